Background: an optimization exercise with open tools, aiming at small area, a short achievable clock period and few clock cycles. Do not read the settings as production practice.
The RTL was checked by simulation tests, not by an equivalence proof against the original design.
Runs are listed by start time; runs that overlapped did not see each other's results, and the first one shown may already differ from the original design.
The series may have gaps, and a smaller design here may also do less where the tests do not look.
Power is estimated from default activity; no workload was simulated.

[design.v]
module frame_codec (
    input  wire        clk,
    input  wire        rst,           
    input  wire        tx_start,
    input  wire [16:0] tx_len,
    output wire        tx_busy,
    output reg  [1:0]  tx_status,
    output reg  [2:0]  tx_cause,
    output reg  [16:0] tx_flen,
    output wire        txpay_re,
    output wire [15:0] txpay_addr,
    input  wire [7:0]  txpay_rdata,
    output reg         txfrm_we,
    output reg  [16:0] txfrm_addr,
    output reg  [7:0]  txfrm_wdata,
    input  wire        rx_start,
    input  wire [16:0] rx_len,
    input  wire        rx_mode,       
    output wire        rx_busy,
    output reg  [2:0]  rx_status,
    output reg  [2:0]  rx_cause,
    output reg  [16:0] rx_consumed,
    output reg  [3:0]  rx_flags,      
    output reg  [1:0]  rx_payidx,
    output reg  [15:0] rx_paylen,
    output reg  [16:0] rx_fsize,
    output wire        rxbuf_re,
    output wire [16:0] rxbuf_addr,
    input  wire [7:0]  rxbuf_rdata,
    output reg         rxpay_we,
    output reg  [15:0] rxpay_addr,
    output reg  [7:0]  rxpay_wdata
);
    localparam [7:0]  MARKER_SHORT = 8'h02;
    localparam [7:0]  MARKER_LONG  = 8'h03;
    localparam [7:0]  TERMINATOR   = 8'h03;
    localparam [16:0] RXBUF_CAP    = 17'd65541;
    localparam [1:0] TX_NONE = 2'd0, TX_BUSY = 2'd1, TX_OK = 2'd2, TX_FAULT = 2'd3;
    localparam [2:0] RX_NONE = 3'd0, RX_BUSY = 3'd1, RX_NOFRAME = 3'd2, RX_ACCEPT = 3'd3,
                     RX_DISCARD = 3'd4, RX_FAULT = 3'd5;
    localparam [2:0] C_NONE = 3'd0, C_EMPTY = 3'd1, C_TOO_LONG = 3'd2,
                     C_INVALID_CRC = 3'd3, C_INVALID_TERM = 3'd4;
    function [15:0] crc_upd;
        input [15:0] c;
        input [7:0]  b;
        integer i;
        reg [15:0] r;
        begin
            r = c;
            for (i = 7; i >= 0; i = i - 1) begin
                if (r[15] ^ b[i]) r = {r[14:0], 1'b0} ^ 16'h1021;
                else              r = {r[14:0], 1'b0};
            end
            crc_upd = r;
        end
    endfunction
    localparam [3:0] T_IDLE = 4'd0, T_CHECK = 4'd1, T_MARK = 4'd2, T_LENH = 4'd3,
                     T_LENL = 4'd4, T_PAY = 4'd5, T_CRCH = 4'd6, T_CRCL = 4'd7,
                     T_TERM = 4'd8, T_DONE = 4'd9;
    reg [3:0]  tx_phase;
    reg [16:0] tx_lenr;
    reg [16:0] tx_pos;
    reg [15:0] tx_cnt;
    reg [15:0] tx_crc;
    reg        tx_wait;      
    assign tx_busy = (tx_phase != T_IDLE);
    assign txpay_re   = (tx_phase == T_PAY) && !tx_wait;
    assign txpay_addr = tx_cnt;
    task tx_emit;
        input [7:0] b;
        begin
            txfrm_we    <= 1'b1;
            txfrm_addr  <= tx_pos;
            txfrm_wdata <= b;
            tx_pos      <= tx_pos + 17'd1;
        end
    endtask
    always @(posedge clk) begin
        txfrm_we <= 1'b0;
        if (rst) begin
            tx_phase    <= T_IDLE;
            tx_lenr     <= 17'd0;
            tx_pos      <= 17'd0;
            tx_cnt      <= 16'd0;
            tx_crc      <= 16'h0000;
            tx_wait     <= 1'b0;
            tx_status   <= TX_NONE;
            tx_cause    <= C_NONE;
            tx_flen     <= 17'd0;
            txfrm_addr  <= 17'd0;
            txfrm_wdata <= 8'd0;
        end else begin
            case (tx_phase)
                T_IDLE: begin
                    if (tx_start) begin
                        tx_lenr   <= tx_len;
                        tx_pos    <= 17'd0;
                        tx_cnt    <= 16'd0;
                        tx_crc    <= 16'h0000;
                        tx_wait   <= 1'b0;
                        tx_status <= TX_BUSY;
                        tx_cause  <= C_NONE;
                        tx_flen   <= 17'd0;
                        tx_phase  <= T_CHECK;
                    end
                end
                T_CHECK: begin
                    if (tx_lenr == 17'd0) begin
                        tx_status <= TX_FAULT;
                        tx_cause  <= C_EMPTY;
                        tx_phase  <= T_IDLE;
                    end else if (tx_lenr >= 17'd65536) begin
                        tx_status <= TX_FAULT;
                        tx_cause  <= C_TOO_LONG;
                        tx_phase  <= T_IDLE;
                    end else begin
                        tx_phase  <= T_MARK;
                    end
                end
                T_MARK: begin
                    if (tx_lenr < 17'd256) begin
                        tx_emit(MARKER_SHORT);
                        tx_phase <= T_LENL;
                    end else begin
                        tx_emit(MARKER_LONG);
                        tx_phase <= T_LENH;
                    end
                end
                T_LENH: begin
                    tx_emit(tx_lenr[15:8]);
                    tx_phase <= T_LENL;
                end
                T_LENL: begin
                    tx_emit(tx_lenr[7:0]);
                    tx_phase <= T_PAY;
                end
                T_PAY: begin
                    if (!tx_wait) begin
                        tx_wait <= 1'b1;
                    end else begin
                        tx_wait <= 1'b0;
                        tx_emit(txpay_rdata);
                        tx_crc  <= crc_upd(tx_crc, txpay_rdata);
                        tx_cnt  <= tx_cnt + 16'd1;
                        if ({1'b0, tx_cnt + 16'd1} == tx_lenr)
                            tx_phase <= T_CRCH;
                    end
                end
                T_CRCH: begin
                    tx_emit(tx_crc[15:8]);
                    tx_phase <= T_CRCL;
                end
                T_CRCL: begin
                    tx_emit(tx_crc[7:0]);
                    tx_phase <= T_TERM;
                end
                T_TERM: begin
                    tx_emit(TERMINATOR);
                    tx_phase <= T_DONE;
                end
                T_DONE: begin
                    tx_flen   <= tx_pos;
                    tx_status <= TX_OK;
                    tx_phase  <= T_IDLE;
                end
                default: tx_phase <= T_IDLE;
            endcase
        end
    end
    localparam [3:0] D_IDLE = 4'd0, D_MARK = 4'd1, D_LENH = 4'd2, D_LENL = 4'd3,
                     D_SIZE = 4'd4, D_PAY = 4'd5, D_CRCH = 4'd6, D_CRCL = 4'd7,
                     D_TERM = 4'd8, D_CHECK = 4'd9;
    reg [3:0]  rx_phase;
    reg [16:0] rx_n;
    reg        rx_moder;
    reg [16:0] rx_pos;
    reg [15:0] rx_cnt;
    reg [15:0] rx_crc;
    reg [15:0] rx_fcrc;
    reg [7:0]  rx_term;
    reg        rx_wait;      
    assign rx_busy = (rx_phase != D_IDLE);
    wire [16:0] rx_fsize_calc = {15'd0, rx_payidx} + {1'b0, rx_paylen} + 17'd3;
    wire        rx_crc_ok     = (rx_crc == rx_fcrc);
    wire        rx_term_ok    = (rx_term == TERMINATOR);
    reg rx_rd;
    always @(*) begin
        case (rx_phase)
            D_MARK:                          rx_rd = !rx_wait && (rx_n != 17'd0);
            D_LENH, D_LENL:                  rx_rd = !rx_wait && (rx_pos < rx_n);
            D_PAY, D_CRCH, D_CRCL, D_TERM:   rx_rd = !rx_wait;
            default:                         rx_rd = 1'b0;
        endcase
    end
    assign rxbuf_re   = rx_rd;
    assign rxbuf_addr = rx_pos;
    task rx_fetch;
        begin
            rx_pos  <= rx_pos + 17'd1;
            rx_wait <= 1'b1;
        end
    endtask
    task rx_finish;
        input [2:0]  status;
        input [2:0]  cause;
        input [16:0] consumed;
        begin
            rx_status   <= status;
            rx_cause    <= cause;
            rx_consumed <= consumed;
            rx_phase    <= D_IDLE;
        end
    endtask
    always @(posedge clk) begin
        rxpay_we <= 1'b0;
        if (rst) begin
            rx_phase    <= D_IDLE;
            rx_n        <= 17'd0;
            rx_moder    <= 1'b0;
            rx_pos      <= 17'd0;
            rx_cnt      <= 16'd0;
            rx_payidx   <= 2'd0;
            rx_paylen   <= 16'd0;
            rx_fsize    <= 17'd0;
            rx_crc      <= 16'h0000;
            rx_fcrc     <= 16'd0;
            rx_term     <= 8'd0;
            rx_flags    <= 4'd0;
            rx_status   <= RX_NONE;
            rx_cause    <= C_NONE;
            rx_consumed <= 17'd0;
            rx_wait     <= 1'b0;
            rxpay_addr  <= 16'd0;
            rxpay_wdata <= 8'd0;
        end else begin
            case (rx_phase)
                D_IDLE: begin
                    if (rx_start && rx_len <= RXBUF_CAP) begin
                        rx_n        <= rx_len;
                        rx_moder    <= rx_mode;
                        rx_pos      <= 17'd0;
                        rx_cnt      <= 16'd0;
                        rx_payidx   <= 2'd0;
                        rx_paylen   <= 16'd0;
                        rx_fsize    <= 17'd0;
                        rx_crc      <= 16'h0000;
                        rx_fcrc     <= 16'd0;
                        rx_term     <= 8'd0;
                        rx_flags    <= 4'd0;
                        rx_status   <= RX_BUSY;
                        rx_cause    <= C_NONE;
                        rx_consumed <= 17'd0;
                        rx_wait     <= 1'b0;
                        rx_phase    <= D_MARK;
                    end
                end
                D_MARK: begin
                    if (!rx_wait) begin
                        if (rx_n == 17'd0) rx_finish(RX_NOFRAME, C_NONE, 17'd0);
                        else               rx_fetch;
                    end else begin
                        rx_wait   <= 1'b0;
                        if (rxbuf_rdata == MARKER_SHORT) begin
                            rx_payidx <= 2'd2;
                            rx_phase  <= D_LENL;
                        end else if (rxbuf_rdata == MARKER_LONG) begin
                            rx_payidx <= 2'd3;
                            rx_phase  <= D_LENH;
                        end else begin
                            rx_finish(RX_NOFRAME, C_NONE, 17'd0);
                        end
                    end
                end
                D_LENH: begin
                    if (!rx_wait) begin
                        if (rx_pos >= rx_n) rx_finish(RX_NOFRAME, C_NONE, 17'd0);
                        else                rx_fetch;
                    end else begin
                        rx_wait         <= 1'b0;
                        rx_paylen[15:8] <= rxbuf_rdata;
                        rx_phase        <= D_LENL;
                    end
                end
                D_LENL: begin
                    if (!rx_wait) begin
                        if (rx_pos >= rx_n) rx_finish(RX_NOFRAME, C_NONE, 17'd0);
                        else                rx_fetch;
                    end else begin
                        rx_wait        <= 1'b0;
                        rx_paylen[7:0] <= rxbuf_rdata;
                        rx_phase       <= D_SIZE;
                    end
                end
                D_SIZE: begin
                    rx_fsize    <= rx_fsize_calc;
                    rx_flags[0] <= 1'b1;
                    if (rx_n < rx_fsize_calc) begin
                        rx_finish(RX_NOFRAME, C_NONE, 17'd0);
                    end else begin
                        rx_flags[1] <= 1'b1;
                        if (rx_paylen == 16'd0) rx_phase <= D_CRCH;
                        else                    rx_phase <= D_PAY;
                    end
                end
                D_PAY: begin
                    if (!rx_wait) begin
                        rx_fetch;
                    end else begin
                        rx_wait     <= 1'b0;
                        rxpay_we    <= 1'b1;
                        rxpay_addr  <= rx_cnt;
                        rxpay_wdata <= rxbuf_rdata;
                        rx_crc      <= crc_upd(rx_crc, rxbuf_rdata);
                        rx_cnt      <= rx_cnt + 16'd1;
                        if (rx_cnt + 16'd1 == rx_paylen)
                            rx_phase <= D_CRCH;
                    end
                end
                D_CRCH: begin
                    if (!rx_wait) begin
                        rx_fetch;
                    end else begin
                        rx_wait       <= 1'b0;
                        rx_fcrc[15:8] <= rxbuf_rdata;
                        rx_phase      <= D_CRCL;
                    end
                end
                D_CRCL: begin
                    if (!rx_wait) begin
                        rx_fetch;
                    end else begin
                        rx_wait      <= 1'b0;
                        rx_fcrc[7:0] <= rxbuf_rdata;
                        rx_phase     <= D_TERM;
                    end
                end
                D_TERM: begin
                    if (!rx_wait) begin
                        rx_fetch;
                    end else begin
                        rx_wait  <= 1'b0;
                        rx_term  <= rxbuf_rdata;
                        rx_phase <= D_CHECK;
                    end
                end
                D_CHECK: begin
                    rx_flags[2] <= rx_crc_ok;
                    rx_flags[3] <= rx_term_ok;
                    if (!rx_crc_ok) begin
                        if (!rx_moder) rx_finish(RX_DISCARD, C_NONE, rx_fsize);
                        else           rx_finish(RX_FAULT, C_INVALID_CRC, 17'd0);
                    end else if (!rx_term_ok) begin
                        rx_finish(RX_FAULT, C_INVALID_TERM, 17'd0);
                    end else begin
                        rx_finish(RX_ACCEPT, C_NONE, rx_fsize);
                    end
                end
                default: rx_phase <= D_IDLE;
            endcase
        end
    end
endmodule
[run.sh]
#!/bin/bash
# synth_recipe.tcl (not shown) runs the flow's synth.tcl, then flattens the netlist and writes it again
# the make line also repeats each setting of config.mk as NAME=value (left out here)
make -C /OpenROAD-flow-scripts/flow DESIGN_CONFIG=/design/flow/config.mk WORK_HOME=/design/flow/orfs CLKGATE_MAP_FILE= SYNTH_SCRIPT=/design/flow/synth_recipe.tcl finish
[config.mk]
export PLATFORM = sky130hd
export DESIGN_NAME = frame_codec
export DESIGN_NICKNAME = frame_codec
export VERILOG_FILES = /design/flow/design.v
export SDC_FILE = /design/flow/constraint.sdc
export NUM_CORES = 4
export LEC_CHECK = 0
export CAP_MARGIN = 20
export CORE_MARGIN = 2
export CORE_UTILIZATION = 40
export SLEW_MARGIN = 20
[constraint.sdc]
create_clock -name core_clock -period 5.0 [get_ports {clk}]
set_input_delay 1.0000 -clock core_clock [delete_from_list [all_inputs] [get_ports {clk}]]
set_output_delay 1.0000 -clock core_clock [all_outputs]
set_load 0.01 [all_outputs]
==> results.cfg, run 1 <==
[synthesis]
ys_ff_latch = 300
avgSynthCellArea_um2 = 7.75
async_flop_share_pct = 0
synth-edff-count = 0
synth_cell_type_count = 80
synthCells = 1951
yosysSeqAreaShare_pct = 39.7
yosysWarnings = 1
syn_nets = 2048
netlist_area_um2 = 15100
synth_ff_type = dfxtp_1

[timing]
skew_ns = 0.0137
rsz0062_at_grt = no
slew_viol_final = 0
min_period_over_period_pct = 87.4
setup_viol_count_final = 0
min_period_ns = 4.37
hold_viol_final = 0
worstMarginPinSlew_ns = 0.996
fmax_mhz = 229
fin_setup_tns_ns = 0
holdWs_ns = 0.452
relSlewSlack_pct = 33.6

[critical_path]
start_kind = flop
critPathKind = reg -> reg
crit_arrival_ns = 4.84
cp_max_fo = 20
critical_path_required_ns = 5.47
endpoint_kind = flop

[layout]
final_cell_area_um2 = 18800
drive_above_1_share_pct = 4.89
fillers = 3705
num_antenna_cells = 0
syn2layout_area_growth_pct = 24.5
final_nets = 2201

[die]
dieArea_um2 = 39400
fp.dieW_um = 198
initial_core_util_pct = 40.3
core_area_um2 = 37500
die_y_um = 198
rows = 71
io_pins = 227

[route]
ant_nets = 0
dr.pass1.iters = 5
routedWlPerCell_um = 17.3
routed_wl_mm = 45.7
top_layer = met4
wl_met2_mm = 21.2
route.detailed.drc = 0
drt_iter0_markers = 784
met3_wirelength_mm = 2.58
drt-met1-wl_mm = 20.6
via_count = 14332
vias_per_cell = 5.43

[placed_design]
gp_routability_congestion = 0.858
place_area_um2 = 17700
place.port_buffers = 225
place_hpwl_mm = 32.3

[cts]
clock_sinks = 300
cts_root_buffer = clkbuf_16
cts_resized = 0
cts_setup_buffers = 0
worstSkewPairLatency_ns = 0.54
cts_tree = built
cts_buffers = 36
clockBufferDepth = 3
clk_pin_slew_worst_paths_ns = 0.06
htreeDepth = 2
ctsHoldBuffers = 0

[flow_run]
cap_violations = 0

[power]
leakagePower_uw = 0.00674
power.density_nw_per_um2 = 322
ir_worst_vdd_v = 0.000223

[global_routing]
grt_pass1_wl_mm = 73.6
grtUsageTotal_pct = 23.2
grt_pass1_vias = 13575
grt_overflow_total = 0
grt_antenna_before_repair = 0
grt_max_degree = 121

[status]
status = finished clean

[worst_hold_path]
hp-class = reg -> reg
==> placed cells by master, fill, tap and decap left out, types with 46 or more instances in the layout <==
master / n
nand2_1: 293
xnor2_1: 74
xor2_1: 69
dfxtp_1: 300
nor2_1: 204
inv_1: 46
a21oi_1: 246
nand3_1: 108
clkdlybuf4s50_1: 224
o21ai_0: 69
==> layout make-up <==
cell class	instances	area (µm²)	area share (%)
multi-input combinational	1465	8390	44.6
sequential	300	6010	31.9
timing repair buffer	254	2470	13.1
clock buffer	51	1040	5.51
tap	511	639	3.39
inverter	47	176	0.937
clock inverter	10	105	0.558
==> where the power goes <==
part           switching [µW]  internal [µW]
Clock                    1020           1540
Combinational             588            356
Sequential                111           2450
Total                    1720           4350
==> stage by stage <==
stage          utilization (%)  power, µW  setup WS [ns]  instances
2_1_floorplan                -       3220           1.27       1951
3_3_place_gp              47.1       3530          0.814       2576
3_5_place_dp              47.2       3550          0.710       2577
4_1_cts                   50.2       6140          0.670       2638
5_1_grt                   50.2       6350          0.379       2638
6_report                  50.2       6070          0.628       2638
==> synthesized netlist by cell type, drive strengths merged, types with 7 or more instances <==
| cell type | instances | area [µm²] |
|---|---|---|
| nand2 | 293 | 1100 |
| or3 | 17 | 106 |
| clkbuf | 121 | 455 |
| nor2 | 207 | 785 |
| a21oi | 246 | 1230 |
| nand3b | 9 | 67.6 |
| nand4 | 24 | 150 |
| nand2b | 18 | 113 |
| and4 | 9 | 78.8 |
| ha | 41 | 513 |
| mux2i | 25 | 250 |
| nor2b | 7 | 43.8 |
| nand3 | 110 | 556 |
| buf | 18 | 115 |
| xor2 | 69 | 604 |
| a22o | 18 | 158 |
| xnor2 | 74 | 648 |
| nor3 | 43 | 215 |
| nor4 | 32 | 206 |
| o21ai | 70 | 350 |
| a31oi | 28 | 175 |
| dfxtp | 300 | 6010 |
| a22oi | 11 | 82.6 |
| a21o | 7 | 52.6 |
| and3 | 19 | 119 |
| inv | 46 | 173 |
==> worst paths after layout <==
kind | to | start | slack (ns) | cells after the start
max | rx_consumed[13] | rx_paylen[1] | 0.63 | 18
min | rxpay_addr[8] | rxpay_addr[8] | 0.45 | 2
max reg2reg | rx_consumed[13] | rx_paylen[1] | 0.63 | 18
min reg2reg | rxpay_addr[8] | rxpay_addr[8] | 0.45 | 2
==> worst max-delay path: stages, from the launching register on <==
cell	delay [ns]
dfxtp_1	0.41
inv_1	0.06
ha_1	0.27
inv_1	0.06
ha_1	0.16
inv_1	0.06
fa_1	0.43
nor4_1	0.53
nand2_1	0.15
xor2_1	0.19
ha_1	0.32
nand2_1	0.05
o21ai_0	0.24
a41oi_1	0.09
o31ai_1	0.29
buf_4	0.19
a211oi_2	0.12
nor2_4	0.49
a22o_1	0.20
==> metal layers <==
layer	vias to the layer above	GRT usage [%]
li1	7090	-
met1	6764	30.8
met5	-	0
met4	0	8.04
met2	389	37.5
met3	89	4.82
==> cells by family after synthesis <==
logic type | after synthesis | synth area share [%]
other | 1 | 0.0248
buffers and inverters | 186 | 4.94
muxes | 28 | 1.95
adders and majority gates | 42 | 3.52
and+or+nand+nor | 815 | 24.9
DFF | 300 | 39.7
xor gates and xnor gates | 143 | 8.28
AOI/OAI and AO/OA | 436 | 16.7
==> state kept, by name, indices dropped and copies added, names as in the netlist, 17 cells and up <==
| register | cells |
|---|---|
| tx_lenr | 17 |
| rx_pos | 17 |
| rx_fsize | 17 |
| tx_pos | 17 |
| rx_consumed | 17 |
| txfrm_addr | 17 |
| tx_flen | 17 |
| rx_n | 17 |
Testbench counts, summed over its fixed seeds: cycles 85,007.
==> inputs of run 2 (changes only) <==
==> design.v (replaced) <==
module frame_codec (
    input  wire        clk,
    input  wire        rst,           
    input  wire        tx_start,
    input  wire [16:0] tx_len,
    output wire        tx_busy,
    output reg  [1:0]  tx_status,
    output reg  [2:0]  tx_cause,
    output reg  [16:0] tx_flen,
    output wire        txpay_re,
    output wire [15:0] txpay_addr,
    input  wire [7:0]  txpay_rdata,
    output reg         txfrm_we,
    output reg  [16:0] txfrm_addr,
    output reg  [7:0]  txfrm_wdata,
    input  wire        rx_start,
    input  wire [16:0] rx_len,
    input  wire        rx_mode,       
    output wire        rx_busy,
    output reg  [2:0]  rx_status,
    output reg  [2:0]  rx_cause,
    output reg  [16:0] rx_consumed,
    output reg  [3:0]  rx_flags,      
    output reg  [1:0]  rx_payidx,
    output reg  [15:0] rx_paylen,
    output reg  [16:0] rx_fsize,
    output reg         rxbuf_re,
    output reg  [16:0] rxbuf_addr,
    input  wire [7:0]  rxbuf_rdata,
    output reg         rxpay_we,
    output reg  [15:0] rxpay_addr,
    output reg  [7:0]  rxpay_wdata
);
    localparam [1:0] TX_NONE = 2'd0, TX_BUSY = 2'd1, TX_OK = 2'd2, TX_FAULT = 2'd3;
    localparam [2:0] RX_NONE = 3'd0, RX_BUSY = 3'd1, RX_NOFRAME = 3'd2, RX_ACCEPT = 3'd3,
                     RX_DISCARD = 3'd4, RX_FAULT = 3'd5;
    localparam [2:0] C_NONE = 3'd0, C_EMPTY = 3'd1, C_TOO_LONG = 3'd2,
                     C_INVALID_CRC = 3'd3, C_INVALID_TERM = 3'd4;
    function [15:0] crc_upd;
        input [15:0] c;
        input [7:0]  b;
        integer i;
        reg [15:0] r;
        begin
            r = c;
            for (i = 7; i >= 0; i = i - 1) begin
                if (r[15] ^ b[i]) r = {r[14:0], 1'b0} ^ 16'h1021;
                else              r = {r[14:0], 1'b0};
            end
            crc_upd = r;
        end
    endfunction
    localparam [2:0] T_IDLE = 3'd0, T_H1 = 3'd1, T_H2 = 3'd2, T_PAY = 3'd3,
                     T_CRCH = 3'd4, T_CRCL = 3'd5, T_TERM = 3'd6, T_FIN = 3'd7;
    reg [2:0]  tx_st;
    reg        tx_long;
    reg        tx_rd;        
    reg        tx_v1;        
    reg [7:0]  tx_d1;
    reg [15:0] tx_crc;
    wire        tx_fault = (tx_len == 17'd0) || tx_len[16];
    wire [16:0] tx_ainc  = txfrm_addr + 17'd1;
    assign tx_busy    = (tx_st != T_IDLE);
    assign txpay_re   = tx_rd;
    assign txpay_addr = txfrm_addr[15:0];
    always @(posedge clk) begin
        txfrm_addr <= tx_busy ? tx_ainc : 17'd0;
        tx_d1      <= txpay_rdata;
        tx_v1      <= tx_rd;
        if (tx_v1) tx_crc <= crc_upd(tx_crc, txpay_rdata);
        if (rst) begin
            tx_st     <= T_IDLE;
            tx_rd     <= 1'b0;
            txfrm_we  <= 1'b0;
            tx_status <= TX_NONE;
            tx_cause  <= C_NONE;
            tx_flen   <= 17'd0;
        end else begin
            case (tx_st)
                T_IDLE: if (tx_start) begin
                    tx_status   <= TX_BUSY;
                    tx_cause    <= (tx_len == 17'd0) ? C_EMPTY : tx_len[16] ? C_TOO_LONG : C_NONE;
                    tx_flen     <= tx_fault ? 17'd0 : {1'b0, tx_len[15:0]};
                    tx_long     <= |tx_len[15:8];
                    tx_crc      <= 16'h0000;
                    txfrm_we    <= !tx_fault;
                    txfrm_wdata <= {7'd1, |tx_len[15:8]};
                    tx_rd       <= !tx_fault;
                    tx_st       <= tx_fault ? T_FIN : T_H1;
                end
                T_H1: begin
                    txfrm_wdata <= tx_long ? tx_flen[15:8] : tx_flen[7:0];
                    tx_st       <= tx_long ? T_H2 : T_PAY;
                end
                T_H2: begin
                    txfrm_wdata <= tx_flen[7:0];
                    tx_st       <= T_PAY;
                end
                T_PAY: begin
                    txfrm_wdata <= tx_long ? tx_d1 : txpay_rdata;
                    if (tx_long ? !tx_v1 : !tx_rd) tx_st <= T_CRCH;
                end
                T_CRCH: begin
                    txfrm_wdata <= tx_crc[15:8];
                    tx_st       <= T_CRCL;
                end
                T_CRCL: begin
                    txfrm_wdata <= tx_crc[7:0];
                    tx_st       <= T_TERM;
                end
                T_TERM: begin
                    txfrm_wdata <= 8'h03;
                    tx_st       <= T_FIN;
                end
                default: begin  
                    txfrm_we  <= 1'b0;
                    tx_status <= txfrm_we ? TX_OK : TX_FAULT;
                    if (txfrm_we) tx_flen <= tx_ainc;
                    tx_st     <= T_IDLE;
                end
            endcase
            if (tx_st != T_IDLE && tx_ainc[15:0] == tx_flen[15:0]) tx_rd <= 1'b0;
        end
    end
    localparam [2:0] D_IDLE = 3'd0, D_M0 = 3'd1, D_M1 = 3'd2, D_HA = 3'd3,
                     D_HB = 3'd4, D_HC = 3'd5, D_SIZE = 3'd6, D_DATA = 3'd7;
    reg [2:0]  rx_st;
    reg        rx_moder;
    reg        rx_pay;       
    reg [15:0] rx_crc;
    assign rx_busy = (rx_st != D_IDLE);
    wire        rx_take   = rx_start && (!rx_len[16] || rx_len[15:0] <= 16'd5);
    wire [16:0] rx_rinc   = rxbuf_addr + 17'd1;
    wire        rx_rstop  = (rx_rinc == rx_fsize);
    wire [16:0] rx_fs     = {1'b0, rx_paylen} + (rx_payidx[0] ? 17'd6 : 17'd5);
    wire [16:0] rx_plend  = {1'b0, rx_paylen} + {15'd0, rx_payidx};
    wire        rx_cmpl   = (rx_fsize >= rx_fs);
    wire        rx_m_s    = (rxbuf_rdata == 8'h02);
    wire        rx_m_l    = (rxbuf_rdata == 8'h03);
    task rx_finish;
        input [2:0]  status;
        input [2:0]  cause;
        begin
            rx_status <= status;
            rx_cause  <= cause;
            rxbuf_re  <= 1'b0;
            rx_st     <= D_IDLE;
        end
    endtask
    always @(posedge clk) begin
        rxbuf_addr  <= rx_busy ? rxbuf_addr + {16'd0, rxbuf_re} : 17'd0;
        rxpay_addr  <= rxpay_we ? rxpay_addr + 16'd1 : 16'd0;
        rxpay_wdata <= rxbuf_rdata;
        rxpay_we    <= 1'b0;
        if (rst) begin
            rx_st       <= D_IDLE;
            rxbuf_re    <= 1'b0;
            rx_pay      <= 1'b0;
            rx_status   <= RX_NONE;
            rx_cause    <= C_NONE;
            rx_consumed <= 17'd0;
            rx_flags    <= 4'd0;
            rx_payidx   <= 2'd0;
            rx_paylen   <= 16'd0;
            rx_fsize    <= 17'd0;
        end else begin
            case (rx_st)
                D_IDLE: if (rx_take) begin
                    rx_fsize    <= rx_len;
                    rx_moder    <= rx_mode;
                    rx_consumed <= 17'd0;
                    rx_payidx   <= 2'd0;
                    rx_paylen   <= 16'd0;
                    rx_flags    <= 4'd0;
                    rx_status   <= RX_BUSY;
                    rx_cause    <= C_NONE;
                    rx_crc      <= 16'h0000;
                    rxbuf_re    <= (rx_len != 17'd0);
                    rx_st       <= D_M0;
                end
                D_M0: begin
                    rxbuf_re <= 1'b0;
                    if (!rxbuf_re) begin
                        rx_fsize <= 17'd0;
                        rx_finish(RX_NOFRAME, C_NONE);
                    end else begin
                        rx_st <= D_M1;
                    end
                end
                D_M1: begin
                    if (!(rx_m_s || rx_m_l) || rx_fsize == 17'd1) begin
                        if (rx_m_s || rx_m_l) rx_payidx <= rx_m_s ? 2'd2 : 2'd3;
                        rx_fsize <= 17'd0;
                        rx_finish(RX_NOFRAME, C_NONE);
                    end else begin
                        rx_payidx <= rx_m_s ? 2'd2 : 2'd3;
                        rxbuf_re  <= 1'b1;
                        rx_st     <= D_HA;
                    end
                end
                D_HA: begin
                    if (rx_rstop) rxbuf_re <= 1'b0;
                    rx_st <= D_HB;
                end
                D_HB: begin
                    if (rx_rstop) rxbuf_re <= 1'b0;
                    if (rx_payidx[0]) begin
                        rx_paylen[15:8] <= rxbuf_rdata;
                        if (!rxbuf_re) begin
                            rx_fsize <= 17'd0;
                            rx_finish(RX_NOFRAME, C_NONE);
                        end else begin
                            rx_st <= D_HC;
                        end
                    end else begin
                        rx_paylen[7:0] <= rxbuf_rdata;
                        rx_st <= D_SIZE;
                    end
                end
                D_HC: begin
                    if (rx_rstop) rxbuf_re <= 1'b0;
                    rx_paylen[7:0] <= rxbuf_rdata;
                    rx_st <= D_SIZE;
                end
                D_SIZE: begin
                    rx_fsize    <= rx_fs;
                    rx_flags[0] <= 1'b1;
                    if (!rx_cmpl) begin
                        rx_finish(RX_NOFRAME, C_NONE);
                    end else begin
                        rx_flags[1] <= 1'b1;
                        rx_consumed <= rx_plend;
                        rx_crc      <= crc_upd(rx_crc, rxbuf_rdata);
                        rxbuf_re    <= 1'b1;
                        rxpay_we    <= |rx_paylen;
                        rx_pay      <= |rx_paylen[15:1];
                        rx_st       <= D_DATA;
                    end
                end
                default: begin  
                    if (rxbuf_re) begin
                        rx_crc   <= crc_upd(rx_crc, rxbuf_rdata);
                        rxpay_we <= rx_pay;
                        if (rx_rstop) rxbuf_re <= 1'b0;
                        if (rxbuf_addr == rx_consumed) rx_pay <= 1'b0;
                    end else begin
                        rx_flags[2] <= (rx_crc == 16'h0000);
                        rx_flags[3] <= (rxbuf_rdata == 8'h03);
                        if (rx_crc != 16'h0000) begin
                            if (!rx_moder) begin
                                rx_consumed <= rx_fsize;
                                rx_finish(RX_DISCARD, C_NONE);
                            end else begin
                                rx_consumed <= 17'd0;
                                rx_finish(RX_FAULT, C_INVALID_CRC);
                            end
                        end else if (rxbuf_rdata != 8'h03) begin
                            rx_consumed <= 17'd0;
                            rx_finish(RX_FAULT, C_INVALID_TERM);
                        end else begin
                            rx_consumed <= rx_fsize;
                            rx_finish(RX_ACCEPT, C_NONE);
                        end
                    end
                end
            endcase
        end
    end
endmodule
==> run 2 against run 1 <==
  * Hold slack got worse by 0.057 ns
  * Critical path depth decreased by 2
  * Highest routed layer unchanged
  * Combinational power increased by 140%
  * Largest power group unchanged
  * Sequential power decreased by 6%
  * Largest cell class unchanged
  * Clock skew decreased by 0.0026 ns
==> results.cfg, run 2 <==
[cts]
cts_resized = 0
clockBufferDepth = 3
clk_pin_slew_worst_paths_ns = 0.06
cts_root_buffer = clkbuf_16
worstSkewPairLatency_ns = 0.51
cts_buffers = 23
clock_sinks = 202
ctsHoldBuffers = 0
cts_tree = built
cts_setup_buffers = 0
htreeDepth = 1

[layout]
fillers = 2682
mostFrequentLayoutCells = 224 x clkdlybuf4s50_1, 176 x dfxtp_1, 161 x nor2_1
layout_commonest_cell = clkdlybuf4s50_1
drive_above_1_share_pct = 5.17
fin_cells = 1850
ff_latch_area_um2 = 4300
syn2layout_area_growth_pct = 27.7
final_nets = 1537
multi_input_area_um2 = 6340

[status]
status = finished clean

[synthesis]
yosysSeqAreaShare_pct = 38.5
synth_top_cell_by_area = dfxtp_1
ys_top_cells_by_count = 176 x dfxtp_1, 162 x nor2_1, 113 x xnor2_1
avgSynthCellArea_um2 = 8.61
syn_nets = 1380
synth_cell_type_count = 70
synthCells = 1297
synth_ff_type = dfxtp_1
ys_ff_latch = 202
synthDominantCellAreaShare_pct = 31.5
yosysMostFrequentCell = dfxtp_1
synth-edff-count = 26
netlist_area_um2 = 11200
yosysWarnings = 1
synth_area_leaders = dfxtp_1 32%, xnor2_1 8.9%, edfxtp_1 7.0%, nor2_1 5.4%, xor2_1 4.5%
async_flop_share_pct = 0

[critical_path]
r2r_cells = 16
cp_slowest_cell = or4_1
regToRegStartpoint = rx_payidx[0]
endpoint_kind = flop
start_kind = flop
critPathKind = reg -> reg
critical_path_required_ns = 5.44
crit_arrival_ns = 4.69
cp-startpoint = rx_payidx[0]
cp_cell_sequence = inv_1 > ha_1 > inv_1 > fa_1 > nor2b_1 > or3_4 > nor2_4 > nand3_1 > xor2_1 > ha_1 > a21oi_1 > o21ai_0 > a32o_1 > or2_2 > or4_1 > a21oi_1
cp_max_fo = 12
worst_path_largest_cell_delay_ns = 0.52

[die]
rows = 61
io_pins = 227
core_area_um2 = 27600
dieArea_um2 = 29300
fp.dieW_um = 171
die_y_um = 171
initial_core_util_pct = 40.4

[placed_design]
place_hpwl_mm = 26.1
place.port_buffers = 225
gp_routability_congestion = 0.893
dp_cells = 1807
dpl_worst_slack_ns = 0.768

[global_routing]
grt_pass1_wl_mm = 54.2
grt_overflow_total = 0
grt_pass1_vias = 9424
grtUsageTotal_pct = 23.4
grt_antenna_before_repair = 1
grt_max_degree = 61

[timing]
hold_viol_final = 0
holdWs_ns = 0.395
relSlewSlack_pct = 32.3
setup_viol_count_final = 0
skew_ns = 0.0110
rsz0062_at_grt = no
min_period_ns = 4.25
slew_viol_final = 0
fin_ws_ns = 0.750
min_period_over_period_pct = 85.0
fmax_mhz = 235
fin_setup_tns_ns = 0
worstMarginPinSlew_ns = 1.01

[power]
power.density_nw_per_um2 = 452
p_total_uw = 6450
leakagePower_uw = 0.00494
ir_worst_vdd_v = 0.000341

[route]
dr.pass1.iters = 5
routed_wl_mm = 35.0
vias_per_cell = 5.41
via_count = 10006
ant_nets = 0
routedWlPerCell_um = 18.9
route.detailed.drc = 0
drt_iter0_markers = 723

[worst_hold_path]
min_from = tx_rd
hp-class = reg -> reg
min_path_cells = 0

[flow_run]
cap_violations = 0
-- run 2: worst paths after layout --
check                                    end  slack (ns)
worst min-delay path                   tx_v1        0.39
worst max register to register  rx_status[1]        0.75
worst min register to register         tx_v1        0.39
worst max-delay path            rx_status[1]        0.75
-- run 2: final cells by class --
| type | count | share of cell area [%] |
|---|---|---|
| Multi-Input combinational cell | 978 | 44.4 |
| Sequential cell | 202 | 30.2 |
| Timing Repair Buffer | 235 | 16.3 |
| Clock buffer | 32 | 4.48 |
| Tap cell | 378 | 3.32 |
| Clock inverter | 9 | 0.886 |
| Inverter | 14 | 0.368 |
| Antenna cell | 2 | 0.0351 |
-- run 2: through the flow --
stage	instance area [µm²]	utilization (%)
3_5_place_dp	13500	48.8
2_1_floorplan	11200	-
4_1_cts	14300	51.6
5_1_grt	14300	51.6
6_report	14300	51.6
3_3_place_gp	13500	48.8
-- run 2: where the power goes --
group | total [µW] | internal, µW | switching, µW
Clock | 1730 | 1050 | 679
Combinational | 2310 | 1050 | 1270
Sequential | 2410 | 1950 | 465
Total | 6450 | 4040 | 2410
-- run 2: worst max-delay path, delay by kind of cell, from the launching register on --
| kind | cells | cell delay, ns |
|---|---|---|
| XOR/XNOR | 1 | 0.19 |
| AND/OR/NAND/NOR | 6 | 1.79 |
| flip-flops | 1 | 0.37 |
| adder cells (fa/ha/maj) | 3 | 0.90 |
| buffers and inverters | 2 | 0.21 |
| AO/OA/AOI/OAI | 4 | 0.71 |
-- run 2: kinds of logic after synthesis --
kind of cell    after synthesis  synth area share (%)
mux                          24                  2.49
other cells                   1                0.0336
flops                       202                  38.5
simple gates                506                  23.0
xor+xnor                    171                  13.4
compound gates              248                  14.2
buf+inv                     117                  5.10
fa+ha+maj                    28                  3.27
-- run 2: layer usage --
layer / vias up / share of wire [%] / GRT usage, %
met5: - / 0 / 0
met4: 0 / 2.5 / 6.63
met3: 63 / 6.5 / 3.52
met2: 318 / 44 / 36.2
met1: 4715 / 47 / 33.8
li1: 4910 / - / -
Testbench counts for the RTL of run 2, summed over its fixed seeds: cycles 43,666.
==> inputs of run 3 (changes only) <==
==> design.v (replaced) <==
module frame_codec (
    input  wire        clk,
    input  wire        rst,           
    input  wire        tx_start,
    input  wire [16:0] tx_len,
    output wire        tx_busy,
    output reg  [1:0]  tx_status,
    output reg  [2:0]  tx_cause,
    output reg  [16:0] tx_flen,
    output wire        txpay_re,
    output wire [15:0] txpay_addr,
    input  wire [7:0]  txpay_rdata,
    output reg         txfrm_we,
    output reg  [16:0] txfrm_addr,
    output reg  [7:0]  txfrm_wdata,
    input  wire        rx_start,
    input  wire [16:0] rx_len,
    input  wire        rx_mode,       
    output wire        rx_busy,
    output reg  [2:0]  rx_status,
    output reg  [2:0]  rx_cause,
    output reg  [16:0] rx_consumed,
    output reg  [3:0]  rx_flags,      
    output reg  [1:0]  rx_payidx,
    output reg  [15:0] rx_paylen,
    output reg  [16:0] rx_fsize,
    output reg         rxbuf_re,
    output reg  [16:0] rxbuf_addr,
    input  wire [7:0]  rxbuf_rdata,
    output reg         rxpay_we,
    output reg  [15:0] rxpay_addr,
    output reg  [7:0]  rxpay_wdata
);
    localparam [1:0] TX_NONE = 2'd0, TX_BUSY = 2'd1, TX_OK = 2'd2, TX_FAULT = 2'd3;
    localparam [2:0] RX_NONE = 3'd0, RX_BUSY = 3'd1, RX_NOFRAME = 3'd2, RX_ACCEPT = 3'd3,
                     RX_DISCARD = 3'd4, RX_FAULT = 3'd5;
    localparam [2:0] C_NONE = 3'd0, C_EMPTY = 3'd1, C_TOO_LONG = 3'd2,
                     C_INVALID_CRC = 3'd3, C_INVALID_TERM = 3'd4;
    function [15:0] crc_upd;
        input [15:0] c;
        input [7:0]  b;
        integer i;
        reg [15:0] r;
        begin
            r = c;
            for (i = 7; i >= 0; i = i - 1) begin
                if (r[15] ^ b[i]) r = {r[14:0], 1'b0} ^ 16'h1021;
                else              r = {r[14:0], 1'b0};
            end
            crc_upd = r;
        end
    endfunction
    localparam [2:0] T_IDLE = 3'd0, T_H1 = 3'd1, T_H2 = 3'd2, T_PAY = 3'd3,
                     T_CRCH = 3'd4, T_CRCL = 3'd5, T_TERM = 3'd6, T_FIN = 3'd7;
    reg [2:0]  tx_st;
    reg        tx_bsy;
    reg        tx_long;
    reg        tx_rd;        
    reg        tx_v1;        
    reg [7:0]  tx_d1;
    reg [15:0] tx_crc;
    wire        tx_fault = (tx_len == 17'd0) || tx_len[16];
    wire [16:0] tx_ainc  = txfrm_addr + 17'd1;
    assign tx_busy    = tx_bsy;
    assign txpay_re   = tx_rd;
    assign txpay_addr = txfrm_addr[15:0];
    always @(posedge clk) begin
        txfrm_addr <= tx_bsy ? tx_ainc : 17'd0;
        tx_d1      <= txpay_rdata;
        tx_v1      <= tx_rd;
        if (tx_v1) tx_crc <= crc_upd(tx_crc, txpay_rdata);
        if (rst) begin
            tx_st     <= T_IDLE;
            tx_bsy    <= 1'b0;
            tx_rd     <= 1'b0;
            tx_v1     <= 1'b0;
            txfrm_we  <= 1'b0;
            tx_status <= TX_NONE;
            tx_cause  <= C_NONE;
            tx_flen   <= 17'd0;
        end else begin
            if (tx_v1) tx_flen[15:0] <= tx_flen[15:0] - 16'd1;
            if (tx_st == T_H1 ? tx_flen[15:0] == 16'd1 : tx_flen[15:0] == 16'd2) tx_rd <= 1'b0;
            case (tx_st)
                T_IDLE: if (tx_start) begin
                    tx_bsy      <= 1'b1;
                    tx_status   <= TX_BUSY;
                    tx_cause    <= (tx_len == 17'd0) ? C_EMPTY : tx_len[16] ? C_TOO_LONG : C_NONE;
                    tx_flen     <= tx_fault ? 17'd0 : {1'b0, tx_len[15:0]};
                    tx_long     <= |tx_len[15:8];
                    tx_crc      <= 16'h0000;
                    txfrm_we    <= !tx_fault;
                    txfrm_wdata <= {7'd1, |tx_len[15:8]};
                    tx_rd       <= !tx_fault;
                    tx_st       <= tx_fault ? T_FIN : T_H1;
                end
                T_H1: begin
                    txfrm_wdata <= tx_long ? tx_flen[15:8] : tx_flen[7:0];
                    tx_st       <= tx_long ? T_H2 : T_PAY;
                end
                T_H2: begin
                    txfrm_wdata <= tx_flen[7:0];
                    tx_st       <= T_PAY;
                end
                T_PAY: begin
                    txfrm_wdata <= tx_long ? tx_d1 : txpay_rdata;
                    if (tx_long ? !tx_v1 : !tx_rd) tx_st <= T_CRCH;
                end
                T_CRCH: begin
                    txfrm_wdata <= tx_crc[15:8];
                    tx_st       <= T_CRCL;
                end
                T_CRCL: begin
                    txfrm_wdata <= tx_crc[7:0];
                    tx_st       <= T_TERM;
                end
                T_TERM: begin
                    txfrm_wdata <= 8'h03;
                    tx_st       <= T_FIN;
                end
                default: begin  
                    tx_bsy    <= 1'b0;
                    txfrm_we  <= 1'b0;
                    tx_status <= txfrm_we ? TX_OK : TX_FAULT;
                    tx_flen   <= txfrm_we ? tx_ainc : 17'd0;
                    tx_st     <= T_IDLE;
                end
            endcase
        end
    end
    localparam [2:0] D_IDLE = 3'd0, D_M0 = 3'd1, D_M1 = 3'd2, D_HA = 3'd3,
                     D_HB = 3'd4, D_HC = 3'd5, D_SIZE = 3'd6, D_DATA = 3'd7;
    reg [2:0]  rx_st;
    reg        rx_bsy;
    reg        rx_moder;
    reg [15:0] rx_crc;
    assign rx_busy = rx_bsy;
    wire        rx_take   = rx_start && (!rx_len[16] || rx_len[15:0] <= 16'd5);
    wire        rx_m_s    = (rxbuf_rdata == 8'h02);
    wire        rx_m_l    = (rxbuf_rdata == 8'h03);
    wire [15:0] rx_cnt    = rx_consumed[15:0];
    task rx_finish;
        input [2:0]  status;
        input [2:0]  cause;
        input        cons;
        begin
            rx_status   <= status;
            rx_cause    <= cause;
            rx_consumed <= cons ? rx_fsize : 17'd0;
            rxbuf_re    <= 1'b0;
            rx_bsy      <= 1'b0;
            rx_st       <= D_IDLE;
        end
    endtask
    always @(posedge clk) begin
        rxbuf_addr  <= rx_bsy ? rxbuf_addr + {16'd0, rxbuf_re} : 17'd0;
        rxpay_addr  <= rxpay_we ? rxpay_addr + 16'd1 : 16'd0;
        rxpay_wdata <= rxbuf_rdata;
        rxpay_we    <= 1'b0;
        if (rst) begin
            rx_st       <= D_IDLE;
            rx_bsy      <= 1'b0;
            rxbuf_re    <= 1'b0;
            rx_status   <= RX_NONE;
            rx_cause    <= C_NONE;
            rx_consumed <= 17'd0;
            rx_flags    <= 4'd0;
            rx_payidx   <= 2'd0;
            rx_paylen   <= 16'd0;
            rx_fsize    <= 17'd0;
        end else begin
            case (rx_st)
                D_IDLE: if (rx_take) begin
                    rx_bsy      <= 1'b1;
                    rx_consumed <= rx_len;
                    rx_moder    <= rx_mode;
                    rx_fsize    <= 17'd0;
                    rx_payidx   <= 2'd0;
                    rx_paylen   <= 16'd0;
                    rx_flags    <= 4'd0;
                    rx_status   <= RX_BUSY;
                    rx_cause    <= C_NONE;
                    rx_crc      <= 16'h0000;
                    rxbuf_re    <= (rx_len != 17'd0);
                    rx_st       <= D_M0;
                end
                D_M0: begin
                    rxbuf_re <= 1'b0;
                    if (!rxbuf_re) rx_finish(RX_NOFRAME, C_NONE, 1'b0);
                    else           rx_st <= D_M1;
                end
                D_M1: begin
                    if (rx_m_s || rx_m_l) rx_payidx <= rx_m_s ? 2'd2 : 2'd3;
                    if (!(rx_m_s || rx_m_l) || rx_consumed == 17'd1) begin
                        rx_finish(RX_NOFRAME, C_NONE, 1'b0);
                    end else begin
                        rxbuf_re <= 1'b1;
                        rx_st    <= D_HA;
                    end
                end
                D_HA: begin
                    if (!(rx_consumed > 17'd2)) rxbuf_re <= 1'b0;
                    rx_st <= D_HB;
                end
                D_HB: begin
                    if (!(rx_consumed > 17'd3)) rxbuf_re <= 1'b0;
                    if (rx_payidx[0]) begin
                        rx_paylen[15:8] <= rxbuf_rdata;
                        if (!rxbuf_re) rx_finish(RX_NOFRAME, C_NONE, 1'b0);
                        else           rx_st <= D_HC;
                    end else begin
                        rx_paylen[7:0] <= rxbuf_rdata;
                        rx_fsize       <= {9'd0, rxbuf_rdata} + 17'd5;
                        rx_flags[0]    <= 1'b1;
                        rx_st          <= D_SIZE;
                    end
                end
                D_HC: begin
                    if (!(rx_consumed > 17'd4)) rxbuf_re <= 1'b0;
                    rx_paylen[7:0] <= rxbuf_rdata;
                    rx_fsize       <= {1'b0, rx_paylen[15:8], rxbuf_rdata} + 17'd6;
                    rx_flags[0]    <= 1'b1;
                    rx_st          <= D_SIZE;
                end
                D_SIZE: begin
                    if (rx_consumed < rx_fsize) begin
                        rx_finish(RX_NOFRAME, C_NONE, 1'b0);
                    end else begin
                        rx_flags[1]       <= 1'b1;
                        rx_consumed[15:0] <= rx_paylen;
                        rx_crc            <= crc_upd(rx_crc, rxbuf_rdata);
                        rxpay_we          <= |rx_paylen;
                        rx_st             <= D_DATA;
                    end
                end
                default: begin  
                    if (rxbuf_re) begin
                        rx_crc            <= crc_upd(rx_crc, rxbuf_rdata);
                        rxpay_we          <= |rx_cnt[15:1];
                        rx_consumed[15:0] <= rx_cnt - 16'd1;
                        if (rx_cnt == 16'd0) rxbuf_re <= 1'b0;
                    end else begin
                        rx_flags[2] <= (rx_crc == 16'h0000);
                        rx_flags[3] <= (rxbuf_rdata == 8'h03);
                        if (rx_crc != 16'h0000) begin
                            if (!rx_moder) rx_finish(RX_DISCARD, C_NONE, 1'b1);
                            else           rx_finish(RX_FAULT, C_INVALID_CRC, 1'b0);
                        end else if (rxbuf_rdata != 8'h03) begin
                            rx_finish(RX_FAULT, C_INVALID_TERM, 1'b0);
                        end else begin
                            rx_finish(RX_ACCEPT, C_NONE, 1'b1);
                        end
                    end
                end
            endcase
        end
    end
endmodule
==> run 3 against run 2 <==
  * Maximum frequency rose by 23%
  * Setup slack improved by 0.81 ns
  * Area after synthesis is 2.7% lower
  * Die area decreased by 2.6%
  * Sequential share of layout area grew 0.68 points
  * Critical endpoint is now rx_consumed[6]
  * Largest power group unchanged
  * Highest routed layer unchanged
==> results.cfg, run 3 <==
[status]
status = finished clean

[cts]
cts_resized = 0
cts_tree = built
cts_setup_buffers = 0
clockBufferDepth = 3
clock_sinks = 203
htreeDepth = 1
cts_buffers = 24
clk_pin_slew_worst_paths_ns = 0.06
cts_root_buffer = clkbuf_16
ctsHoldBuffers = 0
worstSkewPairLatency_ns = 0.51

[layout]
drive_above_1_share_pct = 5.85
num_antenna_cells = 0
syn2layout_area_growth_pct = 28.9
final_nets = 1490
mostFrequentLayoutCells = 224 x clkdlybuf4s50_1, 177 x dfxtp_1, 124 x nor2_1
fillers = 2502
layout_commonest_cell = clkdlybuf4s50_1

[timing]
fmax_mhz = 290
setup_viol_count_final = 0
rsz0062_at_grt = no
min_period_ns = 3.44
relSlewSlack_pct = 35.4
min_period_over_period_pct = 68.9
holdWs_ns = 0.480
slew_viol_final = 0
fin_setup_tns_ns = 0
worstMarginPinSlew_ns = 0.965
skew_ns = 0.0131
hold_viol_final = 0

[critical_path]
endpoint_kind = flop
critical_path_required_ns = 5.41
cp_max_fo = 25
crit_arrival_ns = 3.86
critPathKind = reg -> reg
start_kind = flop

[synthesis]
yosysMostFrequentCell = dfxtp_1
syn_nets = 1312
ys_ff_latch = 203
netlist_area_um2 = 10900
avgSynthCellArea_um2 = 8.87
yosysSeqAreaShare_pct = 39.8
synthCells = 1225
synthDominantCellAreaShare_pct = 32.6
synth_area_leaders = dfxtp_1 33%, edfxtp_1 7.2%, xnor2_1 6.7%, nor2_1 4.3%, ha_1 3.7%
synth_top_cell_by_area = dfxtp_1
ys_top_cells_by_count = 177 x dfxtp_1, 125 x nor2_1, 85 x nand2_1
synth_ff_type = dfxtp_1
yosysWarnings = 1
async_flop_share_pct = 0
synth-edff-count = 26
synth_cell_type_count = 81

[route]
via_count = 9894
dr.pass1.iters = 5
drt_iter0_markers = 905
routed_wl_mm = 35.2
routedWlPerCell_um = 20.0
ant_nets = 0
route.detailed.drc = 0
vias_per_cell = 5.62

[placed_design]
place.port_buffers = 225
place_hpwl_mm = 26.0
gp_routability_congestion = 0.916

[global_routing]
grtUsageTotal_pct = 23.8
grt_antenna_before_repair = 0
grt_overflow_total = 0
grt_max_degree = 60
grt_pass1_vias = 9213
grt_pass1_wl_mm = 54.0

[die]
dieArea_um2 = 28500
die_y_um = 169
fp.dieW_um = 169
rows = 60
io_pins = 227
initial_core_util_pct = 40.6
core_area_um2 = 26800

[power]
ir_worst_vdd_v = 0.000305
leakagePower_uw = 0.00500
power.density_nw_per_um2 = 337

[flow_run]
cap_violations = 0

[worst_hold_path]
hp-class = reg -> reg
-- run 3: changes by cell type after synthesis, sizes merged, moves of 13 or more --
cell | before | now
nor2 | 164 | 128
nor3 | 44 | 29
o41ai | 15 | 2
inv | 14 | 37
nand3 | 48 | 35
buf | 59 | 36
a211oi | 47 | 17
and2 | 31 | 51
a21oi | 82 | 62
nor2b | 25 | 8
xnor2 | 113 | 83
xor2 | 58 | 39
-- run 3: per-stage QoR --
| stage | cells | total power, µW | setup slack (ns) | area [µm²] | util [%] |
|---|---|---|---|---|---|
| floorplan | 1225 | 2680 | 1.79 | 10900 | - |
| global placement | 1718 | 3030 | 1.14 | 13200 | 49.4 |
| detailed placement | 1718 | 3040 | 1.10 | 13200 | 49.4 |
| CTS | 1761 | 4760 | 1.64 | 14000 | 52.3 |
| global route | 1761 | 4940 | 1.36 | 14000 | 52.3 |
| finish | 1761 | 4720 | 1.56 | 14000 | 52.3 |
-- run 3: power by group --
group	internal [µW]	switching (µW)	leakage (µW)	total, µW
Sequential	1790	194	0.00169	1980
Clock	1030	678	0.000376	1710
Combinational	491	539	0.00294	1030
-- run 3: final timing paths --
check	from	endpoint	slack (ns)	cells past startpoint
worst max-delay path	rx_st[2]	rx_consumed[6]	1.56	7
worst min-delay path	rx_status[2]	rx_status[2]	0.48	2
worst max register to register	rx_st[2]	rx_consumed[6]	1.56	7
worst min register to register	rx_status[2]	rx_status[2]	0.48	2
-- run 3: area by class of cell --
type	instances	area (µm²)	share of cell area, %
flip-flops and latches	203	4320	30.9
well taps	341	427	3.04
multi-input cells	894	5970	42.6
clock buffers	42	769	5.49
repair buffers	241	2370	16.9
inverters	39	146	1.04
clock inverters	1	7.51	0.0536
-- run 3: critical path, cell delays in order, from the launching register on --
cell,delay (ns)
dfxtp_1,0.93
or3_1,0.43
nor2_1,0.15
nor4_1,0.52
and3_1,0.65
buf_4,0.35
nor2_1,0.06
a311oi_1,0.24
-- run 3: routing by layer --
metal | up-vias | part of all wire (%) | track usage (%)
li1 | 4769 | - | -
met1 | 4654 | 45 | 34.4
met2 | 429 | 44 | 36.1
met3 | 42 | 8.7 | 5.47
met4 | 0 | 1.8 | 5.10
met5 | - | 0 | 0
-- run 3: cell families after synthesis --
| kind of cell | Yosys count | synth area share, % |
|---|---|---|
| AND/OR/NAND/NOR | 445 | 20.8 |
| AO/OA/AOI/OAI | 260 | 17.0 |
| flip-flops | 203 | 39.8 |
| buffers and inverters | 128 | 5.43 |
| XOR/XNOR | 122 | 9.83 |
| multiplexers | 34 | 3.42 |
| adder cells (fa/ha/maj) | 32 | 3.68 |
| other | 1 | 0.0345 |
Testbench counts for the RTL of run 3, summed over its fixed seeds: cycles 43,666.
==> inputs of run 4 (changes only) <==
--- a/design.v
+++ b/design.v
@@ -19,7 +19,7 @@
     output wire        rx_busy,
     output reg  [2:0]  rx_status,
     output reg  [2:0]  rx_cause,
-    output reg  [16:0] rx_consumed,
+    output wire [16:0] rx_consumed,
     output reg  [3:0]  rx_flags,      
     output reg  [1:0]  rx_payidx,
     output reg  [15:0] rx_paylen,
@@ -128,17 +128,22 @@
             endcase
         end
     end
-    localparam [2:0] D_IDLE = 3'd0, D_M0 = 3'd1, D_M1 = 3'd2, D_HA = 3'd3,
-                     D_HB = 3'd4, D_HC = 3'd5, D_SIZE = 3'd6, D_DATA = 3'd7;
-    reg [2:0]  rx_st;
     reg        rx_bsy;
+    reg        rx_m0, rx_m1, rx_ha, rx_hb, rx_hc, rx_sz, rx_dt;
     reg        rx_moder;
     reg [15:0] rx_crc;
+    reg        rx_crcz;      
+    reg [16:0] rx_cons;      
+    reg        rx_consv;     
+    assign rx_consumed = rx_consv ? rx_cons : 17'd0;
     assign rx_busy = rx_bsy;
     wire        rx_take   = rx_start && (!rx_len[16] || rx_len[15:0] <= 16'd5);
     wire        rx_m_s    = (rxbuf_rdata == 8'h02);
     wire        rx_m_l    = (rxbuf_rdata == 8'h03);
-    wire [15:0] rx_cnt    = rx_consumed[15:0];
+    wire [15:0] rx_cnt    = rx_cons[15:0];
+    wire [15:0] rx_crcn   = crc_upd(rx_crc, rxbuf_rdata);
+    wire        rx_cmpl   = (rx_cons >= rx_fsize);
+    wire        rx_termok = (rxbuf_rdata == 8'h03);
     task rx_finish;
         input [2:0]  status;
         input [2:0]  cause;
@@ -146,10 +151,9 @@
         begin
             rx_status   <= status;
             rx_cause    <= cause;
-            rx_consumed <= cons ? rx_fsize : 17'd0;
+            rx_consv    <= cons;
             rxbuf_re    <= 1'b0;
             rx_bsy      <= 1'b0;
-            rx_st       <= D_IDLE;
         end
     endtask
     always @(posedge clk) begin
@@ -157,102 +161,105 @@
         rxpay_addr  <= rxpay_we ? rxpay_addr + 16'd1 : 16'd0;
         rxpay_wdata <= rxbuf_rdata;
         rxpay_we    <= 1'b0;
+        rx_m0 <= 1'b0; rx_m1 <= 1'b0; rx_ha <= 1'b0; rx_hb <= 1'b0;
+        rx_hc <= 1'b0; rx_sz <= 1'b0; rx_dt <= 1'b0;
+        if (rx_sz || (rx_dt && rxbuf_re)) begin
+            rx_crc  <= rx_crcn;
+            rx_crcz <= (rx_crcn == 16'h0000);
+        end
         if (rst) begin
-            rx_st       <= D_IDLE;
             rx_bsy      <= 1'b0;
             rxbuf_re    <= 1'b0;
             rx_status   <= RX_NONE;
             rx_cause    <= C_NONE;
-            rx_consumed <= 17'd0;
+            rx_consv    <= 1'b0;
             rx_flags    <= 4'd0;
             rx_payidx   <= 2'd0;
             rx_paylen   <= 16'd0;
             rx_fsize    <= 17'd0;
         end else begin
-            case (rx_st)
-                D_IDLE: if (rx_take) begin
-                    rx_bsy      <= 1'b1;
-                    rx_consumed <= rx_len;
-                    rx_moder    <= rx_mode;
-                    rx_fsize    <= 17'd0;
-                    rx_payidx   <= 2'd0;
-                    rx_paylen   <= 16'd0;
-                    rx_flags    <= 4'd0;
-                    rx_status   <= RX_BUSY;
-                    rx_cause    <= C_NONE;
-                    rx_crc      <= 16'h0000;
-                    rxbuf_re    <= (rx_len != 17'd0);
-                    rx_st       <= D_M0;
-                end
-                D_M0: begin
-                    rxbuf_re <= 1'b0;
+            if (!rx_bsy && rx_take) begin
+                rx_bsy      <= 1'b1;
+                rx_cons     <= rx_len;
+                rx_moder    <= rx_mode;
+                rx_fsize    <= 17'd0;
+                rx_payidx   <= 2'd0;
+                rx_paylen   <= 16'd0;
+                rx_flags    <= 4'd0;
+                rx_status   <= RX_BUSY;
+                rx_cause    <= C_NONE;
+                rx_crc      <= 16'h0000;
+                rxbuf_re    <= (rx_len != 17'd0);
+                rx_m0       <= 1'b1;
+            end
+            if (rx_m0) begin
+                rxbuf_re <= 1'b0;
+                if (!rxbuf_re) rx_finish(RX_NOFRAME, C_NONE, 1'b0);
+                else           rx_m1 <= 1'b1;
+            end
+            if (rx_m1) begin
+                if (rx_m_s || rx_m_l) rx_payidx <= rx_m_s ? 2'd2 : 2'd3;
+                if (!(rx_m_s || rx_m_l) || rx_cons == 17'd1) begin
+                    rx_finish(RX_NOFRAME, C_NONE, 1'b0);
+                end else begin
+                    rxbuf_re <= 1'b1;
+                    rx_ha    <= 1'b1;
+                end
+            end
+            if (rx_ha) begin
+                if (!(rx_cons > 17'd2)) rxbuf_re <= 1'b0;
+                rx_hb <= 1'b1;
+            end
+            if (rx_hb) begin
+                if (!(rx_cons > 17'd3)) rxbuf_re <= 1'b0;
+                if (rx_payidx[0]) begin
+                    rx_paylen[15:8] <= rxbuf_rdata;
                     if (!rxbuf_re) rx_finish(RX_NOFRAME, C_NONE, 1'b0);
-                    else           rx_st <= D_M1;
-                end
-                D_M1: begin
-                    if (rx_m_s || rx_m_l) rx_payidx <= rx_m_s ? 2'd2 : 2'd3;
-                    if (!(rx_m_s || rx_m_l) || rx_consumed == 17'd1) begin
-                        rx_finish(RX_NOFRAME, C_NONE, 1'b0);
+                    else           rx_hc <= 1'b1;
+                end else begin
+                    rx_paylen[7:0] <= rxbuf_rdata;
+                    rx_fsize       <= {9'd0, rxbuf_rdata} + 17'd5;
+                    rx_flags[0]    <= 1'b1;
+                    rx_sz          <= 1'b1;
+                end
+            end
+            if (rx_hc) begin
+                if (!(rx_cons > 17'd4)) rxbuf_re <= 1'b0;
+                rx_paylen[7:0] <= rxbuf_rdata;
+                rx_fsize       <= {1'b0, rx_paylen[15:8], rxbuf_rdata} + 17'd6;
+                rx_flags[0]    <= 1'b1;
+                rx_sz          <= 1'b1;
+            end
+            if (rx_sz) begin
+                if (!rx_cmpl) begin
+                    rx_finish(RX_NOFRAME, C_NONE, 1'b0);
+                end else begin
+                    rx_flags[1]       <= 1'b1;
+                    rx_cons[15:0]     <= rx_paylen;
+                    rxpay_we          <= |rx_paylen;
+                    rx_dt             <= 1'b1;
+                end
+            end
+            if (rx_dt) begin
+                if (rxbuf_re) begin
+                    rxpay_we          <= |rx_cnt[15:1];
+                    rx_cons[15:0]     <= rx_cnt - 16'd1;
+                    if (rx_cnt == 16'd0) rxbuf_re <= 1'b0;
+                    rx_dt             <= 1'b1;
+                end else begin
+                    rx_cons     <= rx_fsize;
+                    rx_flags[2] <= rx_crcz;
+                    rx_flags[3] <= rx_termok;
+                    if (!rx_crcz) begin
+                        if (!rx_moder) rx_finish(RX_DISCARD, C_NONE, 1'b1);
+                        else           rx_finish(RX_FAULT, C_INVALID_CRC, 1'b0);
+                    end else if (!rx_termok) begin
+                        rx_finish(RX_FAULT, C_INVALID_TERM, 1'b0);
                     end else begin
-                        rxbuf_re <= 1'b1;
-                        rx_st    <= D_HA;
+                        rx_finish(RX_ACCEPT, C_NONE, 1'b1);
                     end
                 end
-                D_HA: begin
-                    if (!(rx_consumed > 17'd2)) rxbuf_re <= 1'b0;
-                    rx_st <= D_HB;
-                end
-                D_HB: begin
-                    if (!(rx_consumed > 17'd3)) rxbuf_re <= 1'b0;
-                    if (rx_payidx[0]) begin
-                        rx_paylen[15:8] <= rxbuf_rdata;
-                        if (!rxbuf_re) rx_finish(RX_NOFRAME, C_NONE, 1'b0);
-                        else           rx_st <= D_HC;
-                    end else begin
-                        rx_paylen[7:0] <= rxbuf_rdata;
-                        rx_fsize       <= {9'd0, rxbuf_rdata} + 17'd5;
-                        rx_flags[0]    <= 1'b1;
-                        rx_st          <= D_SIZE;
-                    end
-                end
-                D_HC: begin
-                    if (!(rx_consumed > 17'd4)) rxbuf_re <= 1'b0;
-                    rx_paylen[7:0] <= rxbuf_rdata;
-                    rx_fsize       <= {1'b0, rx_paylen[15:8], rxbuf_rdata} + 17'd6;
-                    rx_flags[0]    <= 1'b1;
-                    rx_st          <= D_SIZE;
-                end
-                D_SIZE: begin
-                    if (rx_consumed < rx_fsize) begin
-                        rx_finish(RX_NOFRAME, C_NONE, 1'b0);
-                    end else begin
-                        rx_flags[1]       <= 1'b1;
-                        rx_consumed[15:0] <= rx_paylen;
-                        rx_crc            <= crc_upd(rx_crc, rxbuf_rdata);
-                        rxpay_we          <= |rx_paylen;
-                        rx_st             <= D_DATA;
-                    end
-                end
-                default: begin  
-                    if (rxbuf_re) begin
-                        rx_crc            <= crc_upd(rx_crc, rxbuf_rdata);
-                        rxpay_we          <= |rx_cnt[15:1];
-                        rx_consumed[15:0] <= rx_cnt - 16'd1;
-                        if (rx_cnt == 16'd0) rxbuf_re <= 1'b0;
-                    end else begin
-                        rx_flags[2] <= (rx_crc == 16'h0000);
-                        rx_flags[3] <= (rxbuf_rdata == 8'h03);
-                        if (rx_crc != 16'h0000) begin
-                            if (!rx_moder) rx_finish(RX_DISCARD, C_NONE, 1'b1);
-                            else           rx_finish(RX_FAULT, C_INVALID_CRC, 1'b0);
-                        end else if (rxbuf_rdata != 8'h03) begin
-                            rx_finish(RX_FAULT, C_INVALID_TERM, 1'b0);
-                        end else begin
-                            rx_finish(RX_ACCEPT, C_NONE, 1'b1);
-                        end
-                    end
-                end
-            endcase
+            end
         end
     end
 endmodule
==> flow/run.sh (new file) <==
#!/bin/bash
# Layout flow: the standard ORFS flow (standard.sh), with every input and
# output port buffered by the smallest buffer, sky130_fd_sc_hd__buf_1, in place
# of the buffer ORFS picks by default. The flow settings come from config.mk
# through config.mk as usual.
set -euo pipefail
bash standard.sh "BUFFER_PORTS_ARGS=-buffer_cell sky130_fd_sc_hd__buf_1" finish > standard_flow.log 2>&1
==> standard.sh (new file) <==
#!/bin/bash
# synth_recipe.tcl (not shown) runs the flow's synth.tcl, then flattens the netlist and writes it again
# the make line also repeats each setting of config.mk as NAME=value (left out here)
make -C /OpenROAD-flow-scripts/flow DESIGN_CONFIG=/design/flow/config.mk WORK_HOME=/design/flow/orfs CLKGATE_MAP_FILE= SYNTH_SCRIPT=/design/flow/synth_recipe.tcl "${@:-finish}"
--- a/config.mk
+++ b/config.mk
@@ -8,4 +8,7 @@
 export CAP_MARGIN = 20
 export CORE_MARGIN = 2
 export CORE_UTILIZATION = 40
+export CTS_CLUSTER_DIAMETER = 100
+export CTS_CLUSTER_SIZE = 30
+export SETUP_SLACK_MARGIN = 2.6
 export SLEW_MARGIN = 20
removed: run.sh
==> run 4 against run 3 <==
  * Critical endpoint is now rx_cons[2]
  * Register-to-register slack improved by 1.0 ns
  * Largest power group unchanged
  * Hold slack worse by 0.022 ns
  * Core utilization is 3.0 points lower
==> results.cfg, run 4 <==
[status]
status = finished clean

[route]
drt_iter0_markers = 879
vias_per_cell = 5.47
via_count = 10402
dr.pass1.iters = 8
routed_wl_mm = 35.7
ant_nets = 0
route.detailed.drc = 0
routedWlPerCell_um = 18.8

[timing]
fin_setup_tns_ns = 0
skew_ns = 0.0318
min_period_over_period_pct = 48.7
slew_viol_final = 0
holdWs_ns = 0.458
hold_viol_final = 0
worstMarginPinSlew_ns = 1.17
fmax_mhz = 411
min_period_ns = 2.44
setup_viol_count_final = 0
relSlewSlack_pct = 22.0
rsz0062_at_grt = yes

[global_routing]
grt_pass1_vias = 9467
grt_pass1_wl_mm = 53.7
grtUsageTotal_pct = 23.2
grt_max_degree = 52
grt_overflow_total = 0
grt_antenna_before_repair = 0

[cts]
cts_buffers = 12
clockBufferDepth = 3
ctsHoldBuffers = 0
clock_sinks = 210
worstSkewPairLatency_ns = 0.49
clk_pin_slew_worst_paths_ns = 0.11
htreeDepth = 1
cts_tree = built
cts_root_buffer = clkbuf_16

[critical_path]
cp_max_fo = 4
endpoint_kind = flop
r2r_cells = 10
rrSetupSlack_ns = 2.56
crit_arrival_ns = 2.68
reg2reg_to = rx_cons[2]
critPathKind = reg -> reg
critical_path_required_ns = 5.24
cp-startpoint = rx_cons[12]
regToRegStartpoint = rx_cons[12]
start_kind = flop
crit_path_end = rx_cons[2]

[synthesis]
yosysMostFrequentCell = dfxtp_1
netlist_area_um2 = 11100
async_flop_share_pct = 0
ys_ff_latch = 210
synthDominantCellAreaShare_pct = 32.7
synth_compound_area_share_pct = 16.2
yosys.area_share.simple_pct = 21.1
synth-edff-count = 28
synthXorXnorAreaFrac_pct = 10.2
synth_comb_area_leader = simple AND/OR/NAND/NOR gates
synthMuxAreaShare_pct = 3.19
yosysWarnings = 1
synth_cell_type_count = 66
syn_nets = 1379
synthCells = 1291
synth_area_leaders = dfxtp_1 33%, edfxtp_1 7.6%, xnor2_1 5.4%, nor2_1 5.2%, xor2_1 4.8%
synth_fa_ha_area_share_pct = 3.71
synth_top_cell_by_area = dfxtp_1
yosysSeqAreaShare_pct = 40.3
synth_ff_type = dfxtp_1
avgSynthCellArea_um2 = 8.62
ys_top_cells_by_count = 182 x dfxtp_1, 154 x nor2_1, 99 x nand2_1

[power]
power_frac_comb_pct = 21.4
ir_worst_vdd_v = 0.000182
power.density_nw_per_um2 = 294
leakagePower_uw = 0.00492
p_sw_uw = 1270
clock_power_share_pct = 29.0
switching_share_pct = 31.8
p_int_uw = 2730
sequentialPowerShare_pct = 49.6

[layout]
drive_above_1_share_pct = 13.3
mostFrequentLayoutCells = 215 x buf_1, 159 x dfxtp_1, 150 x nor2_1
final_util_pct = 49.3
layout_commonest_cell = buf_1
syn2layout_area_growth_pct = 22.1
final_nets = 1604
final_cell_area_um2 = 13600
num_antenna_cells = 0

[placed_design]
place.port_buffers = 225
place_area_um2 = 12200
place_hpwl_mm = 24.3
gp_routability_congestion = 0.871

[die]
rows = 61
fp.dieW_um = 171
io_pins = 227
initial_core_util_pct = 40.4
core_area_um2 = 27600
dieArea_um2 = 29200
die_y_um = 171

[flow_run]
cap_violations = 0

[worst_hold_path]
hp-class = reg -> reg
min_path_cells = 2
## run 4: cell types whose count changed in the layout (fill, tap and decap cells not counted), moves of 22 or more
| cell | change |
|---|---|
| xor2_1 | +22 |
| buf_4 | +41 |
| buf_1 | +215 |
| nor2_1 | +26 |
| a21oi_1 | +23 |
| clkdlybuf4s50_1 | -224 |
## run 4: worst max-delay path, stage by stage, from the launching register on
cell and delay [ns]:
edfxtp_1 0.45, ha_1 0.33, nand2_1 0.11, nor4_4 0.25, o211ai_1 0.13, buf_4 0.17, a21oi_4 0.22, buf_4 0.19
clkbuf_16 0.15, a22o_1 0.15, a21oi_1 0.06
## run 4: stage by stage
step           setup WS (ns)  instances  total power (µW)
2_1_floorplan           2.38       1291              2570
3_3_place_gp            1.70       1816              2760
3_5_place_dp            1.69       1816              2770
4_1_cts                 2.58       1874              3980
5_1_grt                 2.48       1900              4180
6_report                2.56       1900              4000
## run 4: layout make-up
| class | count | area, µm² |
|---|---|---|
| clock buffer | 14 | 339 |
| multi-input combinational | 955 | 6500 |
| fill | 2672 | 14000 |
| clock inverter | 6 | 75.1 |
| sequential | 210 | 4530 |
| tap | 378 | 473 |
| timing repair buffer | 298 | 1520 |
| inverter | 39 | 149 |
## run 4: how the worst min path moves through the flow
stage	startpoint	to	slack (ns)
after floorplan	rx_ha	rx_hb	0.44
after global placement	rx_cause[0]	rx_cause[0]	0.45
after detailed placement	rx_payidx[1]	rx_payidx[1]	0.45
after CTS	rx_payidx[1]	rx_payidx[1]	0.46
after global routing	rx_payidx[1]	rx_payidx[1]	0.49
final	rx_payidx[1]	rx_payidx[1]	0.46
## run 4: repair_timing
action	CTS	global route
gates cloned	3	4
setup buffers	35	22
pin swaps	8	26
resized for setup	50	86
setup endpoints to repair	81	83
hold endpoints to repair	0	0
## run 4: kinds of logic (layout without fill, tap and decap cells)
logic type,after synthesis,after routing
DFF,210,210
AOI/OAI and AO/OA,278,278
buffers and inverters,129,357
and+or+nand+nor,475,478
other,1,1
muxes,35,35
adders and majority gates,33,33
xor gates and xnor gates,130,130
## run 4: power groups by stage
| stage | Sequential, µW | Combinational, µW | Clock [µW] |
|---|---|---|---|
| after floorplan | 1970 | 594 | 0 |
| after global placement | 2030 | 735 | 0 |
| after detailed placement | 2030 | 741 | 0 |
| after CTS | 1980 | 806 | 1190 |
| after global routing | 2000 | 941 | 1240 |
| final | 1980 | 854 | 1160 |
## run 4: metal layers
metal  vias to the layer above  GRT usage, %  routed length (µm)  part of all wire (%)
met5                         -             0                   0                     0
met4                         0          6.56                 901                   2.5
met3                        61          2.87                2720                   7.6
met2                       447          38.1               16400                    46
met1                      4912          32.1               15600                    44
li1                       4982             -                   -                     -
Testbench counts for the RTL of run 4, summed over its fixed seeds: cycles 43,666.
==> inputs of run 5 (changes only) <==
--- a/design.v
+++ b/design.v
@@ -61,11 +61,11 @@
     reg [15:0] tx_crc;
     wire        tx_fault = (tx_len == 17'd0) || tx_len[16];
     wire [16:0] tx_ainc  = txfrm_addr + 17'd1;
-    assign tx_busy    = tx_bsy;
+    assign tx_busy    = tx_bsy;    
     assign txpay_re   = tx_rd;
     assign txpay_addr = txfrm_addr[15:0];
     always @(posedge clk) begin
-        txfrm_addr <= tx_bsy ? tx_ainc : 17'd0;
+        txfrm_addr <= (tx_st != T_IDLE) ? tx_ainc : 17'd0;
         tx_d1      <= txpay_rdata;
         tx_v1      <= tx_rd;
         if (tx_v1) tx_crc <= crc_upd(tx_crc, txpay_rdata);
@@ -86,15 +86,15 @@
                     tx_bsy      <= 1'b1;
                     tx_status   <= TX_BUSY;
                     tx_cause    <= (tx_len == 17'd0) ? C_EMPTY : tx_len[16] ? C_TOO_LONG : C_NONE;
-                    tx_flen     <= tx_fault ? 17'd0 : {1'b0, tx_len[15:0]};
+                    tx_flen     <= {1'b0, tx_len[15:0]};
                     tx_long     <= |tx_len[15:8];
-                    tx_crc      <= 16'h0000;
                     txfrm_we    <= !tx_fault;
                     txfrm_wdata <= {7'd1, |tx_len[15:8]};
                     tx_rd       <= !tx_fault;
                     tx_st       <= tx_fault ? T_FIN : T_H1;
                 end
                 T_H1: begin
+                    tx_crc      <= 16'h0000;
                     txfrm_wdata <= tx_long ? tx_flen[15:8] : tx_flen[7:0];
                     tx_st       <= tx_long ? T_H2 : T_PAY;
                 end
@@ -178,22 +178,22 @@
             rx_paylen   <= 16'd0;
             rx_fsize    <= 17'd0;
         end else begin
+            if (!rx_bsy) rx_moder <= rx_mode;
             if (!rx_bsy && rx_take) begin
                 rx_bsy      <= 1'b1;
                 rx_cons     <= rx_len;
-                rx_moder    <= rx_mode;
-                rx_fsize    <= 17'd0;
-                rx_payidx   <= 2'd0;
-                rx_paylen   <= 16'd0;
-                rx_flags    <= 4'd0;
                 rx_status   <= RX_BUSY;
-                rx_cause    <= C_NONE;
-                rx_crc      <= 16'h0000;
                 rxbuf_re    <= (rx_len != 17'd0);
                 rx_m0       <= 1'b1;
             end
             if (rx_m0) begin
-                rxbuf_re <= 1'b0;
+                rx_fsize  <= 17'd0;
+                rx_payidx <= 2'd0;
+                rx_paylen <= 16'd0;
+                rx_flags  <= 4'd0;
+                rx_cause  <= C_NONE;
+                rx_crc    <= 16'h0000;
+                rxbuf_re  <= 1'b0;
                 if (!rxbuf_re) rx_finish(RX_NOFRAME, C_NONE, 1'b0);
                 else           rx_m1 <= 1'b1;
             end
@@ -230,12 +230,12 @@
                 rx_flags[0]    <= 1'b1;
                 rx_sz          <= 1'b1;
             end
+            if (rx_sz) rx_cons[15:0] <= rx_paylen;
             if (rx_sz) begin
                 if (!rx_cmpl) begin
                     rx_finish(RX_NOFRAME, C_NONE, 1'b0);
                 end else begin
                     rx_flags[1]       <= 1'b1;
-                    rx_cons[15:0]     <= rx_paylen;
                     rxpay_we          <= |rx_paylen;
                     rx_dt             <= 1'b1;
                 end
--- a/config.mk
+++ b/config.mk
@@ -12,3 +12,4 @@
 export CTS_CLUSTER_SIZE = 30
 export SETUP_SLACK_MARGIN = 2.6
 export SLEW_MARGIN = 20
+export TNS_END_PERCENT = 20
==> run 5 against run 4 <==
  * Total power down 4.1%
  * Non-clock buffer count shrank 50
  * Still clean
  * Critical path type unchanged
  * Clock-buffer cell count did not move
  * Die area shrank 1.8%
  * Cell area decreased by 8.3%
  * Synthesized cell count fell by 1.0%
  * Via count down 5.7%
==> results.cfg, run 5 <==
[status]
status = finished clean

[synthesis]
ys_top_cells_by_count = 182 x dfxtp_1, 148 x nor2_1, 103 x nand2_1
syn_nets = 1366
yosysWarnings = 1
async_flop_share_pct = 0
synthDominantCellAreaShare_pct = 33.4
synth_ff_type = dfxtp_1
synth-edff-count = 28
synthCells = 1278
avgSynthCellArea_um2 = 8.55
synth_top_cell_by_area = dfxtp_1
netlist_area_um2 = 10900
yosysSeqAreaShare_pct = 41.1
yosysMostFrequentCell = dfxtp_1
synth_area_leaders = dfxtp_1 33%, edfxtp_1 7.7%, xnor2_1 5.4%, nor2_1 5.1%, xor2_1 5.0%
ys_ff_latch = 210
synth_cell_type_count = 65

[timing]
setup_viol_count_final = 0
fin_setup_tns_ns = 0
fmax_mhz = 408
holdWs_ns = 0.471
min_period_ns = 2.45
skew_ns = 0.0173
slew_viol_final = 0
hold_viol_final = 0
rsz0062_at_grt = yes
worstMarginPinSlew_ns = 1.06
relSlewSlack_pct = 29.1
min_period_over_period_pct = 49.0

[critical_path]
cp_slowest_cell = or4b_2
crit_arrival_ns = 2.79
cp_num_buf_inv = 1
endpoint_kind = flop
critPathKind = reg -> reg
critical_path.top_delay_family = simple AND/OR/NAND/NOR gates
cp_cell_sequence = inv_2 > ha_1 > or4b_2 > or4_4 > o211ai_1 > nand2_2 > o21ai_1 > o32ai_1
start_kind = flop
cp_max_fo = 7
worst_path_largest_cell_delay_ns = 0.57
critical_path_required_ns = 5.34

[worst_hold_path]
hp-class = reg -> reg

[cts]
clk_pin_slew_worst_paths_ns = 0.11
htreeDepth = 1
clock_sinks = 210
worstSkewPairLatency_ns = 0.48
cts_tree = built
clockBufferDepth = 3
cts_buffers = 11
cts_root_buffer = clkbuf_16

[power]
power.density_nw_per_um2 = 308
p_total_uw = 3830
leakagePower_uw = 0.00433
ir_worst_vdd_v = 0.000269

[route]
route.detailed.drc = 0
drt_iter0_markers = 826
dr.pass1.iters = 5
routed_wl_mm = 32.4
via_count = 9809
routedWlPerCell_um = 18.0
vias_per_cell = 5.45
ant_nets = 0

[global_routing]
grtUsageTotal_pct = 22.2
grt_pass1_vias = 9149
grt_antenna_before_repair = 1
grt_pass1_wl_mm = 51.4
grt_overflow_total = 0
grt_max_degree = 54

[placed_design]
place_hpwl_mm = 23.9
gp_routability_congestion = 0.898
place.port_buffers = 225
dp_cells = 1771

[layout]
fin_cells = 1801
final_util_pct = 46.4
layout_commonest_cell = buf_1
syn2layout_area_growth_pct = 14.1
mostFrequentLayoutCells = 217 x buf_1, 179 x dfxtp_1, 145 x nor2_1
fillers = 2741
final_nets = 1543
drive_above_1_share_pct = 5.48

[die]
fp.dieW_um = 169
core_area_um2 = 26900
dieArea_um2 = 28600
die_y_um = 169
initial_core_util_pct = 40.6
rows = 60
io_pins = 227

[flow_run]
cap_violations = 0
run 5: cell families after synthesis:
| group | after synthesis | share of synthesized area (%) |
|---|---|---|
| AO/OA/AOI/OAI | 254 | 14.7 |
| XOR/XNOR | 129 | 10.3 |
| adder cells (fa/ha/maj) | 33 | 3.78 |
| buffers and inverters | 122 | 4.78 |
| flip-flops | 210 | 41.1 |
| multiplexers | 33 | 3.20 |
| other | 1 | 0.0343 |
| AND/OR/NAND/NOR | 496 | 22.1 |
run 5: repair_timing:
| action | CTS | global route |
|---|---|---|
| pin swaps | 6 | 1 |
| endpoints found under the setup margin | 75 | 74 |
| hold buffers | 0 | 0 |
| resized for setup | 17 | 5 |
| setup buffers | 9 | 3 |
run 5: tightest hold or removal path, cell delays in order (launching register included):
cell and delay [ns]:
dfxtp_1 0.33, nand2_1 0.05, a21oi_1 0.05
run 5: final cells by class:
cell class | count | area (µm²) | share of cell area [%]
Clock buffer | 14 | 287 | 2.30
Clock inverter | 3 | 58.8 | 0.472
Inverter | 38 | 143 | 1.14
Multi-Input combinational cell | 946 | 6010 | 48.2
Timing Repair Buffer | 248 | 1050 | 8.44
Tap cell | 341 | 427 | 3.42
Sequential cell | 210 | 4490 | 36.0
Antenna cell | 1 | 2.50 | 0.0201
run 5: per-stage QoR:
stage | cell area [µm²] | worst slack, ns
after floorplan | 11000 | 2.40
after global placement | 12000 | 1.98
after detailed placement | 12000 | 1.89
after CTS | 12400 | 2.42
after global routing | 12500 | 2.38
final | 12500 | 2.55
run 5: path summary, 6_finish.rpt:
kind	depth (start not counted)	start	endpoint	slack [ns]
max	8	rx_cons[1]	rx_status[0]	2.55
min	2	rx_crc[9]	rx_crc[9]	0.47
max reg2reg	8	rx_cons[1]	rx_status[0]	2.55
min reg2reg	2	rx_crc[9]	rx_crc[9]	0.47
run 5: layer usage:
metal,vias to the layer above,GRT usage [%],wire [µm],part of all wire (%)
met4,0,6.24,810,2.5
met5,-,0,0,0
met2,285,34.9,14600,45
met3,48,3.29,1980,6.1
met1,4661,31.9,15000,46
li1,4815,-,-,-
run 5: report_power, final:
group          total (µW)  internal (µW)  switching, µW
clock network        1050            477            577
logic                 789            323            466
registers            1990           1840            150
total                3830           2640           1190
Testbench counts for the RTL of run 5, summed over its fixed seeds: cycles 43,666.
==> inputs of run 6 (changes only) <==
--- a/design.v
+++ b/design.v
@@ -157,7 +157,7 @@
         end
     endtask
     always @(posedge clk) begin
-        rxbuf_addr  <= rx_bsy ? rxbuf_addr + {16'd0, rxbuf_re} : 17'd0;
+        rxbuf_addr  <= rxbuf_re ? rxbuf_addr + 17'd1 : {16'd0, rx_m1};
         rxpay_addr  <= rxpay_we ? rxpay_addr + 16'd1 : 16'd0;
         rxpay_wdata <= rxbuf_rdata;
         rxpay_we    <= 1'b0;
==> run 6 against run 5 <==
  * Still clean
  * Clock-buffer cell count increased by 1
  * Setup slack improved by 0.027 ns
  * Non-clock buffer count decreased by 7
  * Sequential share of layout area decreased by 0.46 points
  * Register-to-register slack improved by 0.09 ns
  * Critical path type is now in -> reg
  * Highest routed layer unchanged
==> results.cfg, run 6 <==
[status]
status = finished clean

[synthesis]
synthCells = 1298
syn_nets = 1385
ys_top_cells_by_count = 182 x dfxtp_1, 133 x nor2_1, 114 x nand2_1
netlist_area_um2 = 11100
synth-edff-count = 28
async_flop_share_pct = 0
synthDominantCellAreaShare_pct = 32.9
synth_top_cell_by_area = dfxtp_1
synth_ff_type = dfxtp_1
yosysWarnings = 1
yosysMostFrequentCell = dfxtp_1
yosysSeqAreaShare_pct = 40.4
synth_cell_type_count = 75
avgSynthCellArea_um2 = 8.54
synth_area_leaders = dfxtp_1 33%, edfxtp_1 7.6%, xnor2_1 5.9%, nor2_1 4.5%, xor2_1 3.9%
ys_ff_latch = 210

[global_routing]
grtUsageTotal_pct = 21.6
grt_pass1_vias = 9113
grt_antenna_before_repair = 0
grt_use_met3_pct = 3.84
use_met1_pct = 29.9
globalRouteMet2Util_pct = 34.6
grt_pass1_wl_mm = 50.4
top_usage_layer = met2
grt_overflow_total = 0
grt_max_degree = 50

[cts]
clock_sinks = 210
htreeDepth = 1
worstSkewPairLatency_ns = 0.49
cts_buffers = 12
clk_pin_slew_worst_paths_ns = 0.10
cts_root_buffer = clkbuf_16
cts_tree = built
clockBufferDepth = 3

[critical_path]
critical_path.top_delay_family = simple AND/OR/NAND/NOR gates
crit_arrival_ns = 2.55
cp_slowest_cell = a21oi_4
cp_cell_sequence = buf_1 > nor4_2 > and4_1 > a21oi_2 > a21oi_4
cp_num_buf_inv = 1
cp_max_fo = 16
start_kind = input port
critPathKind = in -> reg
worst_path_largest_cell_delay_ns = 0.54
endpoint_kind = flop
critical_path_required_ns = 5.13

[timing]
min_period_ns = 2.42
setup_viol_count_final = 0
min_period_over_period_pct = 48.4
worstMarginPinSlew_ns = 0.963
slew_viol_final = 0
holdWs_ns = 0.468
skew_ns = 0.0182
fmax_mhz = 413
relSlewSlack_pct = 35.8
rsz0062_at_grt = yes
fin_setup_tns_ns = 0
hold_viol_final = 0

[placed_design]
gp_routability_congestion = 0.876
place.port_buffers = 225
place_hpwl_mm = 23.8

[route]
ant_nets = 0
via_count = 9997
dr.pass1.iters = 5
vias_per_cell = 5.43
drt_iter0_markers = 960
routed_wl_mm = 32.3
routedWlPerCell_um = 17.6
route.detailed.drc = 0

[die]
io_pins = 227
rows = 60
initial_core_util_pct = 40.9
core_area_um2 = 27100
dieArea_um2 = 29100
die_y_um = 171
fp.dieW_um = 171

[layout]
drive_above_1_share_pct = 4.22
layout_commonest_cell = buf_1
num_antenna_cells = 0
fillers = 2721
syn2layout_area_growth_pct = 13.9
final_nets = 1549
mostFrequentLayoutCells = 222 x buf_1, 179 x dfxtp_1, 130 x nor2_1

[flow_run]
cap_violations = 0

[worst_hold_path]
hp-class = reg -> reg

[power]
ir_worst_vdd_v = 0.000361
leakagePower_uw = 0.00435
power.density_nw_per_um2 = 315
## run 6: kinds of logic (layout without fill, tap and decap cells)
| logic type | Yosys count | after routing | synth area share [%] |
|---|---|---|---|
| and+or+nand+nor | 510 | 510 | 23.0 |
| AOI/OAI and AO/OA | 253 | 253 | 15.0 |
| DFF | 210 | 210 | 40.4 |
| buffers and inverters | 136 | 306 | 5.22 |
| xor gates and xnor gates | 125 | 125 | 9.87 |
| adders and majority gates | 32 | 32 | 3.61 |
| muxes | 31 | 31 | 2.84 |
| other | 1 | 1 | 0.0338 |
## run 6: timing repair
| item | 4_1_cts | 5_1_grt |
|---|---|---|
| setup buffers | 0 | 3 |
| endpoints found under the setup margin | 37 | 71 |
| hold buffers | 0 | 0 |
| resized for setup | 2 | 11 |
| gates cloned | 0 | 1 |
## run 6: worst min-delay path, delay by kind of cell, from the launching register on
kind	cells	cell delay [ns]
AOI/OAI and AO/OA	1	0.05
DFF	1	0.33
and+or+nand+nor	1	0.06
## run 6: power breakdown
group	leakage [µW]	total, µW	switching, µW	internal (µW)
clock network	0.000197	1150	634	511
registers	0.00175	2000	153	1840
logic	0.00241	831	492	339
total	0.00435	3970	1280	2700
## run 6: layout make-up
cell class / count / area, µm² / area share (%)
clock buffers: 15 / 333 / 2.63
well taps: 372 / 465 / 3.68
multi-input cells: 952 / 6100 / 48.3
clock inverters: 5 / 72.6 / 0.574
flip-flops and latches: 210 / 4490 / 35.6
inverters: 45 / 169 / 1.34
repair buffers: 241 / 998 / 7.90
## run 6: final timing paths
kind | slack, ns | end | cells past startpoint | start
min reg2reg | 0.47 | tx_flen[16] | 2 | tx_flen[16]
min | 0.47 | tx_flen[16] | 2 | tx_flen[16]
max reg2reg | 2.64 | txfrm_wdata[0] | 5 | tx_long
max | 2.58 | rx_cons[4] | 5 | rx_len[14]
## run 6: metrics by stage
stage | utilization, % | setup slack (ns) | instance area (µm²) | instances | total power, µW
2_1_floorplan | - | 2.59 | 11100 | 1298 | 2610
3_3_place_gp | 44.8 | 2.10 | 12100 | 1816 | 2840
5_1_grt | 46.6 | 2.48 | 12600 | 1840 | 4180
6_report | 46.6 | 2.58 | 12600 | 1840 | 3970
3_5_place_dp | 44.8 | 2.04 | 12100 | 1816 | 2850
4_1_cts | 46.3 | 2.44 | 12500 | 1836 | 4000
## run 6: layer usage
layer  share of wire [%]  wire length (µm)  up-vias
met5                   0                 0        -
met4                 2.2               706        0
met3                 8.0              2600       40
met2                  45             14500      363
met1                  45             14500     4714
li1                    -                 -     4880
Testbench counts for the RTL of run 6, summed over its fixed seeds: cycles 43,666.
==> inputs of run 7 (changes only) <==
--- a/design.v
+++ b/design.v
@@ -132,10 +132,9 @@
     reg        rx_m0, rx_m1, rx_ha, rx_hb, rx_hc, rx_sz, rx_dt;
     reg        rx_moder;
     reg [15:0] rx_crc;
-    reg        rx_crcz;      
     reg [16:0] rx_cons;      
     reg        rx_consv;     
-    assign rx_consumed = rx_consv ? rx_cons : 17'd0;
+    assign rx_consumed = rx_consv ? rx_fsize : 17'd0;
     assign rx_busy = rx_bsy;
     wire        rx_take   = rx_start && (!rx_len[16] || rx_len[15:0] <= 16'd5);
     wire        rx_m_s    = (rxbuf_rdata == 8'h02);
@@ -144,6 +143,9 @@
     wire [15:0] rx_crcn   = crc_upd(rx_crc, rxbuf_rdata);
     wire        rx_cmpl   = (rx_cons >= rx_fsize);
     wire        rx_termok = (rxbuf_rdata == 8'h03);
+    wire        rx_crcz   = (rx_crc == 16'h0000);
+    wire [16:0] rx_fscur  = {1'b0, rx_payidx[0] ? rx_paylen[15:8] : 8'd0, rxbuf_rdata} +
+                            (rx_payidx[0] ? 17'd6 : 17'd5);
     task rx_finish;
         input [2:0]  status;
         input [2:0]  cause;
@@ -163,10 +165,7 @@
         rxpay_we    <= 1'b0;
         rx_m0 <= 1'b0; rx_m1 <= 1'b0; rx_ha <= 1'b0; rx_hb <= 1'b0;
         rx_hc <= 1'b0; rx_sz <= 1'b0; rx_dt <= 1'b0;
-        if (rx_sz || (rx_dt && rxbuf_re)) begin
-            rx_crc  <= rx_crcn;
-            rx_crcz <= (rx_crcn == 16'h0000);
-        end
+        if (rx_sz || (rx_dt && rxbuf_re)) rx_crc <= rx_crcn;
         if (rst) begin
             rx_bsy      <= 1'b0;
             rxbuf_re    <= 1'b0;
@@ -178,10 +177,12 @@
             rx_paylen   <= 16'd0;
             rx_fsize    <= 17'd0;
         end else begin
-            if (!rx_bsy) rx_moder <= rx_mode;
+            if (!rx_bsy) begin
+                rx_moder <= rx_mode;
+                rx_cons  <= rx_len;
+            end
             if (!rx_bsy && rx_take) begin
                 rx_bsy      <= 1'b1;
-                rx_cons     <= rx_len;
                 rx_status   <= RX_BUSY;
                 rxbuf_re    <= (rx_len != 17'd0);
                 rx_m0       <= 1'b1;
@@ -218,7 +219,7 @@
                     else           rx_hc <= 1'b1;
                 end else begin
                     rx_paylen[7:0] <= rxbuf_rdata;
-                    rx_fsize       <= {9'd0, rxbuf_rdata} + 17'd5;
+                    rx_fsize       <= rx_fscur;
                     rx_flags[0]    <= 1'b1;
                     rx_sz          <= 1'b1;
                 end
@@ -226,7 +227,7 @@
             if (rx_hc) begin
                 if (!(rx_cons > 17'd4)) rxbuf_re <= 1'b0;
                 rx_paylen[7:0] <= rxbuf_rdata;
-                rx_fsize       <= {1'b0, rx_paylen[15:8], rxbuf_rdata} + 17'd6;
+                rx_fsize       <= rx_fscur;
                 rx_flags[0]    <= 1'b1;
                 rx_sz          <= 1'b1;
             end
@@ -247,7 +248,6 @@
                     if (rx_cnt == 16'd0) rxbuf_re <= 1'b0;
                     rx_dt             <= 1'b1;
                 end else begin
-                    rx_cons     <= rx_fsize;
                     rx_flags[2] <= rx_crcz;
                     rx_flags[3] <= rx_termok;
                     if (!rx_crcz) begin
--- a/config.mk
+++ b/config.mk
@@ -10,6 +10,6 @@
 export CORE_UTILIZATION = 40
 export CTS_CLUSTER_DIAMETER = 100
 export CTS_CLUSTER_SIZE = 30
-export SETUP_SLACK_MARGIN = 2.6
+export SETUP_SLACK_MARGIN = 2.7
 export SLEW_MARGIN = 20
 export TNS_END_PERCENT = 20
==> run 7 against run 6 <==
  * Area after synthesis shrank 3.4%
  * Sequential power grew 3%
  * Setup slack improved by 0.094 ns
  * Total power is 0.35% higher
  * Clock skew grew 0.0030 ns
  * Clock power decreased by 8%
  * Highest routed layer unchanged
==> results.cfg, run 7 <==
[worst_hold_path]
hp-class = reg -> reg

[synthesis]
syn_nets = 1325
synth_ff_type = dfxtp_1
yosysMostFrequentCell = dfxtp_1
avgSynthCellArea_um2 = 8.65
async_flop_share_pct = 0
synthCells = 1239
synth_top_cell_by_area = dfxtp_1
synth_cell_type_count = 68
synth-edff-count = 27
yosysWarnings = 1
ys_ff_latch = 209
synthDominantCellAreaShare_pct = 34.0
ys_top_cells_by_count = 182 x dfxtp_1, 135 x nand2_1, 121 x nor2_1
netlist_area_um2 = 10700
yosysSeqAreaShare_pct = 41.6
synth_area_leaders = dfxtp_1 34%, edfxtp_1 7.6%, xnor2_1 5.9%, nand2_1 4.7%, xor2_1 4.6%

[cts]
ctsHoldBuffers = 0
worstSkewPairLatency_ns = 0.48
cts_buffers = 11
clock_sinks = 209
htreeDepth = 1
cts_tree = built
clk_pin_slew_worst_paths_ns = 0.12
clockBufferDepth = 3
cts_root_buffer = clkbuf_16

[global_routing]
grt_antenna_before_repair = 0
grt_overflow_total = 0
grtUsageTotal_pct = 21.7
grt_pass1_vias = 8788
grt_pass1_wl_mm = 49.6
grt_max_degree = 45

[die]
core_area_um2 = 26200
die_y_um = 168
initial_core_util_pct = 40.9
dieArea_um2 = 28100
rows = 59
fp.dieW_um = 168
io_pins = 227

[critical_path]
crit_arrival_ns = 1.33
endpoint_kind = output port
cp_max_fo = 3
start_kind = flop
critical_path_required_ns = 4.00
critPathKind = reg -> out

[layout]
syn2layout_area_growth_pct = 13.5
layout_commonest_cell = buf_1
drive_above_1_share_pct = 4.81
num_antenna_cells = 0
mostFrequentLayoutCells = 222 x buf_1, 175 x dfxtp_1, 134 x nand2_1
final_nets = 1495

[timing]
fmax_mhz = 430
min_period_over_period_pct = 46.6
worstMarginPinSlew_ns = 0.907
hold_viol_final = 0
skew_ns = 0.0212
rsz0062_at_grt = yes
slew_viol_final = 0
min_period_ns = 2.33
setup_viol_count_final = 0
fin_setup_tns_ns = 0
relSlewSlack_pct = 39.5

[route]
dr.pass1.iters = 5
routedWlPerCell_um = 17.9
routed_wl_mm = 31.2
via_count = 9523
drt_iter0_markers = 782
vias_per_cell = 5.45
ant_nets = 0
route.detailed.drc = 0

[power]
ir_worst_vdd_v = 0.000258
leakagePower_uw = 0.00426
p_total_uw = 3990
power.density_nw_per_um2 = 328

[status]
status = finished clean

[placed_design]
place.port_buffers = 225
gp_routability_congestion = 0.868
place_hpwl_mm = 23.0

[flow_run]
cap_violations = 0
run 7: what timing repair did:
item,4_1_cts,5_1_grt
setup buffers,1,0
gates cloned,0,0
setup endpoints to repair,63,98
resized for setup,7,16
pin swaps,0,2
run 7: routing by layer:
layer / global-route usage (%) / routed length, µm
met3: 3.14 / 1960
met5: 0 / 0
met4: 4.73 / 503
met2: 34.1 / 14100
met1: 31.5 / 14700
run 7: worst paths after layout:
kind                            depth (start not counted)  slack [ns]         from        endpoint
worst max-delay path                                    3        2.67  rx_fsize[8]  rx_consumed[8]
worst min-delay path                                    2        0.46  tx_cause[0]     tx_cause[0]
worst max register to register                          6        2.72  rx_cons[16]     rx_cause[1]
worst min register to register                          2        0.46  tx_cause[0]     tx_cause[0]
run 7: power by group:
| group | switching, µW | internal (µW) |
|---|---|---|
| logic | 504 | 373 |
| clock network | 585 | 475 |
| registers | 197 | 1850 |
run 7: cell families (layout without fill, tap and decap cells):
logic type / after synthesis / in the layout / synth area share (%)
AND/OR/NAND/NOR: 479 / 479 / 21.9
other: 1 / 1 / 0.0350
buffers and inverters: 122 / 296 / 4.92
adder cells (fa/ha/maj): 31 / 31 / 3.69
multiplexers: 42 / 42 / 3.95
flip-flops: 209 / 209 / 41.6
AO/OA/AOI/OAI: 227 / 227 / 13.4
XOR/XNOR: 128 / 128 / 10.5
run 7: per-stage QoR:
step	worst slack, ns	utilization, %	instances	instance area (µm²)	hold slack, ns
4_1_cts	2.47	46.2	1747	12100	0.468
3_3_place_gp	1.98	44.7	1728	11700	0.447
3_5_place_dp	1.98	44.8	1729	11700	0.448
2_1_floorplan	2.60	-	1239	10700	0.456
6_report	2.67	46.4	1748	12200	0.464
5_1_grt	2.55	46.4	1748	12200	0.496
run 7: worst max-delay path, cell delays in order (launching register included):
cell and delay [ns]:
dfxtp_1 0.40, inv_1 0.13, nor2_1 0.15, buf_1 0.17
run 7: final cells by class:
class	instances	area (µm²)
clock buffers	13	283
clock inverters	4	67.6
fillers	2640	14000
inverters	40	159
multi-input cells	908	5810
flip-flops and latches	209	4460
well taps	335	419
repair buffers	239	953
Testbench counts for the RTL of run 7, summed over its fixed seeds: cycles 43,666.
==> inputs of run 8 (changes only) <==
--- a/design.v
+++ b/design.v
@@ -128,8 +128,10 @@
             endcase
         end
     end
-    reg        rx_bsy;
+    reg        rx_bsy;       
+    reg        rx_idle;
     reg        rx_m0, rx_m1, rx_ha, rx_hb, rx_hc, rx_sz, rx_dt;
+    reg        rx_nf;        
     reg        rx_moder;
     reg [15:0] rx_crc;
     reg [16:0] rx_cons;      
@@ -156,18 +158,20 @@
             rx_consv    <= cons;
             rxbuf_re    <= 1'b0;
             rx_bsy      <= 1'b0;
+            rx_idle     <= 1'b1;
         end
     endtask
     always @(posedge clk) begin
-        rxbuf_addr  <= rxbuf_re ? rxbuf_addr + 17'd1 : {16'd0, rx_m1};
-        rxpay_addr  <= rxpay_we ? rxpay_addr + 16'd1 : 16'd0;
+        rxbuf_addr  <= rx_idle ? 17'd0 : (rx_m0 || rx_m1) ? 17'd1 : rxbuf_addr + 17'd1;
+        rxpay_addr  <= rx_sz ? 16'd0 : rxpay_addr + 16'd1;
         rxpay_wdata <= rxbuf_rdata;
         rxpay_we    <= 1'b0;
         rx_m0 <= 1'b0; rx_m1 <= 1'b0; rx_ha <= 1'b0; rx_hb <= 1'b0;
-        rx_hc <= 1'b0; rx_sz <= 1'b0; rx_dt <= 1'b0;
+        rx_hc <= 1'b0; rx_sz <= 1'b0; rx_dt <= 1'b0; rx_nf <= 1'b0;
         if (rx_sz || (rx_dt && rxbuf_re)) rx_crc <= rx_crcn;
         if (rst) begin
             rx_bsy      <= 1'b0;
+            rx_idle     <= 1'b1;
             rxbuf_re    <= 1'b0;
             rx_status   <= RX_NONE;
             rx_cause    <= C_NONE;
@@ -177,12 +181,13 @@
             rx_paylen   <= 16'd0;
             rx_fsize    <= 17'd0;
         end else begin
-            if (!rx_bsy) begin
+            if (rx_idle) begin
                 rx_moder <= rx_mode;
                 rx_cons  <= rx_len;
             end
-            if (!rx_bsy && rx_take) begin
+            if (rx_idle && rx_take) begin
                 rx_bsy      <= 1'b1;
+                rx_idle     <= 1'b0;
                 rx_status   <= RX_BUSY;
                 rxbuf_re    <= (rx_len != 17'd0);
                 rx_m0       <= 1'b1;
@@ -233,14 +238,13 @@
             end
             if (rx_sz) rx_cons[15:0] <= rx_paylen;
             if (rx_sz) begin
-                if (!rx_cmpl) begin
-                    rx_finish(RX_NOFRAME, C_NONE, 1'b0);
-                end else begin
-                    rx_flags[1]       <= 1'b1;
-                    rxpay_we          <= |rx_paylen;
-                    rx_dt             <= 1'b1;
-                end
-            end
+                rx_flags[1] <= rx_cmpl;
+                rxbuf_re    <= rx_cmpl;
+                rxpay_we    <= rx_cmpl && (|rx_paylen);
+                rx_dt       <= rx_cmpl;
+                rx_nf       <= !rx_cmpl;
+            end
+            if (rx_nf) rx_finish(RX_NOFRAME, C_NONE, 1'b0);
             if (rx_dt) begin
                 if (rxbuf_re) begin
                     rxpay_we          <= |rx_cnt[15:1];
==> run 8 against run 7 <==
  * Still clean on timing, DRC and antenna
  * Critical path depth shrank 2
  * Clock skew grew 0.0052 ns
  * Cell count increased by 1.4%
  * Wire length is 1.4% higher
  * Setup slack got worse by 0.013 ns
  * Register-to-register slack barely moved
  * Sequential share of layout area is 0.34 points lower
  * Flip-flop and latch count rose by 2
  * Area after synthesis rose by 0.27%
  * Via count barely moved
  * Maximum frequency fell by 0.54%
==> results.cfg, run 8 <==
[global_routing]
grt_pass1_vias = 8668
grt_pass1_wl_mm = 49.1
grtUsageTotal_pct = 21.5
grt_antenna_before_repair = 0
grt_overflow_total = 0
grt_max_degree = 55

[power]
p_int_uw = 2850
clock_power_share_pct = 25.4
p_sw_uw = 1370
sequentialPowerShare_pct = 50.4
ir_worst_vdd_v = 0.000192
leakagePower_uw = 0.00445
power.density_nw_per_um2 = 341
switching_share_pct = 32.4
power_frac_comb_pct = 24.2

[worst_hold_path]
hold_path_end = rx_flags[1]
hp-class = reg -> reg
min_from = rx_flags[1]
min_path_cells = 2

[placed_design]
place.port_buffers = 225
place_hpwl_mm = 23.2
dp_cells = 1733
place_area_um2 = 11700
gp_routability_congestion = 0.854

[cts]
clockBufferDepth = 3
clock_sinks = 211
cts_root_buffer = clkbuf_16
htreeDepth = 1
worstSkewPairLatency_ns = 0.48
cts_buffers = 11
clk_pin_slew_worst_paths_ns = 0.10
cts_tree = built

[synthesis]
ys_top_cells_by_count = 184 x dfxtp_1, 155 x nor2_1, 116 x nand2_1
synth_ff_type = dfxtp_1
synth-edff-count = 27
synthDominantCellAreaShare_pct = 34.3
ys_ff_latch = 211
synth_top_cell_by_area = dfxtp_1
synth_cell_type_count = 63
syn_nets = 1333
yosysSeqAreaShare_pct = 41.8
synthCells = 1247
async_flop_share_pct = 0
yosysWarnings = 1
yosysMostFrequentCell = dfxtp_1
synth_area_leaders = dfxtp_1 34%, edfxtp_1 7.5%, xnor2_1 5.5%, nor2_1 5.4%, xor2_1 4.7%
avgSynthCellArea_um2 = 8.61
netlist_area_um2 = 10700

[die]
io_pins = 227
core_area_um2 = 26200
rows = 59
fp.dieW_um = 168
initial_core_util_pct = 41.0
dieArea_um2 = 28200
die_y_um = 168

[critical_path]
cp_num_buf_inv = 1
cp_max_fo = 13
critPathKind = reg -> out
reg2reg_to = rx_cause[2]
start_kind = flop
r2r_cells = 6
critical_path_required_ns = 4.00
crit_arrival_ns = 1.34
critical_path.top_delay_family = flip-flops
endpoint_kind = output port
cp_cell_sequence = buf_1
worst_path_largest_cell_delay_ns = 0.63
cp_slowest_cell = dfxtp_1
rrSetupSlack_ns = 2.72
regToRegStartpoint = rx_cons[11]

[timing]
slew_viol_final = 0
relSlewSlack_pct = 33.1
worstMarginPinSlew_ns = 1.00
rsz0062_at_grt = yes
min_period_ns = 2.34
min_period_over_period_pct = 46.8
hold_viol_final = 0
fmax_mhz = 427
skew_ns = 0.0264
fin_setup_tns_ns = 0
setup_viol_count_final = 0

[flow_run]
cap_violations = 0

[route]
drt_iter0_markers = 709
route.detailed.drc = 0
vias_per_cell = 5.37
routedWlPerCell_um = 17.9
routed_wl_mm = 31.7
dr.pass1.iters = 5
ant_nets = 0
via_count = 9526

[layout]
final_util_pct = 47.2
fin_cells = 1773
syn2layout_area_growth_pct = 15.2
layout_commonest_cell = buf_1
num_antenna_cells = 0
mostFrequentLayoutCells = 220 x buf_1, 181 x dfxtp_1, 149 x nor2_1
final_nets = 1520
drive_above_1_share_pct = 6.47
final_cell_area_um2 = 12400

[status]
status = finished clean
-- run 8: cell types whose count changed after synthesis, moves of 6 or more --
cell	delta
nor4_1	-7
or3_1	+7
o22ai_1	+6
a22o_1	+6
a22oi_1	+10
nor2_1	+34
a21oi_1	+10
and2_1	-17
and3_1	+6
nand2_1	-19
nor3_1	-8
-- run 8: metrics by stage --
step,hold slack [ns],power (µW),setup WS (ns)
global route,0.489,4450,2.58
detailed placement,0.428,3150,1.98
global placement,0.431,3140,2.00
CTS,0.469,4230,2.62
floorplan,0.406,2860,2.51
finish,0.470,4220,2.66
-- run 8: layout make-up --
cell class	instances	area, µm²
fill	2561	13800
multi-input combinational	914	5840
sequential	211	4500
timing repair buffer	260	1120
tap	335	419
clock buffer	15	322
inverter	36	139
clock inverter	2	35.0
-- run 8: logic make-up after synthesis --
| kind of cell | after synthesis | synth area share, % |
|---|---|---|
| AO/OA/AOI/OAI | 239 | 13.7 |
| XOR/XNOR | 125 | 10.2 |
| adder cells (fa/ha/maj) | 31 | 3.68 |
| buffers and inverters | 122 | 4.95 |
| flip-flops | 211 | 41.8 |
| multiplexers | 44 | 4.15 |
| other | 1 | 0.0349 |
| AND/OR/NAND/NOR | 474 | 21.4 |
-- run 8: power groups by stage --
stage	Sequential (µW)	Combinational (µW)	Clock (µW)
3_5_place_dp	2160	990	0
6_report	2120	1020	1070
5_1_grt	2150	1140	1160
3_3_place_gp	2160	981	0
2_1_floorplan	2150	715	0
4_1_cts	2130	999	1110
-- run 8: worst max path at each step --
stage | slack, ns | end | depth (start not counted) | start
after global routing | 2.58 | rx_paylen[8] | 1 | rx_paylen[8]
after CTS | 2.62 | rx_cons[14] | 6 | rx_cons[5]
final | 2.66 | rxbuf_re | 1 | rxbuf_re
after detailed placement | 1.98 | rx_fsize[12] | 10 | rxbuf_rdata[0]
after floorplan | 2.51 | rx_status[0] | 7 | rxbuf_rdata[4]
after global placement | 2.00 | rx_status[0] | 7 | rxbuf_rdata[5]
-- run 8: what timing repair did --
item | in CTS | in global routing
pin swaps | 0 | 6
endpoints found under the setup margin | 73 | 63
gates resized for setup | 10 | 17
setup buffers | 0 | 23
hold buffers | 0 | 0
-- run 8: layer usage --
metal | routed length, µm | vias up | GRT usage (%)
met5 | 0 | - | 0
met4 | 650 | 0 | 5.18
met3 | 2130 | 35 | 3.93
met2 | 13600 | 277 | 32.4
met1 | 15300 | 4496 | 31.8
li1 | - | 4718 | -
Testbench counts for the RTL of run 8, summed over its fixed seeds: cycles 43,689.
==> inputs of run 9 (changes only) <==
==> design.v: back to that of run 7 <==
--- a/config.mk
+++ b/config.mk
@@ -9,7 +9,7 @@
 export CORE_MARGIN = 2
 export CORE_UTILIZATION = 40
 export CTS_CLUSTER_DIAMETER = 100
-export CTS_CLUSTER_SIZE = 30
+export CTS_CLUSTER_SIZE = 24
 export SETUP_SLACK_MARGIN = 2.7
 export SLEW_MARGIN = 20
 export TNS_END_PERCENT = 20
==> run 9 against run 8 <==
  * Clock skew down 0.0093 ns
  * Critical path type is now in -> reg
  * Highest routed layer unchanged
  * Die area down 0.26%
  * Maximum frequency down 0.51%
  * Largest cell class unchanged
==> results.cfg, run 9 <==
[global_routing]
grt_antenna_before_repair = 0
grtUsageTotal_pct = 21.7
grt_pass1_vias = 8802
grt_max_degree = 45
grt_pass1_wl_mm = 49.6
grt_overflow_total = 0

[layout]
mostFrequentLayoutCells = 222 x buf_1, 176 x dfxtp_1, 135 x nand2_1
layout_commonest_cell = buf_1
drive_above_1_share_pct = 4.67
ff_latch_area_um2 = 4460
syn2layout_area_growth_pct = 13.7
fillers = 2643
multi_input_area_um2 = 5810
final_nets = 1496
num_antenna_cells = 0
fin_cells = 1749

[route]
routed_wl_mm = 31.2
dr.pass1.iters = 5
vias_per_cell = 5.46
routedWlPerCell_um = 17.8
drt_iter0_markers = 882
route.detailed.drc = 0
ant_nets = 0
via_count = 9557

[synthesis]
syn_nets = 1325
yosysSeqAreaShare_pct = 41.6
synth-edff-count = 27
yosysWarnings = 1
synthDominantCellAreaShare_pct = 34.0
ys_ff_latch = 209
synth_cell_type_count = 68
avgSynthCellArea_um2 = 8.65
async_flop_share_pct = 0
ys_top_cells_by_count = 182 x dfxtp_1, 135 x nand2_1, 121 x nor2_1
netlist_area_um2 = 10700
synth_area_leaders = dfxtp_1 34%, edfxtp_1 7.6%, xnor2_1 5.9%, nand2_1 4.7%, xor2_1 4.6%
synth_ff_type = dfxtp_1
yosysMostFrequentCell = dfxtp_1
synth_top_cell_by_area = dfxtp_1
synthCells = 1239

[timing]
setup_viol_count_final = 0
skew_ns = 0.0171
min_period_over_period_pct = 47.1
slew_viol_final = 0
rsz0062_at_grt = yes
fin_setup_tns_ns = 0
worstMarginPinSlew_ns = 0.889
min_period_ns = 2.35
fin_ws_ns = 2.65
fmax_mhz = 425
hold_viol_final = 0
relSlewSlack_pct = 40.7

[critical_path]
critical_path_required_ns = 5.37
cp_max_fo = 5
critPathKind = in -> reg
critical_path.top_delay_family = simple AND/OR/NAND/NOR gates
cp_cell_sequence = buf_1 > nor4_1 > nand4_1 > o21ai_1 > a21boi_0 > o31a_1
endpoint_kind = flop
cp_num_buf_inv = 1
start_kind = input port
crit_arrival_ns = 2.73
cp_slowest_cell = nor4_1
worst_path_largest_cell_delay_ns = 0.54

[worst_hold_path]
hp-class = reg -> reg

[die]
fp.dieW_um = 168
core_area_um2 = 26200
dieArea_um2 = 28100
io_pins = 227
rows = 59
die_y_um = 168
initial_core_util_pct = 40.9

[cts]
htreeDepth = 1
cts_root_buffer = clkbuf_16
cts_buffers = 12
clk_pin_slew_worst_paths_ns = 0.10
cts_tree = built
clockBufferDepth = 3
clock_sinks = 209
worstSkewPairLatency_ns = 0.48

[placed_design]
place_hpwl_mm = 23.0
dp_cells = 1729
place.port_buffers = 225
dpl_worst_slack_ns = 1.98
gp_routability_congestion = 0.868

[power]
leakagePower_uw = 0.00427
ir_worst_vdd_v = 0.000286
power.density_nw_per_um2 = 330

[status]
status = finished clean

[flow_run]
cap_violations = 0
==> run 9: through the flow <==
| step | util, % | power, µW | hold WS [ns] | cell area [µm²] |
|---|---|---|---|---|
| final | 46.5 | 4020 | 0.465 | 12200 |
| after global routing | 46.5 | 4250 | 0.494 | 12200 |
| after CTS | 46.3 | 4050 | 0.465 | 12100 |
| after detailed placement | 44.8 | 2950 | 0.448 | 11700 |
| after global placement | 44.7 | 2940 | 0.447 | 11700 |
| after floorplan | - | 2690 | 0.456 | 10700 |
==> run 9: per-layer routing <==
| metal | vias to the layer above | part of all wire, % | wire (µm) | track usage (%) |
|---|---|---|---|---|
| met2 | 358 | 45 | 14000 | 33.9 |
| met3 | 29 | 6.4 | 2010 | 3.07 |
| met1 | 4519 | 47 | 14800 | 31.6 |
| li1 | 4651 | - | - | - |
| met5 | - | 0 | 0 | 0 |
| met4 | 0 | 1.3 | 420 | 5.26 |
==> run 9: worst paths after layout <==
| check | end | from | cells past startpoint | slack [ns] |
|---|---|---|---|---|
| setup / recovery | rx_status[1] | rx_len[14] | 6 | 2.65 |
| hold / removal | tx_cause[0] | tx_cause[0] | 2 | 0.46 |
| setup reg to reg | rx_cause[1] | rx_cons[13] | 6 | 2.73 |
| hold reg to reg | tx_cause[0] | tx_cause[0] | 2 | 0.46 |
==> run 9: cell type report <==
| type | count | area share (%) |
|---|---|---|
| clock buffer | 18 | 3.08 |
| tap | 335 | 3.44 |
| inverter | 40 | 1.30 |
| timing repair buffer | 239 | 7.83 |
| multi-input combinational | 908 | 47.7 |
| sequential | 209 | 36.6 |
==> run 9: repair_timing <==
| action | 4_1_cts | 5_1_grt |
|---|---|---|
| hold buffers | 0 | 0 |
| setup buffers | 1 | 0 |
| gates resized for setup | 5 | 16 |
| endpoints found under the setup margin | 65 | 100 |
| pin swaps | 0 | 2 |
==> run 9: tightest hold or removal path, stage by stage, from the launching register on <==
cell and delay (ns):
dfxtp_1 0.32, nand2_1 0.05, a21oi_1 0.05
==> run 9: cell families after synthesis <==
kind of cell	Yosys count	synth area share, %
flip-flops	209	41.6
adder cells (fa/ha/maj)	31	3.69
multiplexers	42	3.95
buffers and inverters	122	4.92
XOR/XNOR	128	10.5
other	1	0.0350
AO/OA/AOI/OAI	227	13.4
AND/OR/NAND/NOR	479	21.9
==> run 9: where the power goes <==
part / internal (µW) / switching [µW] / leakage (µW)
clock network: 525 / 575 / 0.000183
logic: 372 / 501 / 0.00234
registers: 1850 / 196 / 0.00175
total: 2750 / 1270 / 0.00427
Testbench counts for the RTL of run 9, summed over its fixed seeds: cycles 43,666.

==> afterwards: timing with drivers on the ports <==
The flow's constraints put no driver on any port. The routed layouts listed below were extracted and timed again, unchanged, in two steps. Step 1: set_driving_cell puts a clkbuf_16 on clk and a buf_2 on each other input, an assumption about the parent block. Step 2 also shifts input and output timing later by t, the mid clock arrival at the registers, as if the neighbouring blocks saw the same clock. Slacks: ideal / step 1 / step 2; pairs: ideal / step 1.
run | t (ns) | setup slack, ns | worst setup path after step 2 | latest minus earliest clock arrival (ns) | worst data-port slew with drivers (ns)
run 1 | 0.585 | 0.628 / 0.628 / 0.628 | register to register | 0.013 / 0.013 | 0.04
run 2 | 0.560 | 0.750 / 0.750 / 0.750 | register to register | 0.014 / 0.014 | 0.05
run 3 | 0.554 | 1.556 / 1.556 / 1.043 | input to register | 0.014 / 0.014 | 0.07
run 4 | 0.526 | 2.565 / 2.562 / 2.085 | input to register | 0.033 / 0.033 | 0.07
run 5 | 0.520 | 2.551 / 2.502 / 2.123 | input to register | 0.018 / 0.017 | 0.07
run 6 | 0.522 | 2.578 / 2.555 / 2.079 | input to register | 0.019 / 0.020 | 0.06
run 7 | 0.519 | 2.672 / 2.625 / 2.222 | input to register | 0.022 / 0.022 | 0.06
run 8 | 0.520 | 2.659 / 2.609 / 2.228 | input to register | 0.030 / 0.030 | 0.07
run 9 | 0.522 | 2.647 / 2.626 / 2.150 | input to register | 0.017 / 0.017 | 0.05
After both steps setup and hold are still met in every run listed. For run 3, which loses most, drivers alone change the setup slack by 0.000 ns; drivers and shift together by -0.513 ns.
